From an optimization exercise on the open Yosys and OpenROAD flow, aimed at small area; shortcuts taken in it are not production practice.
RTL that was checked went through simulation tests only; none was proved equivalent to the original.
Order is by start time. A run may have started before the one above it ended, and the first run may already hold edits.
The series may have gaps, and a smaller design here may also do less where the tests do not look.
The RTL of runs 3 to 5, 11 and 12 was laid out without a check of its function.

==> flow/design.v <==
module jexb_crc_upd (
    input  wire [15:0] crc,
    input  wire [7:0]  data,
    output wire [15:0] crc_next
);
    wire [7:0]  d1 = data ^ crc[7:0];
    wire [7:0]  d2 = d1 ^ {d1[3:0], 4'b0000};
    wire [15:0] t1 = {d2, crc[15:8]};
    wire [15:0] t2 = {12'h000, d2[7:4]};
    wire [15:0] t3 = {5'b00000, d2, 3'b000};
    assign crc_next = t1 ^ t2 ^ t3;
endmodule
module jexb_fa #(
    parameter [7:0] START_MARKER = 8'h3E,
    parameter [7:0] RC_TYPE      = 8'h31
) (
    input  wire        clk,
    input  wire        rst,
    input  wire        rx_valid,
    input  wire [7:0]  rx_data,
    input  wire [1:0]  c_op,
    input  wire [7:0]  c_idx,
    input  wire [15:0] c_mid,
    output reg         c_ready,
    output reg         c_fs_clear,
    output reg         c_baud_toggle,
    output reg  [15:0] c_val,
    output wire [4:0]  nchan
);
    localparam integer CAP            = 70;
    localparam integer MIN_LEN        = 7;
    localparam integer LEN_POS        = 2;
    localparam integer TYPE_POS       = 4;
    localparam integer PAYLOAD_BASE   = 6;
    localparam integer NCHAN          = 16;
    localparam integer JUNK_THRESHOLD = 1000;
    localparam [1:0] OP_POLL = 2'b01;
    localparam [1:0] OP_RDCH = 2'b10;
    assign nchan = NCHAN[4:0];
    localparam integer PAY_BYTES = 2 * NCHAN;
    reg [8*PAY_BYTES-1:0] buf_q;
    reg [6:0]       pos_q;       
    reg [7:0]       len_q;       
    reg             begun_q;     
    reg             done_q;      
    reg             baudok_q;    
    reg [15:0]      junk_q;      
    reg [15:0]      crc_q;       
    wire        is_marker = (rx_data == START_MARKER);
    wire        store     = rx_valid && (begun_q || is_marker);
    wire [6:0]  p         = begun_q ? pos_q : 7'd0;
    wire [6:0]  p_next    = p + 7'd1;
    wire [15:0] crc_in    = begun_q ? crc_q : 16'h0000;
    wire [15:0] crc_out;
    jexb_crc_upd u_crc (
        .crc      (crc_in),
        .data     (rx_data),
        .crc_next (crc_out)
    );
    wire [7:0] len_cur  = (p == LEN_POS) ? rx_data :
                          (begun_q ? len_q : MIN_LEN[7:0]);
    wire abort_len  = (p == LEN_POS)  && ((rx_data > CAP) || (rx_data < 8'd3));
    wire abort_type = (p == TYPE_POS) && (rx_data != RC_TYPE);
    wire complete   = !abort_len && !abort_type && ({1'b0, p_next} == len_cur);
    wire crc_ok     = (crc_out == 16'h0000);
    wire [16:0] junk_plus_one = {1'b0, junk_q} + 17'd1;
    wire [16:0] junk_plus_len = {1'b0, junk_q} + {9'd0, len_cur};
    wire [15:0] junk_inc1     = junk_plus_one[16] ? 16'hFFFF : junk_plus_one[15:0];
    wire [15:0] junk_inclen   = junk_plus_len[16] ? 16'hFFFF : junk_plus_len[15:0];
    reg        begun_rx;
    reg        done_rx;
    reg        baudok_rx;
    reg [15:0] junk_rx;
    always @* begin
        begun_rx  = begun_q;
        done_rx   = done_q;
        baudok_rx = baudok_q;
        junk_rx   = junk_q;
        if (rx_valid) begin
            if (!begun_q && !is_marker) begin
                junk_rx = junk_inc1;
            end else begin
                begun_rx = 1'b1;
                if (!begun_q)
                    done_rx = 1'b0;
                if (abort_len || abort_type) begin
                    begun_rx = 1'b0;
                end else if (complete) begin
                    begun_rx = 1'b0;
                    if (crc_ok) begin
                        baudok_rx = 1'b1;
                        done_rx   = 1'b1;
                    end else begin
                        junk_rx = junk_inclen;
                    end
                end
            end
        end
    end
    wire is_poll = (c_op == OP_POLL);
    wire is_rdch = (c_op == OP_RDCH);
    wire toggle  = is_poll && !baudok_rx && (junk_rx > JUNK_THRESHOLD);
    wire [3:0]  ch      = c_idx[3:0];
    wire [6:0]  lo_pos  = PAYLOAD_BASE + {2'b00, ch, 1'b0};
    wire [6:0]  hi_pos  = lo_pos + 7'd1;
    wire [7:0]  lo_byte = (store && p == lo_pos) ? rx_data : buf_q[16*ch +: 8];
    wire [7:0]  hi_byte = (store && p == hi_pos) ? rx_data : buf_q[16*ch + 8 +: 8];
    wire [16:0] ticks4  = {1'b0, hi_byte, lo_byte} + 17'd4;
    wire        use_mid = (c_idx >= NCHAN) || !baudok_rx;
    wire [15:0] rd_val  = use_mid ? c_mid : {2'b00, ticks4[16:3]};
    integer i;
    always @(posedge clk) begin
        for (i = 0; i < PAY_BYTES; i = i + 1) begin
            if (rst)
                buf_q[8*i +: 8] <= 8'h00;
            else if (store && p == PAYLOAD_BASE + i)
                buf_q[8*i +: 8] <= rx_data;
        end
    end
    always @(posedge clk) begin
        if (rst) begin
            pos_q         <= 7'd0;
            len_q         <= 8'd0;
            begun_q       <= 1'b0;
            done_q        <= 1'b0;
            baudok_q      <= 1'b0;
            junk_q        <= 16'd0;
            crc_q         <= 16'h0000;
            c_ready       <= 1'b0;
            c_fs_clear    <= 1'b0;
            c_baud_toggle <= 1'b0;
            c_val         <= 16'd0;
        end else begin
            if (store) begin
                pos_q <= p_next;
                len_q <= len_cur;
                crc_q <= crc_out;
            end
            begun_q  <= toggle ? 1'b0 : begun_rx;
            done_q   <= is_poll ? 1'b0 : done_rx;
            baudok_q <= baudok_rx;
            junk_q   <= toggle ? 16'd0 : junk_rx;
            c_ready       <= is_poll && done_rx;
            c_fs_clear    <= is_poll && done_rx;
            c_baud_toggle <= toggle;
            c_val         <= is_rdch ? rd_val : 16'd0;
        end
    end
endmodule
==> flow/run.sh <==
#!/bin/bash
# synth_recipe.tcl (not shown) runs the flow's synth.tcl, then flattens the netlist and writes it again
# the make line also repeats each setting of config.mk as NAME=value (left out here)
make -C /OpenROAD-flow-scripts/flow DESIGN_CONFIG=/design/flow/config.mk WORK_HOME=/design/flow/orfs CLKGATE_MAP_FILE= SYNTH_SCRIPT=/design/flow/synth_recipe.tcl finish
==> flow/config.mk <==
export PLATFORM = sky130hd
export DESIGN_NAME = jexb_fa
export DESIGN_NICKNAME = jexb_fa
export VERILOG_FILES = /design/flow/design.v
export SDC_FILE = /design/flow/constraint.sdc
export NUM_CORES = 4
export LEC_CHECK = 0
export CAP_MARGIN = 20
export CORE_MARGIN = 2
export CORE_UTILIZATION = 40
export SLEW_MARGIN = 20
==> flow/constraint.sdc <==
create_clock -name core_clock -period 10.0 [get_ports {clk}]
set_input_delay 2.0000 -clock core_clock [delete_from_list [all_inputs] [get_ports {clk}]]
set_output_delay 2.0000 -clock core_clock [all_outputs]
set_load 0.01 [all_outputs]
==> impl_metrics.tcl, run 1 <==
set metrics [dict create \
    grt_max_degree 112 \
    cts.clk_slew.worst_paths_ps 60 \
    dpl.cell_count 2246 \
    fp.dieArea_sq_mm 0.0401 \
    synth_top_cell_by_area "dfxtp_1" \
    nNetsFinal 1824 \
    rsz0062_at_grt "false" \
    drive_gt1_share_pct 12.0 \
    place_ws_ps 2980 \
    seq_area_frac_synth_pct 38.0 \
    cp.required_ps 10370 \
    worstPathArrival_ps 7000 \
    routed_wl_mm 46.2 \
    ys.flop_type "dfxtp_1" \
    netlist_area_sq_mm 0.0154 \
    ys_warn_count 1 \
    multiInputGateArea_sq_mm 0.00882 \
    r2r_start "begun_q" \
    regArea_sq_mm 0.00585 \
    ys_ff_latch 292 \
    drtIter0Drc 1099 \
    fin_hold_ws_ps 450 \
    areaGrowthSynthToFinish_pct 12.1 \
    htree_levels 2 \
    portBuffers 55 \
    detailed_place_hpwl_mm 28.5 \
    yosysTopAreaCellShare_pct 38.0 \
    cts_setup_buffers 0 \
    wire_per_inst_um 20.0 \
    route.detailed.drc 0 \
    netlist_instances 1818 \
    via_per_inst 5.83 \
    die_h_um 200 \
    hold_end "buf_q[55]" \
    numCtsBuffers 34 \
    hold_path_depth 2 \
    post-route-min-period_ps 6630 \
    post-route-period-util_pct 66.3 \
    worst_pin_slew_ps 1150 \
    ctsRootBufferMaster "clkbuf_16" \
    instances_no_fill 2307 \
    synthTopCellsByArea "dfxtp_1 38%, mux4_2 10%, a21oi_1 7.5%, nand3_1 6.8%, nand2_1 6.5%" \
    grt_pass1_vias 12900 \
    final_common_cell "dfxtp_1" \
    gp_congestion 0.911 \
    drt_pass1_iterations 6 \
    fill_cells 3671 \
    vias 13400 \
    fin_skew_ps 20.6 \
    crit_type "in -> reg" \
    clock.fmax_ghz 0.151 \
    global_route.usage.total_pct 22.6 \
    status "no timing/DRC/antenna violations" \
    maxCapViolations 0 \
    grt_first_pass_wirelength_mm 73.2 \
    slew_viol_final 0 \
    num_rows 71 \
    path_max_fanout 25 \
    synth_edf_count 0 \
    setup.worst_path.start_class "primary input" \
    ant_nets 0 \
    clock_sinks 292 \
    hold_path.startpoint "buf_q[55]" \
    timing.rr.end "junk_q[8]" \
    reg2reg_depth 18 \
    layout_common_cells "292 x dfxtp_1, 265 x nand2_1, 231 x a21oi_1" \
    clock_latency_ps 530 \
    worstSetupStartpoint "rx_data[0]" \
    cts_buffer_depth 3 \
    initial_core_util_pct 40.8 \
    hp-class "reg -> reg" \
    finalSetupViolations 0 \
    die_w_um 200 \
    synth_cell_types 84 \
    finalSetupTns_ps 0 \
    syn_avg_cell_area_sq_um 8.47 \
    postCtsHoldBufs 0 \
    n_antenna_cell 0 \
    antenna_found_initial 0 \
    finalWorstSetupSlack_ps 3370 \
    ctsResizeCount 0 \
    final_hold_viol_count 0 \
    slew_headroom_pct 22.8 \
    grt.overflow.total 0 \
    cts_tree "built" \
    fp.coreArea_sq_mm 0.0378 \
    io_pins 61 \
    worstSetupEndpointType "flip-flop" \
    r2r_setup_slack_ps 3620 \
    async_reset_ff_share_pct 0 \
]
[sequential cells by signal, summed over array words and instances (netlist names)]
name / count
len_q: 8
junk_q: 16
done_q: 1
crc_q: 16
c_val: 16
pos_q: 7
begun_q: 1
baudok_q: 1
c_fs_clear: 1
buf_q: 224
c_baud_toggle: 1
[routing by layer]
layer	wire, um	track usage, %	vias up	share of wire (%)
met5	0	0	-	0
met4	1290	7.41	0	2.8
met3	2850	3.79	80	6.2
met2	21400	36.8	440	46
met1	20700	30.6	6539	45
li1	-	-	6380	-
[critical path, cell delays in order]
cell and delay (ps):
clkdlybuf4s50_1 480, buf_4 290, clkinv_1 310, a32oi_1 330, ha_1 230, inv_1 70, fa_1 390, nand2b_1 180
a21oi_1 310, o22a_1 330, nand2_1 270, a21oi_1 200, o2bb2ai_1 130, o21ai_0 150, a2111oi_0 380, a41o_1 810
nor3b_1 120
[logic make-up after synthesis]
group / share of synthesized area (%)
multiplexers: 15.3
buffers and inverters: 5.01
adder cells (fa/ha/maj): 1.35
other: 0.0488
flip-flops: 38.0
AO/OA/AOI/OAI: 14.5
AND/OR/NAND/NOR: 22.1
XOR/XNOR: 3.68
[worst max-delay path by stage]
stage | endpoint | slack, ps | cells past startpoint
CTS | junk_q[13] | 3460 | 17
global route | junk_q[12] | 3000 | 17
finish | junk_q[13] | 3370 | 17
detailed placement | junk_q[13] | 2980 | 17
global placement | junk_q[8] | 2980 | 15
floorplan | c_val[5] | 3840 | 18
[cell type report]
type                       count  share of cell area, %
clock inverter                10                  0.710
sequential                   292                   33.9
multi-input combinational   1339                   51.1
inverter                      20                  0.435
timing repair buffer          84                   4.28
clock buffer                  51                   5.89
tap                          511                   3.70
[synth_stat cells, types with 4 or more instances]
cell	count
a41o_1	4
nor4_1	7
buf_1	10
o21a_1	10
buf_4	6
nor3b_1	8
and2_1	12
o211ai_1	5
mux2i_1	57
and3_1	16
xnor2_1	34
mux2_2	19
or3_1	5
mux4_2	70
or4_1	4
a31oi_1	10
clkbuf_1	141
nand2b_1	8
o22ai_1	5
ha_1	15
inv_1	19
a21oi_1	231
a32oi_1	4
nand2_1	265
o31ai_1	5
nor2_1	145
a211oi_1	17
a31o_2	4
buf_2	10
dfxtp_1	292
nand3_1	209
nor3_1	19
nor2b_1	5
nor3_2	5
nand4_1	9
o21ai_0	36
xor2_1	23
[per-stage QoR]
step,utilization [%],area (sq um)
after floorplan,-,15400
after global placement,42.7,16100
after detailed placement,42.7,16100
after CTS,45.7,17300
after global routing,45.7,17300
final,45.7,17300
Power of run 1 is not shown: the default activity estimate is doubtful for this run.
==> run 2, diff against run 1 <==
==> flow/design.v (replaced) <==
module jexb_crc_upd (
    input  wire [15:0] crc,
    input  wire [7:0]  data,
    output wire [15:0] crc_next
);
    wire [7:0]  d1 = data ^ crc[7:0];
    wire [7:0]  d2 = d1 ^ {d1[3:0], 4'b0000};
    wire [15:0] t1 = {d2, crc[15:8]};
    wire [15:0] t2 = {12'h000, d2[7:4]};
    wire [15:0] t3 = {5'b00000, d2, 3'b000};
    assign crc_next = t1 ^ t2 ^ t3;
endmodule
module jexb_fa #(
    parameter [7:0] START_MARKER = 8'h3E,
    parameter [7:0] RC_TYPE      = 8'h31
) (
    input  wire        clk,
    input  wire        rst,
    input  wire        rx_valid,
    input  wire [7:0]  rx_data,
    input  wire [1:0]  c_op,
    input  wire [7:0]  c_idx,
    input  wire [15:0] c_mid,
    output wire        c_ready,
    output wire        c_fs_clear,
    output wire        c_baud_toggle,
    output wire [15:0] c_val,
    output wire [4:0]  nchan
);
    localparam integer CAP       = 70;
    localparam integer NCHAN     = 16;
    localparam [10:0]  JUNK_BASE = 11'd23;    
    assign nchan = NCHAN[4:0];
    reg [7:0]  hi_q [0:NCHAN-1];    
    reg [7:2]  lo_q [0:NCHAN-1];    
    reg [6:0]  pos_q;               
    reg [6:0]  len_q;               
    reg [15:0] crc_q;               
    reg        done_q;
    reg        baudok_q;
    reg [10:0] junk_q;              
    reg        ready_q;
    reg        toggle_q;
    reg        rd_q;                
    reg [3:0]  idx_q;
    reg [15:0] mid_q;               
    wire        begun     = |pos_q;
    wire        is_marker = (rx_data == START_MARKER);
    wire        store     = rx_valid && (begun || is_marker);
    wire        junk_byte = rx_valid && !begun && !is_marker;
    wire [6:0]  p_next    = pos_q + 7'd1;
    wire [15:0] crc_out;
    jexb_crc_upd u_crc (
        .crc      (begun ? crc_q : 16'h0000),
        .data     (rx_data),
        .crc_next (crc_out)
    );
    wire at_len     = (pos_q == 7'd2);
    wire abort_len  = at_len && ((rx_data > CAP) || (rx_data < 8'd3));
    wire abort_type = (pos_q == 7'd4) && (rx_data != RC_TYPE);
    wire hit_len    = at_len ? (rx_data == 8'd3) :
                      ((pos_q > 7'd2) && (p_next == len_q));
    wire complete   = store && !abort_len && !abort_type && hit_len;
    wire crc_ok     = (crc_out == 16'h0000);
    wire good       = complete && crc_ok;
    wire bad        = complete && !crc_ok;
    wire stay       = store && !abort_len && !abort_type && !hit_len;
    wire        junk_over = junk_q[10];
    wire [10:0] junk_sum  = junk_q + (bad ? {4'd0, p_next} : 11'd1);
    wire [10:0] junk_rx   = (!junk_over && (junk_byte || bad)) ? junk_sum : junk_q;
    wire done_rx   = good ? 1'b1 : ((store && !begun) ? 1'b0 : done_q);
    wire baudok_rx = baudok_q || good;
    wire is_poll = (c_op == 2'b01);
    wire is_rdch = (c_op == 2'b10);
    wire toggle  = is_poll && !baudok_rx && junk_rx[10];
    wire use_mid = (c_idx[7:4] != 4'd0) || !baudok_rx;
    wire [7:0] wdata = rst ? 8'h00 : rx_data;
    integer i;
    always @(posedge clk) begin
        for (i = 0; i < NCHAN; i = i + 1) begin
            if (rst || (store && pos_q == 6 + 2 * i))
                lo_q[i] <= wdata[7:2];
            if (rst || (store && pos_q == 7 + 2 * i))
                hi_q[i] <= wdata;
        end
    end
    always @(posedge clk) begin
        if (at_len)
            len_q <= rx_data[6:0];
        if (store)
            crc_q <= crc_out;
        idx_q <= c_idx[3:0];
    end
    always @(posedge clk) begin
        if (rst) begin
            pos_q    <= 7'd0;
            done_q   <= 1'b0;
            baudok_q <= 1'b0;
            junk_q   <= JUNK_BASE;
            ready_q  <= 1'b0;
            toggle_q <= 1'b0;
            rd_q     <= 1'b0;
            mid_q    <= 16'd0;
        end else begin
            if (toggle || (store && !stay))
                pos_q <= 7'd0;
            else if (store)
                pos_q <= p_next;
            done_q   <= is_poll ? 1'b0 : done_rx;
            baudok_q <= baudok_rx;
            junk_q   <= toggle ? JUNK_BASE : junk_rx;
            ready_q  <= is_poll && done_rx;
            toggle_q <= toggle;
            rd_q     <= is_rdch && !use_mid;
            mid_q    <= (is_rdch && use_mid) ? c_mid : 16'd0;
        end
    end
    assign c_ready       = ready_q;
    assign c_fs_clear    = ready_q;
    assign c_baud_toggle = toggle_q;
    reg [7:0] hi_sel;
    reg [7:2] lo_sel;
    always @* begin
        hi_sel = hi_q[idx_q];
        lo_sel = lo_q[idx_q];
    end
    wire [13:0] chval = {1'b0, hi_sel, lo_sel[7:3]} + {13'd0, lo_sel[2]};
    assign c_val = mid_q | (rd_q ? {2'b00, chval} : 16'd0);
endmodule
--- a/flow/config.mk
+++ b/flow/config.mk
@@ -5,6 +5,7 @@
 export SDC_FILE = /design/flow/constraint.sdc
 export NUM_CORES = 4
 export LEC_CHECK = 0
+export ABC_AREA = 1
 export CAP_MARGIN = 20
 export CORE_MARGIN = 2
 export CORE_UTILIZATION = 40
==> impl_metrics.tcl, run 2 <==
set metrics [dict create \
    status "no timing/DRC/antenna violations" \
    drtIter0Drc 759 \
    grt_first_pass_wirelength_mm 50.1 \
    synth_cell_types 50 \
    drt_pass1_iterations 5 \
    hp-class "reg -> reg" \
    die_h_um 184 \
    wl_met2_mm 14.9 \
    routed_wl_mm 32.4 \
    cts_buffer_depth 3 \
    postCtsHoldBufs 0 \
    detailed_place_hpwl_mm 21.5 \
    finalSetupViolations 0 \
    layout_common_cells "300 x nand2_1, 247 x edfxtp_1, 126 x inv_1" \
    global_route.usage.total_pct 19.5 \
    nNetsFinal 1365 \
    clock_latency_ps 570 \
    portBuffers 55 \
    setup.worst_path.start_class "flip-flop" \
    fp.coreArea_sq_mm 0.0317 \
    crit_path_max_incr_delay_ps 530 \
    crit_type "reg -> out" \
    regMostFlops "hi_q" \
    yosysTopAreaCellShare_pct 57.2 \
    antenna_found_initial 0 \
    via_per_inst 5.11 \
    crit_family "simple AND/OR/NAND/NOR gates" \
    post-route-min-period_ps 6490 \
    path_max_fanout 14 \
    top_regs "hi_q: 128 flops, lo_q: 96 flops" \
    synth_common_cells "300 x nand2_1, 247 x edfxtp_1, 126 x inv_1, 121 x nor2_1, 58 x nand3_1" \
    fin_hold_ws_ps 461 \
    grt_max_degree 40 \
    wire_per_inst_um 18.6 \
    crit_top_cell "nand2_1" \
    ctsResizeCount 0 \
    synth_top_cell_by_area "edfxtp_1" \
    cts_tree "built" \
    grt_pass1_vias 8636 \
    largest_reg_flops 128 \
    initial_core_util_pct 40.9 \
    synth_edf_count 247 \
    worst_pin_slew_ps 1120 \
    cp_slowest_cell "clkdlybuf4s50_1" \
    synth_most_common_cell "nand2_1" \
    wl_met1_mm 14.4 \
    areaGrowthSynthToFinish_pct 16.1 \
    fill_cells 2944 \
    gp_congestion 0.819 \
    seq_area_frac_synth_pct 63.9 \
    ant_nets 0 \
    ys.flop_type "edfxtp_1" \
    worstPathArrival_ps 4490 \
    slew_viol_final 0 \
    utilization_pct 47.5 \
    vias 8886 \
    netlist_area_sq_mm 0.0130 \
    num_rows 65 \
    dr_wl_met3_mm 2.35 \
    rsz0062_at_grt "false" \
    grt.overflow.total 0 \
    clock_sinks 290 \
    crit_chain "inv_1 -> nor2_1 -> nand2_1 -> inv_1 -> nand2_1 -> nand4_1 -> a21oi_1 -> a41oi_1 -> ha_1 -> ha_1 -> inv_1 -> nor2_1 -> nand3_1 -> nand2_1 -> nand3_1 -> nand2_1 -> clkdlybuf4s50_1" \
    finalSetupTns_ps 0 \
    route.detailed.drc 0 \
    post-route-period-util_pct 64.9 \
    numCtsBuffers 31 \
    io_pins 61 \
    netlist_instances 1225 \
    maxCapViolations 0 \
    htree_levels 1 \
    drive_gt1_share_pct 11.9 \
    final_common_cell "nand2_1" \
    slew_headroom_pct 24.7 \
    ys_warn_count 3 \
    async_reset_ff_share_pct 0 \
    ys_ff_latch 290 \
    clock.fmax_ghz 0.154 \
    cts_setup_buffers 0 \
    cp.required_ps 8000 \
    die_w_um 184 \
    fp.dieArea_sq_mm 0.0339 \
    cts.clk_slew.worst_paths_ps 60 \
    final_hold_viol_count 0 \
    synthTopCellsByArea "edfxtp_1 57%, nand2_1 8.7%, dfxtp_1 6.6%, inv_1 3.6%, nor2_1 3.5%" \
    crit_buf_inv 4 \
    worstSetupEndpointType "output port" \
    fin_skew_ps 22.5 \
    ctsRootBufferMaster "clkbuf_16" \
    n_antenna_cell 0 \
    topRoutingLayerUsed "met4" \
    syn_avg_cell_area_sq_um 10.6 \
]
[run 2: cell count changes after synthesis, sizes merged, moves of 117 or more]
cell    delta
a21oi    -215
clkbuf   -124
dfxtp    -249
edfxtp   +247
inv      +117
nand3    -146
[run 2: per-stage QoR]
| stage | instances | setup WS (ps) | area, sq um |
|---|---|---|---|
| 6_report | 1739 | 3510 | 15100 |
| 5_1_grt | 1739 | 2960 | 15100 |
| 4_1_cts | 1738 | 3480 | 15000 |
| 3_5_place_dp | 1682 | 2920 | 14100 |
| 3_3_place_gp | 1682 | 3080 | 14100 |
| 2_1_floorplan | 1228 | 5060 | 13000 |
[run 2: worst reg2reg max path: stages, from the launching register on]
cell and delay (ps):
dfxtp_1 400, inv_1 120, ha_1 240, nand2_1 150, nor2_2 260, nand2_1 90, nand2_1 440, inv_1 610
nand2_1 240, nor2_2 80, nand2_4 110, inv_1 60, nand2_1 50, ha_1 190, inv_1 70, fa_1 400
o21ai_0 300, a21oi_1 110, o21bai_1 210, a21oi_1 120, nor3b_1 240, nand2_2 80, nand2_2 80, nand2_4 80
nand2_2 160, nor2_1 60
[run 2: worst paths after layout]
kind / from / end / slack (ps) / depth (start not counted)
setup / recovery: idx_q[0] / c_val[12] / 3510 / 17
hold / removal: baudok_q / baudok_q / 460 / 2
setup reg to reg: pos_q[0] / junk_q[9] / 4920 / 25
hold reg to reg: baudok_q / baudok_q / 460 / 2
[run 2: cell families after synthesis]
family,after synthesis,share of synthesized area (%)
simple gates,593,20.8
flops,290,63.9
buf+inv,176,5.85
compound gates,133,6.88
xor+xnor,17,1.15
fa+ha+maj,14,1.41
other cells,2,0.0579
[run 2: routing by layer]
metal / vias up / track usage [%]
li1: 4353 / -
met1: 4157 / 26.9
met2: 333 / 32.4
met3: 43 / 2.87
met4: 0 / 4.67
met5: - / 0
[run 2: final cells by class]
cell class,instances,area [sq um],area share [%]
Sequential cell,290,8280,55.0
Multi-Input combinational cell,762,3960,26.3
Timing Repair Buffer,93,843,5.60
Clock buffer,44,835,5.54
Inverter,136,520,3.46
Tap cell,402,503,3.34
Clock inverter,12,113,0.748
Power of run 2 is not shown: the default activity estimate is doubtful for this run.
==> run 3, diff against run 2 <==
--- a/flow/design.v
+++ b/flow/design.v
@@ -120,9 +120,14 @@
     assign c_baud_toggle = toggle_q;
     reg [7:0] hi_sel;
     reg [7:2] lo_sel;
+    integer k;
     always @* begin
-        hi_sel = hi_q[idx_q];
-        lo_sel = lo_q[idx_q];
+        hi_sel = 8'd0;
+        lo_sel = 6'd0;
+        for (k = 0; k < NCHAN; k = k + 1) begin
+            hi_sel = hi_sel | (hi_q[k] & {8{idx_q == k}});
+            lo_sel = lo_sel | (lo_q[k] & {6{idx_q == k}});
+        end
     end
     wire [13:0] chval = {1'b0, hi_sel, lo_sel[7:3]} + {13'd0, lo_sel[2]};
     assign c_val = mid_q | (rd_q ? {2'b00, chval} : 16'd0);
==> flow/flow/run.sh (new file) <==
#!/bin/bash
# Own layout flow: the standard flow, with
#  - synthesis: abc maps for area (flow/abc_area.script) instead of ORFS's
#    area script, which buffers and upsizes for a delay target;
#  - port buffers: the smallest buffer (buf_1) instead of clkdlybuf4s50_1;
#  - CTS: no dummy loads.
set -euo pipefail
WORK=$(pwd)
export FLOW_WORK=$WORK
export AREA_ABC_SCRIPT=$WORK/flow/abc_area.script
sed "s#SYNTH_SCRIPT=[^ ]*#SYNTH_SCRIPT=$WORK/flow/synth.tcl#" standard.sh > own_standard.sh
bash own_standard.sh synth > synth.log 2>&1
export BUFFER_PORTS_ARGS="-buffer_cell sky130_fd_sc_hd__buf_1"
export CTS_ARGS="-sink_clustering_enable -repair_clock_nets -dont_use_dummy_load"
bash standard.sh > layout.log 2>&1
==> flow/flow/abc_area.script (new file) <==
strash
&get -n
&dch -f
&nf -R 1000
&put
strash
&get -n
&dch -f
&nf -R 1000
&put
topo
==> flow/flow/synth.tcl (new file) <==
# The standard flow's synthesis (synth_recipe.tcl) with abc's script replaced by an
# area-oriented one. Registers are mapped before abc runs, so they are the
# same as the standard synthesis gives.
proc abc {args} {
  set i [lsearch -exact $args -script]
  if { $i >= 0 } {
    lset args [expr { $i + 1 }] $::env(AREA_ABC_SCRIPT)
  }
  yosys abc {*}$args
}
source $::env(FLOW_WORK)/synth_recipe.tcl
==> flow/standard.sh (new file) <==
#!/bin/bash
# synth_recipe.tcl (not shown) runs the flow's synth.tcl, then flattens the netlist and writes it again
# the make line also repeats each setting of config.mk as NAME=value (left out here)
make -C /OpenROAD-flow-scripts/flow DESIGN_CONFIG=/design/flow/config.mk WORK_HOME=/design/flow/orfs CLKGATE_MAP_FILE= SYNTH_SCRIPT=/design/flow/synth_recipe.tcl "${@:-finish}"
removed: flow/run.sh
==> impl_metrics.tcl, run 3 <==
set metrics [dict create \
    fin_skew_ps 11.0 \
    maxCapViolations 0 \
    clock.fmax_ghz 0.150 \
    via_per_inst 5.54 \
    grt_pass1_vias 7051 \
    initial_core_util_pct 40.5 \
    areaGrowthSynthToFinish_pct 13.8 \
    postCtsHoldBufs 0 \
    synth_top_cell_by_area "edfxtp_1" \
    yosysTopAreaCellShare_pct 64.2 \
    hold_end "junk_q[2]" \
    n_antenna_cell 0 \
    largest_reg_flops 128 \
    place_ws_ps 3190 \
    fill_cells 2606 \
    ys_ff_latch 290 \
    netlist_instances 788 \
    final_common_cell "edfxtp_1" \
    syn_avg_cell_area_sq_um 14.7 \
    ys_warn_count 3 \
    synth_common_cells "247 x edfxtp_1, 62 x nand2_1, 59 x nor2_1, 43 x dfxtp_1, 39 x a222oi_1" \
    r2r_setup_slack_ps 3320 \
    global_route.usage.total_pct 17.8 \
    synth_cell_types 41 \
    fp.dieArea_sq_mm 0.0302 \
    synth_edf_count 247 \
    worst_pin_slew_ps 951 \
    synthTopCellsByArea "edfxtp_1 64%, dfxtp_1 7.5%, a222oi_1 3.4%, a22oi_1 2.3%, xor2_1 2.3%" \
    detailed_place_hpwl_mm 17.1 \
    hold_path.startpoint "junk_q[2]" \
    regMostFlops "hi_q" \
    seq_area_frac_synth_pct 71.7 \
    drtIter0Drc 659 \
    antenna_found_initial 0 \
    netlist_area_sq_mm 0.0115 \
    vias 7074 \
    post-route-min-period_ps 6680 \
    fp.coreArea_sq_mm 0.0285 \
    layout_common_cells "247 x edfxtp_1, 62 x nand2_1, 59 x nor2_1" \
    ctsResizeCount 0 \
    synth_most_common_cell "edfxtp_1" \
    grt_first_pass_wirelength_mm 41.2 \
    rsz0062_at_grt "false" \
    cts_buffer_depth 3 \
    finalWorstSetupSlack_ps 3320 \
    hold_path_depth 2 \
    die_w_um 174 \
    cp.required_ps 10450 \
    cts_tree "built" \
    clock_latency_ps 530 \
    ant_nets 0 \
    numCtsBuffers 29 \
    gp_congestion 0.803 \
    cts.clk_slew.worst_paths_ps 60 \
    nNetsFinal 945 \
    clock_sinks 290 \
    num_rows 62 \
    grt.overflow.total 0 \
    ys.flop_type "edfxtp_1" \
    portBuffers 55 \
    die_h_um 174 \
    finalSetupViolations 0 \
    r2r_start "pos_q[4]" \
    path_max_fanout 18 \
    final_hold_viol_count 0 \
    slew_headroom_pct 36.1 \
    worstPathArrival_ps 7130 \
    routed_wl_mm 26.8 \
    post-route-period-util_pct 66.8 \
    crit_type "reg -> reg" \
    slew_viol_final 0 \
    wire_per_inst_um 21.0 \
    io_pins 61 \
    setup.worst_path.start_class "flip-flop" \
    drt_pass1_iterations 8 \
    hp-class "reg -> reg" \
    drive_gt1_share_pct 7.29 \
    utilization_pct 46.0 \
    route.detailed.drc 0 \
    grt_max_degree 47 \
    status "no timing/DRC/antenna violations" \
    reg2reg_depth 25 \
    htree_levels 1 \
    finalSetupTns_ps 0 \
    ctsRootBufferMaster "clkbuf_16" \
    timing.rr.end "junk_q[4]" \
    async_reset_ff_share_pct 0 \
    cts_setup_buffers 0 \
    top_regs "hi_q: 128 flops, lo_q: 96 flops" \
    worstSetupEndpointType "flip-flop" \
]
==> run 3: cell types whose count changed after synthesis, sizes merged, moves of 18 or more <==
cell,before,now
a31o,2,24
o21ai,44,12
inv,136,0
nand4,42,12
and2,1,19
a222oi,0,39
a22o,30,0
nor2,138,59
nand3,63,26
nand2,335,62
a22oi,0,36
==> run 3: logic make-up (layout without fill, tap and decap cells) <==
| kind of cell | Yosys count | count (layout) | share of synthesized area [%] |
|---|---|---|---|
| buf+inv | 22 | 123 | 0.975 |
| simple gates | 236 | 236 | 9.79 |
| xor+xnor | 48 | 48 | 3.64 |
| other cells | 2 | 5 | 0.0650 |
| flops | 290 | 290 | 71.7 |
| mux | 4 | 4 | 0.347 |
| fa+ha+maj | 14 | 14 | 1.58 |
| compound gates | 172 | 172 | 11.9 |
==> run 3: cell type report <==
cell class / instances / area, sq um / share of cell area (%)
clock buffer: 29 / 726 / 5.52
inverter: 14 / 52.6 / 0.400
sequential: 290 / 8280 / 63.0
timing repair buffer: 80 / 395 / 3.01
multi-input combinational: 479 / 3210 / 24.4
tap: 384 / 480 / 3.66
==> run 3: routing by layer <==
metal | global-route usage [%] | share of wire [%] | vias to the layer above
met3 | 2.17 | 4.9 | 38
met1 | 24.3 | 44 | 3510
li1 | - | - | 3318
met4 | 4.66 | 2.3 | 0
met2 | 30.2 | 49 | 208
met5 | 0 | 0 | -
==> run 3: per-stage QoR <==
| step | area [sq um] | hold WS [ps] | std cells |
|---|---|---|---|
| 5_1_grt | 13100 | 513 | 1276 |
| 4_1_cts | 13100 | 480 | 1276 |
| 6_report | 13100 | 479 | 1276 |
| 3_5_place_dp | 12400 | 472 | 1247 |
| 2_1_floorplan | 11600 | 446 | 791 |
| 3_3_place_gp | 12400 | 465 | 1247 |
==> run 3: critical path, stage by stage (launching register included) <==
cell and delay [ps]:
dfxtp_1 380, nor3_1 800, nand3_1 740, nand2_1 260
xor2_1 340, xor2_1 230, or4_1 550, nor4_1 260
nand3_1 160, nand2_1 200, clkinv_1 130, nand2_1 90
ha_1 170, clkinv_1 80, fa_1 390, o21ai_0 280
nand3_1 110, nand2_1 100, a21o_1 140, nand4_1 100
nor2_1 100, nor2_1 70, nor3_1 230, or2_0 480
a21oi_1 70, o21ai_0 110
==> run 3: worst max-delay path by stage <==
stage / startpoint / endpoint / slack [ps] / cells past startpoint
3_5_place_dp: rx_data[0] / junk_q[8] / 3190 / 22
2_1_floorplan: rx_data[7] / junk_q[6] / 3080 / 20
6_report: pos_q[4] / junk_q[4] / 3320 / 25
5_1_grt: pos_q[4] / junk_q[4] / 2700 / 25
4_1_cts: pos_q[4] / junk_q[4] / 3320 / 25
3_3_place_gp: rx_data[0] / junk_q[6] / 3330 / 22
Power of run 3 is not shown: the default activity estimate is doubtful for this run.
==> run 4, diff against run 3 <==
--- a/flow/design.v
+++ b/flow/design.v
@@ -42,8 +42,9 @@
     reg        ready_q;
     reg        toggle_q;
     reg        rd_q;                
+    reg        md_q;                
     reg [3:0]  idx_q;
-    reg [15:0] mid_q;               
+    reg [15:0] mid_q;
     wire        begun     = |pos_q;
     wire        is_marker = (rx_data == START_MARKER);
     wire        store     = rx_valid && (begun || is_marker);
@@ -90,6 +91,7 @@
         if (store)
             crc_q <= crc_out;
         idx_q <= c_idx[3:0];
+        mid_q <= c_mid;
     end
     always @(posedge clk) begin
         if (rst) begin
@@ -100,7 +102,7 @@
             ready_q  <= 1'b0;
             toggle_q <= 1'b0;
             rd_q     <= 1'b0;
-            mid_q    <= 16'd0;
+            md_q     <= 1'b0;
         end else begin
             if (toggle || (store && !stay))
                 pos_q <= 7'd0;
@@ -112,7 +114,7 @@
             ready_q  <= is_poll && done_rx;
             toggle_q <= toggle;
             rd_q     <= is_rdch && !use_mid;
-            mid_q    <= (is_rdch && use_mid) ? c_mid : 16'd0;
+            md_q     <= is_rdch && use_mid;
         end
     end
     assign c_ready       = ready_q;
@@ -130,5 +132,5 @@
         end
     end
     wire [13:0] chval = {1'b0, hi_sel, lo_sel[7:3]} + {13'd0, lo_sel[2]};
-    assign c_val = mid_q | (rd_q ? {2'b00, chval} : 16'd0);
+    assign c_val = (md_q ? mid_q : 16'd0) | (rd_q ? {2'b00, chval} : 16'd0);
 endmodule
==> flow/flow/run.sh (replaced) <==
#!/bin/bash
# Own layout flow: the standard flow, with
#  - synthesis: abc maps for area (flow/abc_area.script) instead of ORFS's
#    area script, which buffers and upsizes for a delay target;
#  - port buffers: the smallest buffer (buf_1) instead of clkdlybuf4s50_1;
#  - CTS: no dummy loads, clkbuf_8 buffers driving clusters of up to 20 sinks.
set -euo pipefail
WORK=$(pwd)
export FLOW_WORK=$WORK
export AREA_ABC_SCRIPT=$WORK/flow/abc_area.script
sed "s#SYNTH_SCRIPT=[^ ]*#SYNTH_SCRIPT=$WORK/flow/synth.tcl#" standard.sh > own_standard.sh
bash own_standard.sh synth > synth.log 2>&1
export BUFFER_PORTS_ARGS="-buffer_cell sky130_fd_sc_hd__buf_1"
export CTS_ARGS="-sink_clustering_enable -repair_clock_nets -dont_use_dummy_load -buf_list sky130_fd_sc_hd__clkbuf_8 -sink_clustering_size 20 -sink_clustering_max_diameter 60"
bash standard.sh > layout.log 2>&1
--- a/flow/config.mk
+++ b/flow/config.mk
@@ -8,5 +8,6 @@
 export ABC_AREA = 1
 export CAP_MARGIN = 20
 export CORE_MARGIN = 2
-export CORE_UTILIZATION = 40
+export CORE_UTILIZATION = 65
+export PLACE_DENSITY = 0.75
 export SLEW_MARGIN = 20
==> impl_metrics.tcl, run 4 <==
set metrics [dict create \
    grt.overflow.total 0 \
    portBuffers 55 \
    worstSetupEndpointType "output port" \
    n_antenna_cell 0 \
    via_per_inst 6.54 \
    gp_congestion 0.893 \
    cts_buffer_depth 3 \
    grt_pass1_vias 6893 \
    route.detailed.drc 0 \
    regMostFlops "hi_q" \
    stdcell_area_sq_mm 0.0124 \
    post-route-min-period_ps 6450 \
    seq_area_frac_synth_pct 72.4 \
    cp_slowest_cell "nor3_1" \
    crit_chain "nand2_1 -> nor3_1 -> buf_4 -> a222oi_1 -> nand2_1 -> a221oi_1 -> nand4_1 -> ha_1 -> ha_1 -> nand3_1 -> nand2b_1 -> or3_1 -> or2_0 -> nor2_1 -> clkinv_1 -> a32o_1 -> buf_1" \
    ys_ff_latch 291 \
    crit_path_max_incr_delay_ps 510 \
    crit_type "reg -> out" \
    routed_wl_mm 25.6 \
    clock.fmax_ghz 0.155 \
    clock_sinks 291 \
    netlist_area_sq_mm 0.0115 \
    utilization_pct 71.6 \
    worstPathArrival_ps 4450 \
    cts_setup_buffers 0 \
    die_h_um 137 \
    drt_pass1_iterations 9 \
    syn_avg_cell_area_sq_um 14.9 \
    slew_headroom_pct 24.2 \
    grt_max_degree 48 \
    global_route.usage.total_pct 27.9 \
    synth_top_cell_by_area "edfxtp_1" \
    layout_common_cells "247 x edfxtp_1, 62 x nand2_1, 55 x nor2_1" \
    final_hold_viol_count 0 \
    cts.clk_slew.worst_paths_ps 110 \
    worst_pin_slew_ps 1130 \
    ys_warn_count 3 \
    synth_cell_types 42 \
    ys.flop_type "edfxtp_1" \
    clock_latency_ps 530 \
    yosysTopAreaCellShare_pct 64.7 \
    final_common_cell "edfxtp_1" \
    cp.required_ps 8000 \
    vias 7094 \
    numCtsBuffers 20 \
    crit_family "simple AND/OR/NAND/NOR gates" \
    postCtsHoldBufs 0 \
    maxCapViolations 0 \
    fp.dieArea_sq_mm 0.0187 \
    hp-class "reg -> reg" \
    finalSetupViolations 0 \
    crit_buf_inv 3 \
    finalSetupTns_ps 0 \
    ctsRootBufferMaster "clkbuf_8" \
    drive_gt1_share_pct 5.70 \
    drtIter0Drc 788 \
    r2r_setup_slack_ps 3770 \
    synthTopCellsByArea "edfxtp_1 65%, dfxtp_1 7.7%, a222oi_1 3.6%, xor2_1 2.1%, nand2_1 2.0%" \
    async_reset_ff_share_pct 0 \
    synth_common_cells "247 x edfxtp_1, 62 x nand2_1, 55 x nor2_1, 44 x dfxtp_1, 41 x a222oi_1" \
    cts_tree "built" \
    fp.coreArea_sq_mm 0.0173 \
    path_max_fanout 11 \
    top_regs "hi_q: 128 flops, lo_q: 96 flops" \
    netlist_instances 769 \
    grt_first_pass_wirelength_mm 38.7 \
    areaGrowthSynthToFinish_pct 8.03 \
    num_rows 48 \
    fin_skew_ps 23.9 \
    htree_levels 1 \
    detailed_place_hpwl_mm 16.9 \
    setup.worst_path.start_class "flip-flop" \
    rsz0062_at_grt "false" \
    ant_nets 0 \
    slew_viol_final 0 \
    ctsResizeCount 0 \
    post-route-period-util_pct 64.5 \
    status "no timing/DRC/antenna violations" \
    synth_most_common_cell "edfxtp_1" \
    place_area_sq_mm 0.0121 \
    initial_core_util_pct 66.3 \
    die_w_um 137 \
    io_pins 61 \
    wire_per_inst_um 23.6 \
    nNetsFinal 913 \
    antenna_found_initial 0 \
    synth_edf_count 247 \
    largest_reg_flops 128 \
]
==> run 4: changes by cell type after synthesis, moves of 3 or more <==
| cell | change |
|---|---|
| a31o_1 | -6 |
| nor2_1 | -4 |
| a32o_1 | +6 |
| nand4_1 | +5 |
| a21o_1 | -6 |
| o21ai_0 | +4 |
| a22o_1 | +11 |
| or2_0 | -3 |
| a22oi_1 | -9 |
| and2_0 | -15 |
| a21oi_1 | +3 |
==> run 4: worst paths after layout <==
kind              cells past startpoint         to  startpoint
setup / recovery                     17  c_val[10]    idx_q[3]
hold / removal                        1  junk_q[9]   junk_q[9]
setup reg to reg                     23   pos_q[5]    pos_q[2]
hold reg to reg                       1  junk_q[9]   junk_q[9]
==> run 4: metrics by stage <==
stage / cells / hold WS (ps) / worst slack, ps
floorplan: 772 / 422 / 3350
global placement: 1065 / 438 / 3770
detailed placement: 1065 / 445 / 3630
CTS: 1085 / 462 / 3560
global route: 1085 / 488 / 3060
finish: 1085 / 466 / 3550
==> run 4: final cells by class <==
cell class	instances	area (sq um)
clock buffers	20	275
fillers	1173	4910
flip-flops and latches	291	8300
inverters	14	52.6
well taps	225	282
multi-input cells	461	3130
repair buffers	74	350
==> run 4: kinds of logic after synthesis <==
logic type	Yosys count	synth area share, %
adders and majority gates	14	1.59
xor gates and xnor gates	47	3.59
other	2	0.0655
and+or+nand+nor	217	8.95
buffers and inverters	20	0.851
DFF	291	72.4
AOI/OAI and AO/OA	174	12.2
muxes	4	0.349
==> run 4: worst reg2reg max path, delay by kind of cell (launching register included) <==
kind / cells / cell delay, ps
flops: 1 / 480
buf+inv: 2 / 200
compound gates: 5 / 820
xor+xnor: 2 / 570
fa+ha+maj: 2 / 550
simple gates: 12 / 3490
==> run 4: routing by layer <==
| metal | wire length (um) | GRT usage, % | up-vias |
|---|---|---|---|
| li1 | - | - | 3247 |
| met1 | 10100 | 37.6 | 3499 |
| met2 | 12900 | 47.2 | 306 |
| met3 | 1840 | 4.22 | 42 |
| met4 | 664 | 8.76 | 0 |
| met5 | 0 | 0 | - |
Power of run 4 is not shown: the default activity estimate is doubtful for this run.
==> run 5, diff against run 4 <==
--- a/flow/config.mk
+++ b/flow/config.mk
@@ -8,6 +8,5 @@
 export ABC_AREA = 1
 export CAP_MARGIN = 20
 export CORE_MARGIN = 2
-export CORE_UTILIZATION = 65
-export PLACE_DENSITY = 0.75
+export CORE_UTILIZATION = 40
 export SLEW_MARGIN = 20
==> impl_metrics.tcl, run 5 <==
set metrics [dict create \
    portBuffers 55 \
    final_common_cell "edfxtp_1" \
    finalSetupViolations 0 \
    synthTopCellsByArea "edfxtp_1 65%, dfxtp_1 7.7%, a222oi_1 3.6%, xor2_1 2.1%, nand2_1 2.0%" \
    detailed_place_hpwl_mm 17.5 \
    synth_top_cell_by_area "edfxtp_1" \
    cts.clk_slew.worst_paths_ps 110 \
    cts_buffer_depth 3 \
    areaGrowthSynthToFinish_pct 10.7 \
    async_reset_ff_share_pct 0 \
    io_pins 61 \
    instances_no_fill 1251 \
    initial_core_util_pct 40.9 \
    vias 7002 \
    route.detailed.drc 0 \
    worstPathArrival_ps 4590 \
    ant_nets 0 \
    post-route-period-util_pct 65.9 \
    drt_pass1_iterations 10 \
    layout_common_cells "247 x edfxtp_1, 62 x nand2_1, 55 x nor2_1" \
    seq_area_frac_synth_pct 72.4 \
    fp.dieArea_sq_mm 0.0300 \
    final_hold_viol_count 0 \
    slew_viol_final 0 \
    nNetsFinal 926 \
    gp_congestion 0.782 \
    antenna_found_initial 0 \
    dr_wl_met3_mm 1.94 \
    fp.coreArea_sq_mm 0.0280 \
    cp.required_ps 8000 \
    ys_warn_count 3 \
    wl_met2_mm 12.9 \
    finalSetupTns_ps 0 \
    regMostFlops "hi_q" \
    status "no timing/DRC/antenna violations" \
    setup.worst_path.start_class "flip-flop" \
    clock_latency_ps 610 \
    post-route-min-period_ps 6590 \
    wire_per_inst_um 21.8 \
    ctsRootBufferMaster "clkbuf_8" \
    clock_sinks 291 \
    global_route.usage.total_pct 18.0 \
    dpl.cell_count 1226 \
    fin_skew_ps 117 \
    maxCapViolations 0 \
    htree_levels 1 \
    synth_common_cells "247 x edfxtp_1, 62 x nand2_1, 55 x nor2_1, 44 x dfxtp_1, 41 x a222oi_1" \
    crit_type "reg -> out" \
    routed_wl_mm 27.3 \
    wl_met1_mm 11.9 \
    grt.overflow.total 0 \
    grt_pass1_vias 6837 \
    worst_pin_slew_ps 1060 \
    die_w_um 173 \
    n_antenna_cell 0 \
    largest_reg_flops 128 \
    ctsResizeCount 0 \
    topRoutingLayerUsed "met4" \
    drive_gt1_share_pct 7.10 \
    cts_tree "built" \
    synth_most_common_cell "edfxtp_1" \
    ys.flop_type "edfxtp_1" \
    worstSetupEndpointType "output port" \
    die_h_um 173 \
    cts_setup_buffers 0 \
    clock.fmax_ghz 0.152 \
    yosysTopAreaCellShare_pct 64.7 \
    synth_edf_count 247 \
    numCtsBuffers 25 \
    via_per_inst 5.60 \
    hp-class "reg -> reg" \
    netlist_area_sq_mm 0.0115 \
    syn_avg_cell_area_sq_um 14.9 \
    slew_headroom_pct 28.9 \
    grt_max_degree 48 \
    path_max_fanout 8 \
    postCtsHoldBufs 0 \
    netlist_instances 769 \
    rsz0062_at_grt "false" \
    grt_first_pass_wirelength_mm 41.8 \
    top_regs "hi_q: 128 flops, lo_q: 96 flops" \
    synth_cell_types 42 \
    ys_ff_latch 291 \
    drtIter0Drc 766 \
    num_rows 61 \
]
==> run 5: cell counts after synthesis <==
Identical to the previous run, type by type.
==> run 5: final cells by class <==
cell class	instances	area, sq um
Fill cell	2571	15300
Sequential cell	291	8300
Multi-Input combinational cell	461	3110
Tap cell	378	473
Timing Repair Buffer	82	410
Clock buffer	25	344
Inverter	14	52.6
==> run 5: path summary, 6_finish.rpt <==
path         cells after the start       from   endpoint  slack [ps]
min reg2reg                      1  junk_q[9]  junk_q[9]         470
min                              1  junk_q[9]  junk_q[9]         470
max reg2reg                     23   pos_q[4]   pos_q[5]        3800
max                             17   idx_q[2]  c_val[10]        3410
==> run 5: per-layer routing <==
layer | vias to the layer above | global-route usage (%)
met5 | - | 0
met4 | 0 | 3.81
met3 | 35 | 2.43
met2 | 261 | 29.7
met1 | 3432 | 25.8
li1 | 3274 | -
==> run 5: per-stage QoR <==
step / worst slack, ps / utilization (%) / hold WS [ps] / instance area [sq um]
2_1_floorplan: 3350 / - / 422 / 11500
3_3_place_gp: 3690 / 44.1 / 447 / 12300
3_5_place_dp: 3590 / 44.1 / 446 / 12300
4_1_cts: 3430 / 45.3 / 462 / 12700
5_1_grt: 3040 / 45.3 / 501 / 12700
6_report: 3410 / 45.3 / 468 / 12700
==> run 5: cells by family (layout without fill, tap and decap cells) <==
family,Yosys count,in the layout,synth area share (%)
flip-flops,291,291,72.4
multiplexers,4,4,0.349
buffers and inverters,20,121,0.851
adder cells (fa/ha/maj),14,14,1.59
XOR/XNOR,47,47,3.59
AO/OA/AOI/OAI,174,174,12.2
AND/OR/NAND/NOR,217,217,8.95
other,2,5,0.0655
==> run 5: critical path: stages (launching register included) <==
cell      delay, ps
dfxtp_1         490
nand2_1         160
nor2_1          520
buf_4           290
a222oi_1        110
nand2_1          90
a221oi_1         90
nand4_1         160
ha_1            170
ha_1            180
nand3_1         230
nand2b_1        260
or3_1           380
or2_0           230
nor2_1          190
clkinv_1         90
a32o_1          240
buf_1           130
Power of run 5 is not shown: the default activity estimate is doubtful for this run.
==> run 6, diff against run 5 <==
--- a/flow/design.v
+++ b/flow/design.v
@@ -67,7 +67,7 @@
     wire bad        = complete && !crc_ok;
     wire stay       = store && !abort_len && !abort_type && !hit_len;
     wire        junk_over = junk_q[10];
-    wire [10:0] junk_sum  = junk_q + (bad ? {4'd0, p_next} : 11'd1);
+    wire [10:0] junk_sum  = junk_q + {4'd0, bad ? pos_q : 7'd0} + 11'd1;
     wire [10:0] junk_rx   = (!junk_over && (junk_byte || bad)) ? junk_sum : junk_q;
     wire done_rx   = good ? 1'b1 : ((store && !begun) ? 1'b0 : done_q);
     wire baudok_rx = baudok_q || good;
==> flow/flow/run.sh (replaced) <==
#!/bin/bash
# Own layout flow: the standard flow, with
#  - synthesis: abc maps for area (flow/abc_area.script) instead of ORFS's
#    area script, which buffers and upsizes for a delay target;
#  - port buffers: the smallest buffer (buf_1) instead of clkdlybuf4s50_1;
#  - CTS: no dummy loads, clkbuf_8 buffers driving clusters of up to 16 sinks.
set -euo pipefail
WORK=$(pwd)
export FLOW_WORK=$WORK
export AREA_ABC_SCRIPT=$WORK/flow/abc_area.script
sed "s#SYNTH_SCRIPT=[^ ]*#SYNTH_SCRIPT=$WORK/flow/synth.tcl#" standard.sh > own_standard.sh
bash own_standard.sh synth > synth.log 2>&1
export BUFFER_PORTS_ARGS="-buffer_cell sky130_fd_sc_hd__buf_1"
export CTS_ARGS="-sink_clustering_enable -repair_clock_nets -dont_use_dummy_load -buf_list sky130_fd_sc_hd__clkbuf_8 -sink_clustering_size 16 -sink_clustering_max_diameter 60"
bash standard.sh > layout.log 2>&1
--- a/flow/config.mk
+++ b/flow/config.mk
@@ -8,5 +8,6 @@
 export ABC_AREA = 1
 export CAP_MARGIN = 20
 export CORE_MARGIN = 2
-export CORE_UTILIZATION = 40
+export CORE_UTILIZATION = 70
+export PLACE_DENSITY = 0.8
 export SLEW_MARGIN = 20
==> impl_metrics.tcl, run 6 <==
set metrics [dict create \
    status "no timing/DRC/antenna violations" \
    postCtsHoldBufs 0 \
    setup.worst_path.start_class "flip-flop" \
    ys.flop_type "edfxtp_1" \
    slew_headroom_pct 25.0 \
    grt_max_degree 46 \
    worstPathArrival_ps 7340 \
    cp_slowest_cell "nor3_1" \
    ctsResizeCount 0 \
    place_area_sq_mm 0.0121 \
    final_common_cell "edfxtp_1" \
    ys_ff_latch 291 \
    reg2reg_depth 21 \
    ys_warn_count 3 \
    die_h_um 132 \
    maxCapViolations 0 \
    fill_cells 942 \
    fp.dieArea_sq_mm 0.0174 \
    drive_gt1_share_pct 6.01 \
    post-route-min-period_ps 6990 \
    worst_pin_slew_ps 1120 \
    ctsRootBufferMaster "clkbuf_8" \
    grt.overflow.total 0 \
    clock_latency_ps 540 \
    clock_sinks 291 \
    grt_pass1_vias 7112 \
    netlist_area_sq_mm 0.0115 \
    hold_end "junk_q[0]" \
    io_pins 61 \
    multiInputGateArea_sq_mm 0.00313 \
    nNetsFinal 918 \
    synth_most_common_cell "edfxtp_1" \
    route.detailed.drc 0 \
    fp.coreArea_sq_mm 0.0159 \
    synth_top_cell_by_area "edfxtp_1" \
    fin_skew_ps 78.7 \
    crit_type "reg -> reg" \
    synth_common_cells "247 x edfxtp_1, 65 x nand2_1, 54 x nor2_1, 44 x dfxtp_1, 40 x a222oi_1" \
    areaGrowthSynthToFinish_pct 8.11 \
    crit_family "simple AND/OR/NAND/NOR gates" \
    n_antenna_cell 0 \
    num_rows 46 \
    initial_core_util_pct 72.0 \
    slew_viol_final 0 \
    drtIter0Drc 1152 \
    syn_avg_cell_area_sq_um 14.9 \
    final_hold_viol_count 0 \
    detailed_place_hpwl_mm 17.0 \
    regArea_sq_mm 0.00830 \
    post-route-period-util_pct 69.9 \
    largest_reg_flops 128 \
    seq_area_frac_synth_pct 72.3 \
    timing.rr.end "pos_q[5]" \
    regMostFlops "hi_q" \
    finalSetupViolations 0 \
    synth_edf_count 247 \
    portBuffers 55 \
    hp-class "reg -> reg" \
    clock.fmax_ghz 0.143 \
    stdcell_area_sq_mm 0.0124 \
    cts_buffer_depth 3 \
    top_regs "hi_q: 128 flops, lo_q: 96 flops" \
    cp.required_ps 10350 \
    synth_cell_types 43 \
    crit_chain "nor3_1 -> nand3_1 -> nand2_1 -> xor2_1 -> xnor2_1 -> xor2_1 -> nor4_1 -> and3_1 -> nor3_1 -> nand2_1 -> ha_1 -> fa_1 -> o21ai_0 -> nand3_1 -> nand2_1 -> a21o_1 -> a31o_1 -> nand3_1 -> nand2b_1 -> or2_0 -> a211oi_1" \
    layout_common_cells "247 x edfxtp_1, 65 x nand2_1, 54 x nor2_1, 54 x buf_1, 44 x dfxtp_1" \
    gp_congestion 0.881 \
    worstSetupEndpointType "flip-flop" \
    grt_first_pass_wirelength_mm 39.6 \
    rsz0062_at_grt "false" \
    global_route.usage.total_pct 29.9 \
    die_w_um 132 \
    hold_path_depth 1 \
    cts_setup_buffers 0 \
    synthTopCellsByArea "edfxtp_1 65%, dfxtp_1 7.7%, a222oi_1 3.5%, a22oi_1 2.2%, nand2_1 2.1%" \
    yosysTopAreaCellShare_pct 64.6 \
    crit_buf_inv 0 \
    via_per_inst 6.75 \
    vias 7302 \
    numCtsBuffers 22 \
    path_max_fanout 18 \
    finalSetupTns_ps 0 \
    htree_levels 1 \
    hold_path.startpoint "junk_q[0]" \
    drt_pass1_iterations 8 \
    routed_wl_mm 25.9 \
    cts_tree "built" \
    ant_nets 0 \
    wire_per_inst_um 24.0 \
    netlist_instances 771 \
    async_reset_ff_share_pct 0 \
    r2r_start "pos_q[4]" \
    cts.clk_slew.worst_paths_ps 90 \
    antenna_found_initial 0 \
    crit_path_max_incr_delay_ps 870 \
    r2r_setup_slack_ps 3010 \
]
==> run 6: cell types whose count changed in the layout (fill, tap and decap cells not counted), moves of 5 or more <==
| cell | previous run | this run |
|---|---|---|
| and2_0 | 4 | 10 |
| buf_4 | 27 | 20 |
| xnor2_1 | 19 | 24 |
| a22oi_1 | 27 | 33 |
| nand3_1 | 25 | 16 |
| o21ai_0 | 16 | 10 |
| a21o_1 | 5 | 10 |
==> run 6: worst reg2reg max path: stages (launching register included) <==
cell,delay (ps)
dfxtp_1,430
nor3_1,870
nand3_1,800
nand2_1,300
xor2_1,390
xnor2_1,310
xor2_1,290
nor4_1,90
and3_1,210
nor3_1,620
nand2_1,130
ha_1,230
fa_1,400
o21ai_0,320
nand3_1,130
nand2_1,110
a21o_1,140
a31o_1,150
nand3_1,80
nand2b_1,370
or2_0,380
a211oi_1,100
==> run 6: how the worst max path moves through the flow <==
stage	startpoint	endpoint	slack, ps	depth (start not counted)
after floorplan	rx_data[6]	pos_q[2]	3970	20
after global placement	rx_data[6]	pos_q[5]	3060	21
after detailed placement	rx_data[6]	pos_q[5]	2780	21
after CTS	pos_q[4]	pos_q[5]	3000	21
after global routing	pos_q[4]	pos_q[2]	2430	21
final	pos_q[4]	pos_q[5]	3010	21
==> run 6: metal layers <==
| metal | up-vias | wire, um | GRT usage (%) |
|---|---|---|---|
| met5 | - | 0 | 0 |
| met4 | 0 | 969 | 12.7 |
| met3 | 62 | 2370 | 3.23 |
| met2 | 433 | 13300 | 51.9 |
| met1 | 3561 | 9350 | 38.9 |
| li1 | 3246 | - | - |
==> run 6: cell families (layout without fill, tap and decap cells) <==
| logic type | Yosys count | count (layout) | synth area share, % |
|---|---|---|---|
| flops | 291 | 291 | 72.3 |
| simple gates | 217 | 217 | 8.97 |
| compound gates | 177 | 177 | 12.5 |
| xor+xnor | 50 | 50 | 3.81 |
| buf+inv | 20 | 111 | 0.850 |
| fa+ha+maj | 14 | 14 | 1.59 |
| other cells | 2 | 5 | 0.0654 |
==> run 6: area by class of cell <==
class | instances | share of cell area, %
Sequential cell | 291 | 66.8
Multi-Input combinational cell | 463 | 25.2
Timing Repair Buffer | 75 | 2.88
Clock buffer | 22 | 2.44
Tap cell | 216 | 2.18
Inverter | 14 | 0.423
==> run 6: metrics by stage <==
| step | hold slack (ps) | setup slack, ps | cells | utilization [%] |
|---|---|---|---|---|
| 2_1_floorplan | 442 | 3970 | 774 | - |
| 3_3_place_gp | 458 | 3060 | 1059 | 75.9 |
| 3_5_place_dp | 462 | 2780 | 1059 | 75.9 |
| 4_1_cts | 482 | 3000 | 1081 | 77.8 |
| 5_1_grt | 500 | 2430 | 1081 | 77.9 |
| 6_report | 480 | 3010 | 1081 | 77.9 |
Power of run 6 is not shown: the default activity estimate is doubtful for this run.
==> run 7, diff against run 6 <==
--- a/flow/config.mk
+++ b/flow/config.mk
@@ -6,8 +6,8 @@
 export NUM_CORES = 4
 export LEC_CHECK = 0
 export ABC_AREA = 1
-export CAP_MARGIN = 20
+export CAP_MARGIN = 0
 export CORE_MARGIN = 2
 export CORE_UTILIZATION = 70
 export PLACE_DENSITY = 0.8
-export SLEW_MARGIN = 20
+export SLEW_MARGIN = 0
==> impl_metrics.tcl, run 7 <==
set metrics [dict create \
    rsz0062_at_grt "false" \
    portBuffers 55 \
    netlist_area_sq_mm 0.0115 \
    synth_most_common_cell "edfxtp_1" \
    htree_levels 1 \
    die_w_um 132 \
    syn_avg_cell_area_sq_um 14.9 \
    numCtsBuffers 22 \
    top_regs "hi_q: 128 flops, lo_q: 96 flops" \
    maxCapViolations 0 \
    ctsResizeCount 0 \
    io_pins 61 \
    clock.fmax_ghz 0.143 \
    fill_cells 964 \
    crit_family "simple AND/OR/NAND/NOR gates" \
    hp-class "reg -> reg" \
    crit_type "reg -> reg" \
    fin_skew_ps 45.7 \
    layout_common_cells "247 x edfxtp_1, 65 x nand2_1, 54 x nor2_1, 54 x buf_1, 44 x dfxtp_1" \
    clock_latency_ps 550 \
    clock_sinks 291 \
    yosysTopAreaCellShare_pct 64.6 \
    crit_buf_inv 0 \
    place_area_sq_mm 0.0121 \
    final_hold_viol_count 0 \
    via_per_inst 6.73 \
    largest_reg_flops 128 \
    cts.clk_slew.worst_paths_ps 90 \
    antenna_found_initial 0 \
    setup.worst_path.start_class "flip-flop" \
    ys_warn_count 3 \
    nNetsFinal 918 \
    cts_buffer_depth 3 \
    routed_wl_mm 25.9 \
    path_max_fanout 18 \
    seq_area_frac_synth_pct 72.3 \
    cp.required_ps 10390 \
    n_antenna_cell 0 \
    worstPathArrival_ps 7410 \
    crit_path_max_incr_delay_ps 860 \
    ys.flop_type "edfxtp_1" \
    status "no timing/DRC/antenna violations" \
    detailed_place_hpwl_mm 17.0 \
    grt_pass1_vias 7102 \
    ctsRootBufferMaster "clkbuf_8" \
    ys_ff_latch 291 \
    crit_chain "nor3_1 -> nand3_1 -> nand2_1 -> xor2_1 -> xnor2_1 -> xor2_1 -> nor4_1 -> and3_1 -> nor3_1 -> nand2_1 -> ha_1 -> fa_1 -> o21ai_0 -> nand3_1 -> nand2_1 -> a21o_1 -> a31o_1 -> nand3_1 -> nand2b_1 -> or2_0 -> a211oi_1" \
    die_h_um 132 \
    wire_per_inst_um 23.9 \
    synth_top_cell_by_area "edfxtp_1" \
    regMostFlops "hi_q" \
    slew_headroom_pct 9.69 \
    initial_core_util_pct 72.0 \
    post-route-period-util_pct 70.1 \
    post-route-min-period_ps 7010 \
    synth_common_cells "247 x edfxtp_1, 65 x nand2_1, 54 x nor2_1, 44 x dfxtp_1, 40 x a222oi_1" \
    grt.overflow.total 0 \
    gp_congestion 0.881 \
    postCtsHoldBufs 0 \
    synthTopCellsByArea "edfxtp_1 65%, dfxtp_1 7.7%, a222oi_1 3.5%, a22oi_1 2.2%, nand2_1 2.1%" \
    synth_edf_count 247 \
    grt_first_pass_wirelength_mm 39.7 \
    worst_pin_slew_ps 1350 \
    finalSetupTns_ps 0 \
    cts_tree "built" \
    slew_viol_final 0 \
    grt_max_degree 46 \
    final_common_cell "edfxtp_1" \
    cts_setup_buffers 0 \
    global_route.usage.total_pct 29.9 \
    drtIter0Drc 1085 \
    stdcell_area_sq_mm 0.0124 \
    vias 7270 \
    cp_slowest_cell "nor3_1" \
    async_reset_ff_share_pct 0 \
    fp.dieArea_sq_mm 0.0174 \
    fp.coreArea_sq_mm 0.0159 \
    finalSetupViolations 0 \
    route.detailed.drc 0 \
    num_rows 46 \
    worstSetupEndpointType "flip-flop" \
    areaGrowthSynthToFinish_pct 8.00 \
    synth_cell_types 43 \
    netlist_instances 771 \
    ant_nets 0 \
    drt_pass1_iterations 6 \
    drive_gt1_share_pct 5.78 \
]
## run 7: cell counts after synthesis
Identical to the previous run, type by type.
## run 7: cell type report
class,instances,area (sq um),share of cell area [%]
clock buffer,22,303,2.44
inverter,14,52.6,0.424
multi-input combinational,463,3120,25.2
sequential,291,8300,66.9
tap,216,270,2.18
timing repair buffer,75,358,2.89
## run 7: path summary, 6_finish.rpt
kind,cells after the start,to,start,slack [ps]
max reg2reg,21,pos_q[5],pos_q[4],2990
min,1,junk_q[4],junk_q[4],480
max,21,pos_q[5],pos_q[4],2990
min reg2reg,1,junk_q[4],junk_q[4],480
## run 7: through the flow
stage	hold slack [ps]	instances	worst slack, ps	util, %
global route	500	1081	2400	77.8
detailed placement	462	1059	2770	75.9
global placement	458	1059	3060	75.9
floorplan	442	774	3970	-
CTS	483	1081	3000	77.8
finish	477	1081	2990	77.8
## run 7: per-layer routing
metal,share of wire (%),vias to the layer above,global-route usage (%)
met5,0,-,0
met4,4.0,0,12.7
met3,9.6,74,3.27
met2,51,438,51.7
met1,36,3509,39.0
li1,-,3249,-
## run 7: worst reg2reg max path, cell delays in order, from the launching register on
cell      delay, ps
dfxtp_1         430
nor3_1          860
nand3_1         780
nand2_1         310
xor2_1          390
xnor2_1         300
xor2_1          300
nor4_1           90
and3_1          210
nor3_1          630
nand2_1         130
ha_1            230
fa_1            400
o21ai_0         310
nand3_1         120
nand2_1         120
a21o_1          140
a31o_1          150
nand3_1          80
nand2b_1        370
or2_0           390
a211oi_1        100
## run 7: cells by family (layout without fill, tap and decap cells)
group / count (synthesis) / count (layout) / share of synthesized area (%)
buffers and inverters: 20 / 111 / 0.850
other: 2 / 5 / 0.0654
xor gates and xnor gates: 50 / 50 / 3.81
AOI/OAI and AO/OA: 177 / 177 / 12.5
adders and majority gates: 14 / 14 / 1.59
and+or+nand+nor: 217 / 217 / 8.97
DFF: 291 / 291 / 72.3
Power of run 7 is not shown: the default activity estimate is doubtful for this run.
==> run 8, diff against run 7 <==
--- a/flow/config.mk
+++ b/flow/config.mk
@@ -6,8 +6,9 @@
 export NUM_CORES = 4
 export LEC_CHECK = 0
 export ABC_AREA = 1
-export CAP_MARGIN = 0
+export CAP_MARGIN = 20
 export CORE_MARGIN = 2
 export CORE_UTILIZATION = 70
+export GPL_TIMING_DRIVEN = 0
 export PLACE_DENSITY = 0.8
-export SLEW_MARGIN = 0
+export SLEW_MARGIN = 20
==> impl_metrics.tcl, run 8 <==
set metrics [dict create \
    status "no timing/DRC/antenna violations" \
    cts_setup_buffers 0 \
    nNetsFinal 915 \
    crit_buf_inv 0 \
    rsz0062_at_grt "false" \
    dr_wl_met3_mm 2.40 \
    crit_family "simple AND/OR/NAND/NOR gates" \
    antenna_found_initial 0 \
    hold_path_depth 1 \
    postCtsHoldBufs 0 \
    finalSetupTns_ps 0 \
    fin_hold_ws_ps 463 \
    grt_pass1_vias 7218 \
    synth_cell_types 43 \
    die_h_um 132 \
    synth_most_common_cell "edfxtp_1" \
    cp.required_ps 10390 \
    yosysTopAreaCellShare_pct 64.6 \
    final_hold_viol_count 0 \
    detailed_place_hpwl_mm 17.4 \
    regMostFlops "hi_q" \
    hold_end "junk_q[0]" \
    worst_pin_slew_ps 1130 \
    drt_pass1_iterations 8 \
    worstPathArrival_ps 7470 \
    areaGrowthSynthToFinish_pct 8.70 \
    vias 7363 \
    path_max_fanout 18 \
    die_w_um 132 \
    final_common_cell "edfxtp_1" \
    crit_path_max_incr_delay_ps 920 \
    hp-class "reg -> reg" \
    cts_buffer_depth 3 \
    netlist_area_sq_mm 0.0115 \
    clock.fmax_ghz 0.141 \
    netlist_instances 771 \
    cts.clk_slew.worst_paths_ps 100 \
    worstSetupEndpointType "flip-flop" \
    grt_max_degree 41 \
    grt_first_pass_wirelength_mm 39.9 \
    ys_ff_latch 291 \
    wl_met1_mm 9.23 \
    htree_levels 1 \
    fin_skew_ps 54.1 \
    topRoutingLayerUsed "met4" \
    cts_tree "built" \
    path_depth 21 \
    maxCapViolations 0 \
    portBuffers 55 \
    synth_edf_count 247 \
    timing.rr.end "pos_q[3]" \
    hold_path.startpoint "junk_q[0]" \
    ant_nets 0 \
    synthTopCellsByArea "edfxtp_1 65%, dfxtp_1 7.7%, a222oi_1 3.5%, a22oi_1 2.2%, nand2_1 2.1%" \
    drive_gt1_share_pct 7.31 \
    routed_wl_mm 26.2 \
    numCtsBuffers 22 \
    reg2reg_depth 21 \
    fp.coreArea_sq_mm 0.0159 \
    slew_headroom_pct 24.6 \
    initial_core_util_pct 72.0 \
    drtIter0Drc 972 \
    via_per_inst 6.83 \
    ctsRootBufferMaster "clkbuf_8" \
    r2r_setup_slack_ps 2930 \
    wl_met2_mm 13.4 \
    synth_top_cell_by_area "edfxtp_1" \
    seq_area_frac_synth_pct 72.3 \
    async_reset_ff_share_pct 0 \
    largest_reg_flops 128 \
    crit_chain "nor3_1 -> nand3_1 -> nand2_1 -> xor2_1 -> xor2_1 -> xnor2_1 -> nor4_1 -> and3_1 -> nor3_1 -> nand2_1 -> ha_1 -> fa_1 -> o21ai_0 -> nand3_1 -> nand2_1 -> a21o_1 -> a31o_1 -> nand3_1 -> nand2b_1 -> or2_0 -> a211oi_1" \
    fp.dieArea_sq_mm 0.0174 \
    r2r_start "pos_q[4]" \
    clock_latency_ps 540 \
    setup.worst_path.start_class "flip-flop" \
    num_rows 46 \
    ys.flop_type "edfxtp_1" \
    gp_congestion 0.879 \
    layout_common_cells "247 x edfxtp_1, 65 x nand2_1, 54 x buf_1" \
    io_pins 61 \
    global_route.usage.total_pct 30.3 \
    crit_type "reg -> reg" \
    wire_per_inst_um 24.3 \
    cp_slowest_cell "nor3_1" \
    slew_viol_final 0 \
    finalSetupViolations 0 \
    clock_sinks 291 \
    post-route-min-period_ps 7070 \
    n_antenna_cell 0 \
    ctsResizeCount 0 \
    top_regs "hi_q: 128 flops, lo_q: 96 flops" \
    synth_common_cells "247 x edfxtp_1, 65 x nand2_1, 54 x nor2_1, 44 x dfxtp_1, 40 x a222oi_1" \
    grt.overflow.total 0 \
    syn_avg_cell_area_sq_um 14.9 \
    ys_warn_count 3 \
    post-route-period-util_pct 70.7 \
    route.detailed.drc 0 \
]
[run 8: cell counts after synthesis]
No cell type changed its count.
[run 8: area by class of cell]
class	count	area, sq um
tap	216	270
timing repair buffer	66	320
fill	938	3460
clock buffer	22	303
buffer	6	45.0
sequential	291	8300
multi-input combinational	463	3190
inverter	14	53.8
[run 8: metal layers]
metal | global-route usage, % | up-vias
met1 | 38.8 | 3606
met4 | 15.5 | 0
li1 | - | 3251
met2 | 51.2 | 433
met5 | 0 | -
met3 | 4.58 | 73
[run 8: logic make-up after synthesis]
family	share of synthesized area, %
compound gates	12.5
flops	72.3
other cells	0.0654
buf+inv	0.850
fa+ha+maj	1.59
xor+xnor	3.81
simple gates	8.97
[run 8: worst max path at each step]
stage	to	slack [ps]	startpoint
3_5_place_dp	pos_q[5]	2800	rx_data[4]
3_3_place_gp	pos_q[2]	2690	rx_data[4]
6_report	pos_q[3]	2930	pos_q[4]
5_1_grt	pos_q[2]	2310	pos_q[4]
4_1_cts	c_val[12]	2740	idx_q[2]
2_1_floorplan	pos_q[2]	3970	rx_data[6]
[run 8: stage by stage]
stage	instance area (sq um)	util (%)	setup slack (ps)	std cells
finish	12500	78.3	2930	1078
global route	12500	78.3	2310	1078
CTS	12500	78.2	2740	1078
detailed placement	12200	76.3	2800	1056
global placement	12000	75.1	2690	1045
floorplan	11500	-	3970	774
[run 8: worst register-to-register path, delay by kind of cell (launching register included)]
| kind | cells | cell delay [ps] |
|---|---|---|
| fa+ha+maj | 2 | 670 |
| simple gates | 12 | 4200 |
| xor+xnor | 3 | 930 |
| compound gates | 4 | 720 |
| flops | 1 | 420 |
Power of run 8 is not shown: the default activity estimate is doubtful for this run.
==> run 9, diff against run 8 <==
--- a/flow/flow/run.sh
+++ b/flow/flow/run.sh
@@ -3,6 +3,8 @@
 #  - synthesis: abc maps for area (flow/abc_area.script) instead of ORFS's
 #    area script, which buffers and upsizes for a delay target;
 #  - port buffers: the smallest buffer (buf_1) instead of clkdlybuf4s50_1;
+#  - after global routing, gates off the critical paths are downsized
+#    (RECOVER_POWER);
 #  - CTS: no dummy loads, clkbuf_8 buffers driving clusters of up to 16 sinks.
 set -euo pipefail
 WORK=$(pwd)
@@ -11,5 +13,6 @@
 sed "s#SYNTH_SCRIPT=[^ ]*#SYNTH_SCRIPT=$WORK/flow/synth.tcl#" standard.sh > own_standard.sh
 bash own_standard.sh synth > synth.log 2>&1
 export BUFFER_PORTS_ARGS="-buffer_cell sky130_fd_sc_hd__buf_1"
+export RECOVER_POWER=100
 export CTS_ARGS="-sink_clustering_enable -repair_clock_nets -dont_use_dummy_load -buf_list sky130_fd_sc_hd__clkbuf_8 -sink_clustering_size 16 -sink_clustering_max_diameter 60"
 bash standard.sh > layout.log 2>&1
--- a/flow/config.mk
+++ b/flow/config.mk
@@ -9,6 +9,5 @@
 export CAP_MARGIN = 20
 export CORE_MARGIN = 2
 export CORE_UTILIZATION = 70
-export GPL_TIMING_DRIVEN = 0
 export PLACE_DENSITY = 0.8
 export SLEW_MARGIN = 20
==> impl_metrics.tcl, run 9 <==
set metrics [dict create \
    slew_viol_final 145 \
    async_reset_ff_share_pct 0 \
    post-route-period-util_pct 70.9 \
    num_rows 46 \
    nNetsFinal 918 \
    worstPathArrival_ps 7420 \
    io_pins 61 \
    gp_congestion 0.881 \
    antenna_found_initial 0 \
    portBuffers 55 \
    fp.dieArea_sq_mm 0.0174 \
    n_antenna_cell 0 \
    netlist_area_sq_mm 0.0115 \
    hp-class "reg -> reg" \
    drtIter0Drc 1094 \
    ctsRootBufferMaster "clkbuf_8" \
    grt_first_pass_wirelength_mm 39.6 \
    fill_cells 952 \
    maxCapViolations 4 \
    clock_sinks 291 \
    yosysTopAreaCellShare_pct 64.6 \
    worst_pin_slew_ps 2390 \
    post-route-min-period_ps 7090 \
    synth_edf_count 247 \
    grt.overflow.total 0 \
    crit_type "in -> reg" \
    initial_core_util_pct 72.0 \
    global_route.usage.total_pct 29.9 \
    via_per_inst 6.72 \
    regMostFlops "hi_q" \
    fp.coreArea_sq_mm 0.0159 \
    final_common_cell "edfxtp_1" \
    grt_max_degree 46 \
    drt_pass1_iterations 8 \
    regArea_sq_mm 0.00830 \
    finalSetupViolations 0 \
    largest_reg_flops 128 \
    rsz0062_at_grt "false" \
    ant_nets 0 \
    dpl.cell_count 1059 \
    postCtsHoldBufs 0 \
    synthTopCellsByArea "edfxtp_1 65%, dfxtp_1 7.7%, a222oi_1 3.5%, a22oi_1 2.2%, nand2_1 2.1%" \
    setup.worst_path.start_class "primary input" \
    cts.clk_slew.worst_paths_ps 90 \
    die_h_um 132 \
    grt_pass1_vias 7112 \
    status "complete, but fails checks" \
    fin_skew_ps 75.1 \
    synth_cell_types 43 \
    seq_area_frac_synth_pct 72.3 \
    ys_warn_count 3 \
    clock_latency_ps 540 \
    die_w_um 132 \
    clock.fmax_ghz 0.141 \
    slew_headroom_pct -59.4 \
    areaGrowthSynthToFinish_pct 7.78 \
    cts_setup_buffers 0 \
    top_regs "hi_q: 128 flops, lo_q: 96 flops" \
    synth_most_common_cell "edfxtp_1" \
    r2r_setup_slack_ps 2950 \
    drive_gt1_share_pct 4.86 \
    final_hold_viol_count 0 \
    synth_top_cell_by_area "edfxtp_1" \
    ctsResizeCount 0 \
    multiInputGateArea_sq_mm 0.00312 \
    finalSetupTns_ps 0 \
    ys.flop_type "edfxtp_1" \
    worstSetupEndpointType "flip-flop" \
    routed_wl_mm 25.9 \
    cts_tree "built" \
    route.detailed.drc 0 \
    instances_no_fill 1081 \
    synth_common_cells "247 x edfxtp_1, 65 x nand2_1, 54 x nor2_1, 44 x dfxtp_1, 40 x a222oi_1" \
    detailed_place_hpwl_mm 17.0 \
    vias 7269 \
    numCtsBuffers 22 \
    ys_ff_latch 291 \
    cp.required_ps 10330 \
    violations "max-capacitance violations, max-slew violations" \
    cts_buffer_depth 3 \
    htree_levels 1 \
    layout_common_cells "247 x edfxtp_1, 65 x nand2_1, 54 x nor2_1" \
    wire_per_inst_um 24.0 \
    netlist_instances 771 \
    path_max_fanout 40 \
    syn_avg_cell_area_sq_um 14.9 \
]
## run 9: cell type report
class | count | share of cell area (%)
Timing Repair Buffer | 75 | 2.73
Tap cell | 216 | 2.18
Sequential cell | 291 | 67.0
Inverter | 14 | 0.425
Clock buffer | 22 | 2.45
Multi-Input combinational cell | 463 | 25.2
## run 9: cell families (layout without fill, tap and decap cells)
kind of cell               Yosys count  count (layout)  synth area share (%)
AOI/OAI and AO/OA                  177             177                  12.5
buffers and inverters               20             111                 0.850
adders and majority gates           14              14                  1.59
and+or+nand+nor                    217             217                  8.97
other                                2               5                0.0654
DFF                                291             291                  72.3
xor gates and xnor gates            50              50                  3.81
## run 9: routing by layer
layer	track usage [%]	part of all wire [%]
met5	0	0
met4	12.7	3.5
met3	3.23	8.7
met2	51.9	51
met1	38.9	37
## run 9: path summary, 6_finish.rpt
path,to,start,depth (start not counted)
min reg2reg,junk_q[0],junk_q[0],1
max,pos_q[5],rx_data[6],21
min,junk_q[0],junk_q[0],1
max reg2reg,pos_q[5],pos_q[4],21
## run 9: stage by stage
step	hold WS, ps	setup WS (ps)	area [sq um]	util, %
after CTS	482	3000	12400	77.8
after global routing	500	2360	12400	77.6
after detailed placement	462	2780	12100	75.9
final	479	2910	12400	77.6
after floorplan	442	3970	11500	-
after global placement	458	3060	12100	75.9
## run 9: critical path, stage by stage
cell      delay [ps]
clkbuf_1         170
nor2_1           180
nand3_1          120
nor3_1           190
a21o_1           170
nand2_1          150
inv_1           1030
nand2_1          160
nor3_1           710
nand2_1          130
ha_1             230
fa_1             400
o21ai_0          320
nand3_1          120
nand2_1          120
a21o_1           140
a31o_1           150
nand3_1           80
nand2b_1         360
or2_0            380
a211oi_1         100
Power of run 9 is not shown: the default activity estimate is doubtful for this run.
==> run 10, diff against run 9 <==
==> flow/flow/run.sh (replaced) <==
#!/bin/bash
# Own layout flow: the standard flow, with
#  - synthesis: abc maps for area (flow/abc_area.script) instead of ORFS's
#    area script, which buffers and upsizes for a delay target;
#  - port buffers: the smallest buffer (buf_1) instead of clkdlybuf4s50_1;
#  - CTS: no dummy loads, clkbuf_4 buffers driving clusters of up to 10 sinks.
set -euo pipefail
WORK=$(pwd)
export FLOW_WORK=$WORK
export AREA_ABC_SCRIPT=$WORK/flow/abc_area.script
sed "s#SYNTH_SCRIPT=[^ ]*#SYNTH_SCRIPT=$WORK/flow/synth.tcl#" standard.sh > own_standard.sh
bash own_standard.sh synth > synth.log 2>&1
export BUFFER_PORTS_ARGS="-buffer_cell sky130_fd_sc_hd__buf_1"
export CTS_ARGS="-sink_clustering_enable -repair_clock_nets -dont_use_dummy_load -buf_list sky130_fd_sc_hd__clkbuf_4 -sink_clustering_size 10 -sink_clustering_max_diameter 50"
bash standard.sh > layout.log 2>&1
==> flow/flow/abc_area.script (replaced) <==
strash
&get -n
&dch -f
&nf -R 1000
&put
strash
&get -n
&dch -f
&nf -R 1000
&put
strash
&get -n
&dch -f
&nf -R 1000
&put
topo
==> impl_metrics.tcl, run 10 <==
set metrics [dict create \
    syn_avg_cell_area_sq_um 15.2 \
    num_rows 46 \
    cp.required_ps 8000 \
    final_hold_viol_count 0 \
    synthTopCellsByArea "edfxtp_1 65%, dfxtp_1 7.7%, a222oi_1 4.1%, xor2_1 2.1%, xnor2_1 1.8%" \
    areaGrowthSynthToFinish_pct 7.97 \
    ys.flop_type "edfxtp_1" \
    crit_type "reg -> out" \
    largest_reg_flops 128 \
    ys_warn_count 3 \
    setup.worst_path.start_class "flip-flop" \
    finalWorstSetupSlack_ps 3450 \
    cts.clk_slew.worst_paths_ps 100 \
    die_w_um 132 \
    fin_skew_ps 39.6 \
    io_pins 61 \
    yosysTopAreaCellShare_pct 64.8 \
    clock_latency_ps 620 \
    slew_viol_final 0 \
    slew_headroom_pct 33.2 \
    synth_most_common_cell "edfxtp_1" \
    finalSetupTns_ps 0 \
    place_ws_ps 3160 \
    top_regs "hi_q: 128 flops, lo_q: 96 flops" \
    gp_congestion 0.910 \
    final_common_cell "edfxtp_1" \
    crit_chain "nand2b_1 -> nor3_1 -> buf_4 -> a22oi_1 -> nand4_1 -> a221oi_1 -> nand3_1 -> ha_1 -> ha_1 -> nand3_1 -> or3_1 -> nor3_1 -> nand2_1 -> a32oi_1 -> o21ai_0 -> buf_1" \
    worstPathArrival_ps 4550 \
    grt_max_degree 46 \
    route.detailed.drc 0 \
    ctsResizeCount 0 \
    clock_sinks 291 \
    vias 7223 \
    async_reset_ff_share_pct 0 \
    via_per_inst 6.69 \
    post-route-min-period_ps 6550 \
    synth_edf_count 247 \
    netlist_area_sq_mm 0.0114 \
    fp.coreArea_sq_mm 0.0159 \
    layout_common_cells "247 x edfxtp_1, 54 x buf_1, 48 x nand2_1" \
    portBuffers 55 \
    ant_nets 0 \
    netlist_instances 755 \
    crit_buf_inv 2 \
    place_area_sq_mm 0.0121 \
    numCtsBuffers 35 \
    crit_family "simple AND/OR/NAND/NOR gates" \
    cts_tree "built" \
    regMostFlops "hi_q" \
    fp.dieArea_sq_mm 0.0174 \
    drtIter0Drc 978 \
    stdcell_area_sq_mm 0.0124 \
    n_antenna_cell 0 \
    clock.fmax_ghz 0.153 \
    drive_gt1_share_pct 7.75 \
    finalSetupViolations 0 \
    initial_core_util_pct 71.8 \
    drt_pass1_iterations 6 \
    cts_buffer_depth 3 \
    fill_cells 998 \
    status "no timing/DRC/antenna violations" \
    grt_pass1_vias 7201 \
    detailed_place_hpwl_mm 17.1 \
    post-route-period-util_pct 65.5 \
    synth_top_cell_by_area "edfxtp_1" \
    rsz0062_at_grt "false" \
    die_h_um 132 \
    ys_ff_latch 291 \
    crit_path_max_incr_delay_ps 730 \
    htree_levels 2 \
    cts_setup_buffers 0 \
    routed_wl_mm 25.6 \
    worstSetupEndpointType "output port" \
    global_route.usage.total_pct 29.9 \
    maxCapViolations 0 \
    synth_common_cells "247 x edfxtp_1, 48 x nand2_1, 47 x a222oi_1, 44 x dfxtp_1, 44 x nor2_1" \
    seq_area_frac_synth_pct 72.5 \
    postCtsHoldBufs 0 \
    grt.overflow.total 0 \
    antenna_found_initial 0 \
    wire_per_inst_um 23.7 \
    grt_first_pass_wirelength_mm 39.6 \
    worst_pin_slew_ps 1000 \
    hp-class "reg -> reg" \
    ctsRootBufferMaster "clkbuf_4" \
    path_max_fanout 8 \
    synth_cell_types 40 \
    cp_slowest_cell "nor3_1" \
    nNetsFinal 917 \
]
## run 10: changes by cell type in the layout (fill, tap and decap cells not counted), sizes merged, moves of 7 or more
cell / change
buf: +12
nand2: -17
a21o: +11
o21bai: -7
a22oi: -9
nand3: +8
nor2: -10
a222oi: +7
## run 10: final timing paths
kind,start,slack (ps),end,cells after the start
setup / recovery,idx_q[1],3450,c_val[12],16
hold / removal,junk_q[5],470,junk_q[5],2
setup reg to reg,pos_q[4],3590,pos_q[5],22
hold reg to reg,junk_q[5],470,junk_q[5],2
## run 10: per-layer routing
metal	vias to the layer above	track usage, %	wire [um]
li1	3247	-	-
met1	3493	40.8	9880
met2	431	48.5	12400
met3	52	7.04	2630
met4	0	9.96	654
met5	-	0	0
## run 10: cell families (layout without fill, tap and decap cells)
logic type / Yosys count / count (layout) / synth area share (%)
flops: 291 / 291 / 72.5
simple gates: 196 / 196 / 8.40
other cells: 2 / 5 / 0.0656
xor+xnor: 50 / 50 / 3.83
buf+inv: 21 / 127 / 0.886
compound gates: 181 / 181 / 12.7
fa+ha+maj: 14 / 14 / 1.60
## run 10: worst min-delay path: stages, from the launching register on
cell and delay [ps]:
dfxtp_1 320, nand2_1 50, a21oi_1 50
## run 10: through the flow
| stage | std cells | util (%) | hold WS, ps |
|---|---|---|---|
| global route | 1080 | 77.5 | 488 |
| detailed placement | 1045 | 75.8 | 455 |
| global placement | 1045 | 75.8 | 449 |
| finish | 1080 | 77.5 | 470 |
| floorplan | 758 | - | 436 |
| CTS | 1080 | 77.4 | 470 |
## run 10: cell type report
| class | count | area, sq um | share of cell area (%) |
|---|---|---|---|
| inverter | 15 | 56.3 | 0.456 |
| tap | 216 | 270 | 2.19 |
| multi-input combinational | 446 | 3090 | 25.0 |
| clock buffer | 35 | 263 | 2.13 |
| timing repair buffer | 77 | 373 | 3.02 |
| sequential | 291 | 8300 | 67.2 |
Power of run 10 is not shown: the default activity estimate is doubtful for this run.
==> run 11, diff against run 10 <==
--- a/flow/design.v
+++ b/flow/design.v
@@ -43,8 +43,7 @@
     reg        toggle_q;
     reg        rd_q;                
     reg        md_q;                
-    reg [3:0]  idx_q;
-    reg [15:0] mid_q;
+    reg [15:0] arg_q;               
     wire        begun     = |pos_q;
     wire        is_marker = (rx_data == START_MARKER);
     wire        store     = rx_valid && (begun || is_marker);
@@ -90,8 +89,7 @@
             len_q <= rx_data[6:0];
         if (store)
             crc_q <= crc_out;
-        idx_q <= c_idx[3:0];
-        mid_q <= c_mid;
+        arg_q <= use_mid ? c_mid : {c_mid[15:4], c_idx[3:0]};
     end
     always @(posedge clk) begin
         if (rst) begin
@@ -120,17 +118,27 @@
     assign c_ready       = ready_q;
     assign c_fs_clear    = ready_q;
     assign c_baud_toggle = toggle_q;
-    reg [7:0] hi_sel;
-    reg [7:2] lo_sel;
-    integer k;
-    always @* begin
-        hi_sel = 8'd0;
-        lo_sel = 6'd0;
-        for (k = 0; k < NCHAN; k = k + 1) begin
-            hi_sel = hi_sel | (hi_q[k] & {8{idx_q == k}});
-            lo_sel = lo_sel | (lo_q[k] & {6{idx_q == k}});
+    wire [13:0] chsel;
+    wire [15:0] sel;
+    wire [13:0] row [0:NCHAN-1];
+    genvar g, b;
+    generate
+        for (g = 0; g < NCHAN; g = g + 1) begin : g_sel
+            assign sel[g] = (arg_q[3:0] == g);
+            assign row[g] = {hi_q[g], lo_q[g]} & {14{sel[g]}};
         end
-    end
+        for (b = 0; b < 14; b = b + 1) begin : g_bit
+            wire o0 = row[0][b]  | row[1][b]  | row[2][b];
+            wire o1 = row[3][b]  | row[4][b]  | row[5][b];
+            wire o2 = row[6][b]  | row[7][b]  | row[8][b];
+            wire o3 = row[9][b]  | row[10][b] | row[11][b];
+            wire o4 = row[12][b] | row[13][b] | row[14][b];
+            wire o5 = row[15][b];
+            assign chsel[b] = (o0 | o1 | o2) | (o3 | o4 | o5);
+        end
+    endgenerate
+    wire [7:0] hi_sel = chsel[13:6];
+    wire [7:2] lo_sel = chsel[5:0];
     wire [13:0] chval = {1'b0, hi_sel, lo_sel[7:3]} + {13'd0, lo_sel[2]};
-    assign c_val = (md_q ? mid_q : 16'd0) | (rd_q ? {2'b00, chval} : 16'd0);
+    assign c_val = (md_q ? arg_q : 16'd0) | (rd_q ? {2'b00, chval} : 16'd0);
 endmodule
==> flow/flow/run.sh (replaced) <==
#!/bin/bash
# Own layout flow: the standard flow, with
#  - synthesis: abc maps for area (flow/abc_area.script) instead of ORFS's
#    area script, which buffers and upsizes for a delay target;
#  - port buffers: the smallest buffer (buf_1) instead of clkdlybuf4s50_1;
#  - CTS: no dummy loads, clkbuf_8 buffers driving clusters of up to 16 sinks.
set -euo pipefail
WORK=$(pwd)
export FLOW_WORK=$WORK
export AREA_ABC_SCRIPT=$WORK/flow/abc_area.script
sed "s#SYNTH_SCRIPT=[^ ]*#SYNTH_SCRIPT=$WORK/flow/synth.tcl#" standard.sh > own_standard.sh
bash own_standard.sh synth > synth.log 2>&1
export BUFFER_PORTS_ARGS="-buffer_cell sky130_fd_sc_hd__buf_1"
export CTS_ARGS="-sink_clustering_enable -repair_clock_nets -dont_use_dummy_load -buf_list sky130_fd_sc_hd__clkbuf_8 -sink_clustering_size 16 -sink_clustering_max_diameter 60"
bash standard.sh > layout.log 2>&1
==> impl_metrics.tcl, run 11 <==
set metrics [dict create \
    io_pins 61 \
    synth_edf_count 247 \
    synth_xor_area_share_pct 3.69 \
    regMostFlops "hi_q" \
    async_reset_ff_share_pct 0 \
    clock_sinks 287 \
    numCtsBuffers 21 \
    post-route-period-util_pct 70.5 \
    ys_warn_count 3 \
    status "no timing/DRC/antenna violations" \
    yosysTopAreaCellShare_pct 65.2 \
    nNetsFinal 889 \
    path_max_fanout 14 \
    cts.clk_slew.worst_paths_ps 100 \
    grt_first_pass_wirelength_mm 38.6 \
    synth_top_cell_by_area "edfxtp_1" \
    synth_most_common_cell "edfxtp_1" \
    global_route.usage.total_pct 29.1 \
    antenna_found_initial 0 \
    areaGrowthSynthToFinish_pct 7.78 \
    netlist_instances 749 \
    num_rows 46 \
    via_per_inst 6.87 \
    vias 7231 \
    grt_pass1_vias 6958 \
    post-route-min-period_ps 7050 \
    crit_family "simple AND/OR/NAND/NOR gates" \
    worstPathArrival_ps 5050 \
    final_common_cell "edfxtp_1" \
    largest_reg_flops 128 \
    netlist_area_sq_mm 0.0114 \
    wl_met1_mm 9.61 \
    synthAdderAreaFrac_pct 1.61 \
    cp.required_ps 8000 \
    synth_cell_types 43 \
    fill_cells 939 \
    synth-compound-area-share_pct 12.4 \
    fp.dieArea_sq_mm 0.0173 \
    topRoutingLayerUsed "met4" \
    layout_common_cells "247 x edfxtp_1, 59 x a222oi_1, 56 x nand2_1" \
    syn_avg_cell_area_sq_um 15.2 \
    detailed_place_hpwl_mm 16.5 \
    initial_core_util_pct 71.6 \
    regArea_sq_mm 0.00822 \
    setup.worst_path.start_class "flip-flop" \
    route.detailed.drc 0 \
    synth.mux.area_fraction_pct 0.484 \
    ctsRootBufferMaster "clkbuf_8" \
    crit_path_max_incr_delay_ps 860 \
    ys.flop_type "edfxtp_1" \
    multiInputGateArea_sq_mm 0.00314 \
    fin_skew_ps 12.5 \
    wire_per_inst_um 24.1 \
    maxCapViolations 0 \
    fp.coreArea_sq_mm 0.0159 \
    rsz0062_at_grt "false" \
    finalSetupTns_ps 0 \
    n_antenna_cell 0 \
    grt_max_degree 47 \
    yosys.area_share.simple_pct 8.76 \
    cp_slowest_cell "nor2_1" \
    drtIter0Drc 1191 \
    top_regs "hi_q: 128 flops, lo_q: 96 flops" \
    synth_common_cells "247 x edfxtp_1, 59 x a222oi_1, 56 x nand2_1, 48 x nor2_1, 40 x dfxtp_1" \
    finalSetupViolations 0 \
    ant_nets 0 \
    gp_congestion 0.908 \
    clock.fmax_ghz 0.142 \
    cts_setup_buffers 0 \
    crit_buf_inv 1 \
    crit_top_cell "or3_1" \
    clock_latency_ps 530 \
    die_h_um 132 \
    routed_wl_mm 25.3 \
    slew_headroom_pct 22.3 \
    seq_area_frac_synth_pct 72.2 \
    portBuffers 55 \
    grt.overflow.total 0 \
    cts_buffer_depth 3 \
    die_w_um 132 \
    drive_gt1_share_pct 6.22 \
    wl_met2_mm 12.3 \
    ys_ff_latch 287 \
    hp-class "reg -> reg" \
    ctsResizeCount 0 \
    synthTopCellsByArea "edfxtp_1 65%, dfxtp_1 7.0%, a222oi_1 5.2%, xor2_1 2.2%, nand2_1 1.8%" \
    final_hold_viol_count 0 \
    dr_wl_met3_mm 2.67 \
    crit_chain "nand2b_1 -> nor2_1 -> a222oi_1 -> nand3_1 -> a21oi_1 -> nand3_1 -> ha_1 -> and3b_1 -> nand2_1 -> or2_0 -> or3_1 -> or3_1 -> or3_1 -> a32o_1 -> buf_1" \
    drt_pass1_iterations 8 \
    worstSetupEndpointType "output port" \
    slew_viol_final 0 \
    synth_comb_area_leader "compound AO/OA/AOI/OAI gates" \
    cts_tree "built" \
    htree_levels 1 \
    postCtsHoldBufs 0 \
    worst_pin_slew_ps 1160 \
    crit_type "reg -> out" \
]
run 11: kinds of logic after synthesis:
family	after synthesis
compound gates	169
xor+xnor	48
fa+ha+maj	14
simple gates	207
flops	287
mux	5
buf+inv	17
other cells	2
run 11: final timing paths:
check                           slack (ps)  depth (start not counted)  startpoint        end
worst min-delay path                   480                          1   junk_q[0]  junk_q[0]
worst max register to register        3660                         22    pos_q[4]   pos_q[6]
worst min register to register         480                          1   junk_q[0]  junk_q[0]
worst max-delay path                  2950                         15    arg_q[1]  c_val[11]
run 11: layer usage:
| layer | up-vias | GRT usage, % |
|---|---|---|
| li1 | 3198 | - |
| met1 | 3506 | 40.4 |
| met2 | 469 | 48.2 |
| met3 | 58 | 3.86 |
| met4 | 0 | 9.90 |
| met5 | - | 0 |
run 11: area by class of cell:
cell class	count	share of cell area (%)
Tap cell	216	2.20
Inverter	11	0.337
Clock buffer	21	2.36
Timing Repair Buffer	69	2.55
Sequential cell	287	67.0
Multi-Input combinational cell	448	25.6
run 11: metrics by stage:
step	cell area, sq um	instances	util [%]	worst slack [ps]	hold WS, ps
after floorplan	11400	752	-	4090	442
after global routing	12300	1052	77.2	2720	519
after global placement	12000	1031	75.2	3170	456
after detailed placement	12000	1031	75.3	2920	462
final	12300	1052	77.2	2950	482
after CTS	12200	1052	77.1	2870	487
Power of run 11 is not shown: the default activity estimate is doubtful for this run.
==> run 12, diff against run 11 <==
==> flow/flow/run.sh (replaced) <==
#!/bin/bash
# Own layout flow: the standard flow, with
#  - synthesis: abc maps for area (flow/abc_area.script) instead of ORFS's
#    area script, which buffers and upsizes for a delay target;
#  - port buffers: the smallest buffer (buf_1) instead of clkdlybuf4s50_1;
#  - CTS: no dummy loads, clkbuf_4 buffers driving clusters of up to 10 sinks.
set -euo pipefail
WORK=$(pwd)
export FLOW_WORK=$WORK
export AREA_ABC_SCRIPT=$WORK/flow/abc_area.script
sed "s#SYNTH_SCRIPT=[^ ]*#SYNTH_SCRIPT=$WORK/flow/synth.tcl#" standard.sh > own_standard.sh
bash own_standard.sh synth > synth.log 2>&1
export BUFFER_PORTS_ARGS="-buffer_cell sky130_fd_sc_hd__buf_1"
export CTS_ARGS="-sink_clustering_enable -repair_clock_nets -dont_use_dummy_load -buf_list sky130_fd_sc_hd__clkbuf_4 -sink_clustering_size 10 -sink_clustering_max_diameter 50"
bash standard.sh > layout.log 2>&1
==> impl_metrics.tcl, run 12 <==
set metrics [dict create \
    cts.clk_slew.worst_paths_ps 100 \
    drtIter0Drc 1165 \
    hp-class "reg -> reg" \
    global_route.usage.total_pct 29.3 \
    dpl.cell_count 1031 \
    slew_headroom_pct 23.2 \
    fin_skew_ps 60.1 \
    hold_path.startpoint "junk_q[0]" \
    drive_gt1_share_pct 7.65 \
    fp.coreArea_sq_mm 0.0159 \
    place_area_sq_mm 0.0120 \
    nNetsFinal 903 \
    vias 7313 \
    synth_top_cell_by_area "edfxtp_1" \
    hold_path_depth 1 \
    finalSetupTns_ps 0 \
    netlist_area_sq_mm 0.0114 \
    via_per_inst 6.86 \
    synth_most_common_cell "edfxtp_1" \
    post-route-min-period_ps 7160 \
    final_common_cell "edfxtp_1" \
    cts_buffer_depth 3 \
    hold_end "junk_q[0]" \
    crit_path_max_incr_delay_ps 850 \
    ys_ff_latch 287 \
    worst_pin_slew_ps 1150 \
    post-route-period-util_pct 71.6 \
    top_regs "hi_q: 128 flops, lo_q: 96 flops" \
    rsz0062_at_grt "false" \
    worstSetupEndpointType "output port" \
    portBuffers 55 \
    r2r_setup_slack_ps 3680 \
    num_rows 46 \
    cts_setup_buffers 0 \
    grt_pass1_vias 7093 \
    numCtsBuffers 34 \
    die_h_um 132 \
    fp.dieArea_sq_mm 0.0173 \
    path_max_fanout 14 \
    seq_area_frac_synth_pct 72.2 \
    layout_common_cells "247 x edfxtp_1, 59 x a222oi_1, 56 x nand2_1" \
    final_hold_viol_count 0 \
    clock.fmax_ghz 0.140 \
    status "no timing/DRC/antenna violations" \
    areaGrowthSynthToFinish_pct 7.71 \
    yosysTopAreaCellShare_pct 65.2 \
    regMostFlops "hi_q" \
    drt_pass1_iterations 10 \
    netlist_instances 749 \
    route.detailed.drc 0 \
    synth_cell_types 43 \
    ys_warn_count 3 \
    slew_viol_final 0 \
    antenna_found_initial 0 \
    crit_chain "nand2b_1 -> nor2_1 -> a222oi_1 -> nand3_1 -> a21oi_1 -> nand3_1 -> ha_1 -> and3b_1 -> nand2_1 -> or2_0 -> or3_1 -> or3_1 -> or3_1 -> a32o_1 -> buf_1" \
    cts_tree "built" \
    crit_family "simple AND/OR/NAND/NOR gates" \
    ctsResizeCount 0 \
    synth_edf_count 247 \
    worstPathArrival_ps 5160 \
    wire_per_inst_um 23.8 \
    routed_wl_mm 25.3 \
    htree_levels 2 \
    cp.required_ps 8000 \
    postCtsHoldBufs 0 \
    grt.overflow.total 0 \
    r2r_start "pos_q[4]" \
    largest_reg_flops 128 \
    reg2reg_depth 22 \
    ys.flop_type "edfxtp_1" \
    synthTopCellsByArea "edfxtp_1 65%, dfxtp_1 7.0%, a222oi_1 5.2%, xor2_1 2.2%, nand2_1 1.8%" \
    crit_buf_inv 1 \
    timing.rr.end "pos_q[1]" \
    crit_top_cell "or3_1" \
    detailed_place_hpwl_mm 16.5 \
    gp_congestion 0.908 \
    fill_cells 947 \
    clock_latency_ps 630 \
    grt_max_degree 47 \
    n_antenna_cell 0 \
    ctsRootBufferMaster "clkbuf_4" \
    stdcell_area_sq_mm 0.0123 \
    finalSetupViolations 0 \
    ant_nets 0 \
    cp_slowest_cell "nor2_1" \
    initial_core_util_pct 71.6 \
    clock_sinks 287 \
    die_w_um 132 \
    maxCapViolations 0 \
    io_pins 61 \
    instances_no_fill 1066 \
    fin_hold_ws_ps 486 \
    multiInputGateArea_sq_mm 0.00314 \
    async_reset_ff_share_pct 0 \
    syn_avg_cell_area_sq_um 15.2 \
    regArea_sq_mm 0.00822 \
    grt_first_pass_wirelength_mm 38.6 \
    crit_type "reg -> out" \
    setup.worst_path.start_class "flip-flop" \
    synth_common_cells "247 x edfxtp_1, 59 x a222oi_1, 56 x nand2_1, 48 x nor2_1, 40 x dfxtp_1" \
]
[run 12: cells by family after synthesis]
group | count (synthesis) | share of synthesized area (%)
and+or+nand+nor | 207 | 8.76
buffers and inverters | 17 | 0.759
xor gates and xnor gates | 48 | 3.69
muxes | 5 | 0.484
adders and majority gates | 14 | 1.61
AOI/OAI and AO/OA | 169 | 12.4
other | 2 | 0.0660
DFF | 287 | 72.2
[run 12: layout make-up]
class	count	share of cell area, %
clock buffers	34	2.08
inverters	11	0.337
multi-input cells	448	25.6
flip-flops and latches	287	67.0
well taps	216	2.20
repair buffers	70	2.76
[run 12: metal layers]
layer / track usage, % / up-vias / share of wire, %
met5: 0 / - / 0
met4: 13.3 / 0 / 4.0
met3: 4.63 / 82 / 10
met2: 47.0 / 488 / 48
met1: 40.2 / 3500 / 38
li1: - / 3243 / -
[run 12: worst max-delay path by stage]
stage / start / to / slack, ps / cells after the start
global placement: rx_data[3] / pos_q[2] / 3170 / 20
finish: arg_q[1] / c_val[11] / 2840 / 15
floorplan: rx_data[3] / pos_q[1] / 4090 / 19
global route: arg_q[1] / c_val[12] / 2610 / 16
detailed placement: pos_q[4] / pos_q[6] / 2920 / 22
CTS: pos_q[4] / pos_q[5] / 2890 / 22
[run 12: per-stage QoR]
stage	util, %	setup WS (ps)
finish	77.2	2840
global route	77.2	2610
CTS	76.9	2890
detailed placement	75.3	2920
global placement	75.2	3170
floorplan	-	4090
Power of run 12 is not shown: the default activity estimate is doubtful for this run.
==> run 13, diff against run 12 <==
--- a/flow/design.v
+++ b/flow/design.v
@@ -65,9 +65,9 @@
     wire good       = complete && crc_ok;
     wire bad        = complete && !crc_ok;
     wire stay       = store && !abort_len && !abort_type && !hit_len;
-    wire        junk_over = junk_q[10];
     wire [10:0] junk_sum  = junk_q + {4'd0, bad ? pos_q : 7'd0} + 11'd1;
-    wire [10:0] junk_rx   = (!junk_over && (junk_byte || bad)) ? junk_sum : junk_q;
+    wire [10:0] junk_rx   = (junk_byte || bad) ?
+                            {junk_q[10] | junk_sum[10], junk_sum[9:0]} : junk_q;
     wire done_rx   = good ? 1'b1 : ((store && !begun) ? 1'b0 : done_q);
     wire baudok_rx = baudok_q || good;
     wire is_poll = (c_op == 2'b01);
@@ -124,7 +124,7 @@
     genvar g, b;
     generate
         for (g = 0; g < NCHAN; g = g + 1) begin : g_sel
-            assign sel[g] = (arg_q[3:0] == g);
+            assign sel[g] = rd_q && (arg_q[3:0] == g);
             assign row[g] = {hi_q[g], lo_q[g]} & {14{sel[g]}};
         end
         for (b = 0; b < 14; b = b + 1) begin : g_bit
@@ -140,5 +140,5 @@
     wire [7:0] hi_sel = chsel[13:6];
     wire [7:2] lo_sel = chsel[5:0];
     wire [13:0] chval = {1'b0, hi_sel, lo_sel[7:3]} + {13'd0, lo_sel[2]};
-    assign c_val = (md_q ? arg_q : 16'd0) | (rd_q ? {2'b00, chval} : 16'd0);
+    assign c_val = (md_q ? arg_q : 16'd0) | {2'b00, chval};
 endmodule
==> flow/flow/run.sh (replaced) <==
#!/bin/bash
# Own layout flow: the standard flow, with
#  - synthesis: abc maps for area (flow/abc_area.script) instead of ORFS's
#    area script, which buffers and upsizes for a delay target;
#  - port buffers: the smallest buffer (buf_1) instead of clkdlybuf4s50_1;
#  - CTS: no dummy loads, clkbuf_8 buffers driving clusters of up to 16 sinks.
set -euo pipefail
WORK=$(pwd)
export FLOW_WORK=$WORK
export AREA_ABC_SCRIPT=$WORK/flow/abc_area.script
sed "s#SYNTH_SCRIPT=[^ ]*#SYNTH_SCRIPT=$WORK/flow/synth.tcl#" standard.sh > own_standard.sh
bash own_standard.sh synth > synth.log 2>&1
export BUFFER_PORTS_ARGS="-buffer_cell sky130_fd_sc_hd__buf_1"
export CTS_ARGS="-sink_clustering_enable -repair_clock_nets -dont_use_dummy_load -buf_list sky130_fd_sc_hd__clkbuf_8 -sink_clustering_size 16 -sink_clustering_max_diameter 60"
bash standard.sh > layout.log 2>&1
==> impl_metrics.tcl, run 13 <==
set metrics [dict create \
    via_per_inst 6.71 \
    crit_type "reg -> reg" \
    ctsRootBufferMaster "clkbuf_8" \
    fp.coreArea_sq_mm 0.0158 \
    htree_levels 1 \
    portBuffers 55 \
    ys_warn_count 3 \
    synth_edf_count 247 \
    areaGrowthSynthToFinish_pct 7.95 \
    die_w_um 131 \
    regMostFlops "hi_q" \
    worst_pin_slew_ps 1220 \
    seq_area_frac_synth_pct 72.5 \
    ctsResizeCount 0 \
    synth_cell_types 42 \
    antenna_found_initial 0 \
    slew_headroom_pct 18.4 \
    synth_top_cell_by_area "edfxtp_1" \
    final_common_cell "edfxtp_1" \
    n_antenna_cell 0 \
    io_pins 61 \
    grt_pass1_vias 7099 \
    setup.worst_path.start_class "flip-flop" \
    route.detailed.drc 0 \
    cp.required_ps 10450 \
    synth_most_common_cell "edfxtp_1" \
    die_h_um 131 \
    fin_skew_ps 15.2 \
    netlist_area_sq_mm 0.0113 \
    clock.fmax_ghz 0.144 \
    path_max_fanout 18 \
    fp.dieArea_sq_mm 0.0172 \
    worstPathArrival_ps 7380 \
    final_hold_viol_count 0 \
    cts_setup_buffers 0 \
    ys_ff_latch 287 \
    ys.flop_type "edfxtp_1" \
    grt_first_pass_wirelength_mm 37.9 \
    post-route-period-util_pct 69.3 \
    vias 7048 \
    numCtsBuffers 21 \
    largest_reg_flops 128 \
    gp_congestion 0.900 \
    drtIter0Drc 1014 \
    grt.overflow.total 0 \
    r2r_start "pos_q[4]" \
    nNetsFinal 888 \
    slew_viol_final 0 \
    ant_nets 0 \
    layout_common_cells "247 x edfxtp_1, 70 x a222oi_1, 56 x nand2_1" \
    async_reset_ff_share_pct 0 \
    global_route.usage.total_pct 28.4 \
    worstSetupStartpoint "pos_q[4]" \
    syn_avg_cell_area_sq_um 15.2 \
    hp-class "reg -> reg" \
    worstSetupEndpointType "flip-flop" \
    routed_wl_mm 24.3 \
    cts_buffer_depth 3 \
    postCtsHoldBufs 0 \
    grt_max_degree 48 \
    cts_tree "built" \
    synthTopCellsByArea "edfxtp_1 65%, dfxtp_1 7.1%, a222oi_1 6.2%, xor2_1 2.3%, a21o_1 1.9%" \
    wire_per_inst_um 23.1 \
    status "no timing/DRC/antenna violations" \
    yosysTopAreaCellShare_pct 65.5 \
    post-route-min-period_ps 6930 \
    drt_pass1_iterations 7 \
    clock_latency_ps 530 \
    netlist_instances 745 \
    top_regs "hi_q: 128 flops, lo_q: 96 flops" \
    drive_gt1_share_pct 6.11 \
    synth_common_cells "247 x edfxtp_1, 70 x a222oi_1, 56 x nand2_1, 47 x nor2_1, 40 x dfxtp_1" \
    crit_path_max_incr_delay_ps 700 \
    hold_path.startpoint "junk_q[10]" \
    num_rows 46 \
    finalSetupViolations 0 \
    cts.clk_slew.worst_paths_ps 90 \
    maxCapViolations 0 \
    clock_sinks 287 \
    detailed_place_hpwl_mm 16.0 \
    finalSetupTns_ps 0 \
    cp_slowest_cell "nand3_1" \
    initial_core_util_pct 71.6 \
    rsz0062_at_grt "false" \
]
run 13: changes by cell type in the layout (fill, tap and decap cells not counted), moves of 9 or more:
cell / change
a211oi_1: -9
a222oi_1: +11
a22oi_1: -11
and3_1: +11
clkbuf_4: -34
clkbuf_8: +21
run 13: stage by stage:
step	utilization [%]	setup slack, ps	hold WS (ps)	instances	instance area [sq um]
after global placement	75.3	3190	456	1029	11900
final	77.3	3070	479	1051	12200
after CTS	77.1	3140	485	1050	12200
after detailed placement	75.3	2910	461	1029	11900
after global routing	77.3	2580	535	1051	12200
after floorplan	-	2890	435	748	11300
run 13: critical path: cells and delay by family (launching register included):
kind                       cells  cell delay, ps
adders and majority gates      1             330
DFF                            1             410
xor gates and xnor gates       2             660
and+or+nand+nor               15            4060
AOI/OAI and AO/OA              7            1370
run 13: logic make-up after synthesis:
group	count (synthesis)	share of synthesized area, %
fa+ha+maj	14	1.61
compound gates	155	11.3
simple gates	212	9.06
flops	287	72.5
buf+inv	16	0.729
mux	9	0.839
other cells	2	0.0663
xor+xnor	50	3.87
run 13: final timing paths:
| kind | cells after the start | slack, ps | end |
|---|---|---|---|
| setup reg to reg | 25 | 3070 | pos_q[2] |
| hold reg to reg | 2 | 480 | junk_q[10] |
| setup / recovery | 25 | 3070 | pos_q[2] |
| hold / removal | 2 | 480 | junk_q[10] |
run 13: layout make-up:
cell class              count  area (sq um)
multi-input cells         445          3080
well taps                 216           270
inverters                  10          37.5
clock buffers              21           289
flip-flops and latches    287          8220
fillers                   937          3600
repair buffers             72           335
run 13: routing by layer:
layer / share of wire, % / wire length [um] / GRT usage, % / up-vias
li1: - / - / - / 3159
met2: 51 / 12400 / 48.6 / 380
met4: 3.4 / 824 / 10.6 / 0
met5: 0 / 0 / 0 / -
met1: 38 / 9180 / 38.1 / 3445
met3: 8.0 / 1960 / 3.55 / 64
Power of run 13 is not shown: the default activity estimate is doubtful for this run.
==> run 14, diff against run 13 <==
==> flow/flow/run.sh (replaced) <==
#!/bin/bash
# Own layout flow: the standard flow, with
#  - synthesis: abc maps for area (flow/abc_area.script) instead of ORFS's
#    area script, which buffers and upsizes for a delay target;
#  - port buffers: the smallest buffer (buf_1) instead of clkdlybuf4s50_1;
#  - after synthesis, repair buffers no larger than buf_2;
#  - CTS: no dummy loads, clkbuf_8 buffers driving clusters of up to 16 sinks.
set -euo pipefail
WORK=$(pwd)
export FLOW_WORK=$WORK
export AREA_ABC_SCRIPT=$WORK/flow/abc_area.script
sed "s#SYNTH_SCRIPT=[^ ]*#SYNTH_SCRIPT=$WORK/flow/synth.tcl#" standard.sh > own_standard.sh
bash own_standard.sh synth > synth.log 2>&1
export DONT_USE_CELLS="sky130_fd_sc_hd__buf_4 sky130_fd_sc_hd__buf_6 sky130_fd_sc_hd__buf_8 sky130_fd_sc_hd__buf_12 sky130_fd_sc_hd__buf_16"
export BUFFER_PORTS_ARGS="-buffer_cell sky130_fd_sc_hd__buf_1"
export CTS_ARGS="-sink_clustering_enable -repair_clock_nets -dont_use_dummy_load -buf_list sky130_fd_sc_hd__clkbuf_8 -sink_clustering_size 16 -sink_clustering_max_diameter 60"
bash standard.sh > layout.log 2>&1
==> impl_metrics.tcl, run 14 <==
set metrics [dict create \
    slew_viol_final 0 \
    fin_hold_ws_ps 479 \
    async_reset_ff_share_pct 0 \
    cp.required_ps 10450 \
    finalSetupTns_ps 0 \
    portBuffers 55 \
    drtIter0Drc 1014 \
    fp.coreArea_sq_mm 0.0158 \
    grt_max_degree 48 \
    fin_skew_ps 15.2 \
    synth_cell_types 42 \
    final_common_cell "edfxtp_1" \
    layout_common_cells "247 x edfxtp_1, 70 x a222oi_1, 56 x nand2_1" \
    path_max_fanout 18 \
    synth_edf_count 247 \
    netlist_instances 745 \
    syn_avg_cell_area_sq_um 15.2 \
    regMostFlops "hi_q" \
    grt.overflow.total 0 \
    route.detailed.drc 0 \
    htree_levels 1 \
    ys_warn_count 3 \
    cts.clk_slew.worst_paths_ps 90 \
    wire_per_inst_um 23.1 \
    routed_wl_mm 24.3 \
    slew_headroom_pct 18.4 \
    finalWorstSetupSlack_ps 3070 \
    num_rows 46 \
    postCtsHoldBufs 0 \
    synth_top_cell_by_area "edfxtp_1" \
    largest_reg_flops 128 \
    antenna_found_initial 0 \
    ctsRootBufferMaster "clkbuf_8" \
    drt_pass1_iterations 7 \
    synth_common_cells "247 x edfxtp_1, 70 x a222oi_1, 56 x nand2_1, 47 x nor2_1, 40 x dfxtp_1" \
    cts_tree "built" \
    initial_core_util_pct 71.6 \
    detailed_place_hpwl_mm 16.0 \
    fp.dieArea_sq_mm 0.0172 \
    maxCapViolations 0 \
    clock_sinks 287 \
    synth_most_common_cell "edfxtp_1" \
    areaGrowthSynthToFinish_pct 7.95 \
    worst_pin_slew_ps 1220 \
    synthTopCellsByArea "edfxtp_1 65%, dfxtp_1 7.1%, a222oi_1 6.2%, xor2_1 2.3%, a21o_1 1.9%" \
    nNetsFinal 888 \
    global_route.usage.total_pct 28.4 \
    ys_ff_latch 287 \
    worstPathArrival_ps 7380 \
    numCtsBuffers 21 \
    yosysTopAreaCellShare_pct 65.5 \
    grt_pass1_vias 7099 \
    netlist_area_sq_mm 0.0113 \
    worstSetupEndpointType "flip-flop" \
    post-route-min-period_ps 6930 \
    drive_gt1_share_pct 6.11 \
    ant_nets 0 \
    setup.worst_path.start_class "flip-flop" \
    post-route-period-util_pct 69.3 \
    crit_type "reg -> reg" \
    top_regs "hi_q: 128 flops, lo_q: 96 flops" \
    ys.flop_type "edfxtp_1" \
    final_hold_viol_count 0 \
    n_antenna_cell 0 \
    finalSetupViolations 0 \
    fill_cells 937 \
    clock.fmax_ghz 0.144 \
    cts_buffer_depth 3 \
    ctsResizeCount 0 \
    gp_congestion 0.900 \
    rsz0062_at_grt "false" \
    hp-class "reg -> reg" \
    clock_latency_ps 530 \
    grt_first_pass_wirelength_mm 37.9 \
    vias 7048 \
    die_h_um 131 \
    status "no timing/DRC/antenna violations" \
    seq_area_frac_synth_pct 72.5 \
    via_per_inst 6.71 \
    die_w_um 131 \
    cts_setup_buffers 0 \
    place_ws_ps 2910 \
    io_pins 61 \
]
## run 14: layer usage
metal  GRT usage (%)  wire length [um]  up-vias  share of wire (%)
met2            48.6             12400      380                 51
met1            38.1              9180     3445                 38
met3            3.55              1960       64                8.0
met4            10.6               824        0                3.4
li1                -                 -     3159                  -
met5               0                 0        -                  0
## run 14: per-stage QoR
| stage | utilization, % | area [sq um] | instances |
|---|---|---|---|
| after global placement | 75.3 | 11900 | 1029 |
| after CTS | 77.1 | 12200 | 1050 |
| after global routing | 77.3 | 12200 | 1051 |
| after floorplan | - | 11300 | 748 |
| final | 77.3 | 12200 | 1051 |
| after detailed placement | 75.3 | 11900 | 1029 |
## run 14: cell families after synthesis
| logic type | after synthesis | share of synthesized area (%) |
|---|---|---|
| compound gates | 155 | 11.3 |
| xor+xnor | 50 | 3.87 |
| fa+ha+maj | 14 | 1.61 |
| buf+inv | 16 | 0.729 |
| flops | 287 | 72.5 |
| mux | 9 | 0.839 |
| other cells | 2 | 0.0663 |
| simple gates | 212 | 9.06 |
## run 14: area by class of cell
class / count / area [sq um] / share of cell area, %
Sequential cell: 287 / 8220 / 67.2
Multi-Input combinational cell: 445 / 3080 / 25.2
Timing Repair Buffer: 72 / 335 / 2.74
Clock buffer: 21 / 289 / 2.36
Tap cell: 216 / 270 / 2.21
Inverter: 10 / 37.5 / 0.307
## run 14: path summary, 6_finish.rpt
path                   start          to  slack (ps)  cells past startpoint
hold reg to reg   junk_q[10]  junk_q[10]         480                      2
hold / removal    junk_q[10]  junk_q[10]         480                      2
setup / recovery    pos_q[4]    pos_q[2]        3070                     25
setup reg to reg    pos_q[4]    pos_q[2]        3070                     25
## run 14: worst max-delay path: stages, from the launching register on
cell	delay, ps
dfxtp_1	410
nor3_1	590
nand3_1	700
nand2_1	280
xor2_1	370
xnor2_1	290
and3_1	230
nand4_1	100
nor3_1	240
nand2_1	90
nor3_1	330
nor2_1	190
and2_0	200
ha_1	330
a21oi_1	150
o21ai_0	160
a21o_1	210
a21oi_1	210
nor2b_1	70
o21a_1	180
and3_1	190
a21oi_1	180
nand3b_1	170
nor2b_1	360
nand3_1	320
a211oi_1	280
Power of run 14 is not shown: the default activity estimate is doubtful for this run.
==> run 15, diff against run 14 <==
==> flow/flow/run.sh (replaced) <==
#!/bin/bash
# Own layout flow: the standard flow, with
#  - synthesis: abc maps for area (flow/abc_area.script) instead of ORFS's
#    area script, which buffers and upsizes for a delay target;
#  - port buffers: the smallest buffer (buf_1) instead of clkdlybuf4s50_1;
#  - CTS: no dummy loads, clkbuf_8 buffers driving clusters of up to 16 sinks.
set -euo pipefail
WORK=$(pwd)
export FLOW_WORK=$WORK
export AREA_ABC_SCRIPT=$WORK/flow/abc_area.script
sed "s#SYNTH_SCRIPT=[^ ]*#SYNTH_SCRIPT=$WORK/flow/synth.tcl#" standard.sh > own_standard.sh
bash own_standard.sh synth > synth.log 2>&1
export BUFFER_PORTS_ARGS="-buffer_cell sky130_fd_sc_hd__buf_1"
export CTS_ARGS="-sink_clustering_enable -repair_clock_nets -dont_use_dummy_load -buf_list sky130_fd_sc_hd__clkbuf_8 -sink_clustering_size 16 -sink_clustering_max_diameter 60"
bash standard.sh > layout.log 2>&1
--- a/flow/config.mk
+++ b/flow/config.mk
@@ -8,6 +8,6 @@
 export ABC_AREA = 1
 export CAP_MARGIN = 20
 export CORE_MARGIN = 2
-export CORE_UTILIZATION = 70
-export PLACE_DENSITY = 0.8
+export CORE_UTILIZATION = 60
+export PLACE_DENSITY = 0.7
 export SLEW_MARGIN = 20
==> impl_metrics.tcl, run 15 <==
set metrics [dict create \
    clock_latency_ps 560 \
    crit_family "simple AND/OR/NAND/NOR gates" \
    cp_slowest_cell "nand3_1" \
    worstSetupStartpoint "pos_q[4]" \
    final_hold_viol_count 0 \
    via_per_inst 6.47 \
    slew_headroom_pct 28.4 \
    synth_edf_count 247 \
    path_max_fanout 18 \
    cp.required_ps 10470 \
    initial_core_util_pct 60.8 \
    final_common_cell "edfxtp_1" \
    synthAdderAreaFrac_pct 1.61 \
    finalSetupTns_ps 0 \
    netlist_area_sq_mm 0.0113 \
    post-route-min-period_ps 6680 \
    cts_tree "built" \
    yosysTopAreaCellShare_pct 65.5 \
    io_pins 61 \
    antenna_found_initial 1 \
    seq_area_frac_synth_pct 72.5 \
    status "no timing/DRC/antenna violations" \
    ant_nets 0 \
    areaGrowthSynthToFinish_pct 8.28 \
    detailed_place_hpwl_mm 16.7 \
    hp-class "reg -> reg" \
    routed_wl_mm 25.3 \
    grt_max_degree 48 \
    die_w_um 141 \
    worstPathArrival_ps 7140 \
    largest_reg_flops 128 \
    n_antenna_cell 0 \
    portBuffers 55 \
    wire_per_inst_um 23.7 \
    regMostFlops "hi_q" \
    rsz0062_at_grt "false" \
    synthTopCellsByArea "edfxtp_1 65%, dfxtp_1 7.1%, a222oi_1 6.2%, xor2_1 2.3%, a21o_1 1.9%" \
    top_regs "hi_q: 128 flops, lo_q: 96 flops" \
    crit_type "reg -> reg" \
    dr_wl_met3_mm 1.94 \
    synth_comb_area_leader "compound AO/OA/AOI/OAI gates" \
    route.detailed.drc 0 \
    drtIter0Drc 982 \
    synth_common_cells "247 x edfxtp_1, 70 x a222oi_1, 56 x nand2_1, 47 x nor2_1, 40 x dfxtp_1" \
    grt.overflow.total 0 \
    cts.clk_slew.worst_paths_ps 100 \
    drive_gt1_share_pct 6.46 \
    crit_buf_inv 0 \
    finalSetupViolations 0 \
    synth.mux.area_fraction_pct 0.839 \
    async_reset_ff_share_pct 0 \
    dpl.cell_count 1047 \
    utilization_pct 65.8 \
    synth-compound-area-share_pct 11.3 \
    ys.flop_type "edfxtp_1" \
    htree_levels 1 \
    cts_setup_buffers 0 \
    gp_congestion 0.864 \
    postCtsHoldBufs 0 \
    numCtsBuffers 23 \
    maxCapViolations 0 \
    instances_no_fill 1070 \
    ctsRootBufferMaster "clkbuf_8" \
    ctsResizeCount 0 \
    yosys.area_share.simple_pct 9.06 \
    nNetsFinal 889 \
    topRoutingLayerUsed "met4" \
    synth_cell_types 42 \
    post-route-period-util_pct 66.8 \
    grt_first_pass_wirelength_mm 38.5 \
    cts_buffer_depth 3 \
    layout_common_cells "247 x edfxtp_1, 70 x a222oi_1, 56 x nand2_1" \
    netlist_instances 745 \
    worstSetupEndpointType "flip-flop" \
    clock.fmax_ghz 0.150 \
    global_route.usage.total_pct 25.3 \
    slew_viol_final 0 \
    drt_pass1_iterations 9 \
    die_h_um 141 \
    worst_pin_slew_ps 1060 \
    fin_skew_ps 45.5 \
    grt_pass1_vias 6847 \
    hold_path.startpoint "baudok_q" \
    fp.coreArea_sq_mm 0.0186 \
    fp.dieArea_sq_mm 0.0200 \
    synth_top_cell_by_area "edfxtp_1" \
    wl_met1_mm 10.9 \
    r2r_start "pos_q[4]" \
    vias 6927 \
    num_rows 50 \
    synth_most_common_cell "edfxtp_1" \
    syn_avg_cell_area_sq_um 15.2 \
    synth_xor_area_share_pct 3.87 \
    wl_met2_mm 12.1 \
    crit_path_max_incr_delay_ps 650 \
    setup.worst_path.start_class "flip-flop" \
    ys_warn_count 3 \
    ys_ff_latch 287 \
    clock_sinks 287 \
]
==> run 15: cell types whose count changed in the layout (fill, tap and decap cells not counted), sizes merged <==
cell / change
buf: -1
clkbuf: +2
==> run 15: worst reg2reg max path, stage by stage (launching register included) <==
cell and delay (ps):
dfxtp_1 420, nor3_1 610, nand3_1 650, nand2_1 250, xor2_1 360, xnor2_1 290, and3_1 230, nand4_1 100
nor3_1 200, nand2_1 80, nor3_1 200, nor2_1 160, and2_0 190, ha_1 340, a21oi_1 140, o21ai_0 140
a21o_1 200, a21oi_1 210, nor2b_1 80, o21a_1 190, and3_1 200, a21oi_1 200, nand3b_1 170, nor2b_1 350
nand3_1 290, a211oi_1 320
==> run 15: cell families after synthesis <==
family	Yosys count
multiplexers	9
buffers and inverters	16
flip-flops	287
AO/OA/AOI/OAI	155
AND/OR/NAND/NOR	212
other	2
XOR/XNOR	50
adder cells (fa/ha/maj)	14
==> run 15: path summary, 6_finish.rpt <==
| kind | endpoint | depth (start not counted) | slack, ps |
|---|---|---|---|
| worst max-delay path | pos_q[2] | 25 | 3320 |
| worst min-delay path | baudok_q | 2 | 490 |
| worst max register to register | pos_q[2] | 25 | 3320 |
| worst min register to register | baudok_q | 2 | 490 |
==> run 15: per-layer routing <==
metal,GRT usage [%],vias to the layer above
met5,0,-
met4,6.42,0
met3,2.73,30
met2,41.0,279
met1,37.6,3462
li1,-,3156
==> run 15: per-stage QoR <==
step                      hold WS (ps)  setup slack, ps  instance area (sq um)
after global routing               526             2590                  12300
after global placement             450             3400                  11900
after floorplan                    435             2890                  11300
after CTS                          498             3270                  12300
after detailed placement           474             3040                  11900
final                              495             3320                  12300
==> run 15: area by class of cell <==
type / count / area [sq um]
Sequential cell: 287 / 8220
Fill cell: 1377 / 6370
Multi-Input combinational cell: 445 / 3080
Timing Repair Buffer: 71 / 328
Clock buffer: 23 / 317
Tap cell: 234 / 293
Inverter: 10 / 37.5
Power of run 15 is not shown: the default activity estimate is doubtful for this run.
==> run 16, diff against run 15 <==
--- a/flow/config.mk
+++ b/flow/config.mk
@@ -8,6 +8,6 @@
 export ABC_AREA = 1
 export CAP_MARGIN = 20
 export CORE_MARGIN = 2
-export CORE_UTILIZATION = 60
-export PLACE_DENSITY = 0.7
+export CORE_UTILIZATION = 75
+export PLACE_DENSITY = 0.85
 export SLEW_MARGIN = 20
==> impl_metrics.tcl, run 16 <==
set metrics [dict create \
    maxCapViolations 0 \
    netlist_area_sq_mm 0.0113 \
    layout_common_cells "247 x edfxtp_1, 70 x a222oi_1, 56 x nand2_1" \
    fin_hold_ws_ps 481 \
    hold_path_depth 2 \
    gp_congestion 0.847 \
    die_h_um 127 \
    htree_levels 1 \
    hp-class "reg -> reg" \
    cts.clk_slew.worst_paths_ps 100 \
    finalSetupTns_ps 0 \
    areaGrowthSynthToFinish_pct 7.51 \
    crit_type "reg -> reg" \
    timing.rr.end "pos_q[4]" \
    io_pins 61 \
    reg2reg_depth 24 \
    initial_core_util_pct 77.4 \
    rsz0062_at_grt "false" \
    ys.flop_type "edfxtp_1" \
    finalSetupViolations 0 \
    fp.dieArea_sq_mm 0.0161 \
    grt_first_pass_wirelength_mm 37.9 \
    setup.worst_path.start_class "flip-flop" \
    clock.fmax_ghz 0.148 \
    nNetsFinal 886 \
    slew_viol_final 0 \
    portBuffers 55 \
    synthAdderAreaFrac_pct 1.61 \
    cp_slowest_cell "nand3_1" \
    crit_top_cell "a21oi_1" \
    fp.coreArea_sq_mm 0.0146 \
    num_rows 44 \
    ys_warn_count 3 \
    synth_top_cell_by_area "edfxtp_1" \
    synthTopCellsByArea "edfxtp_1 65%, dfxtp_1 7.1%, a222oi_1 6.2%, xor2_1 2.3%, a21o_1 1.9%" \
    antenna_found_initial 1 \
    drt_pass1_iterations 7 \
    yosysTopAreaCellShare_pct 65.5 \
    grt_max_degree 48 \
    grt_pass1_vias 6858 \
    stdcell_area_sq_mm 0.0122 \
    largest_reg_flops 128 \
    synth_cell_types 42 \
    synth_xor_area_share_pct 3.87 \
    global_route.usage.total_pct 31.2 \
    postCtsHoldBufs 0 \
    drive_gt1_share_pct 5.76 \
    synth-compound-area-share_pct 11.3 \
    routed_wl_mm 24.9 \
    fin_skew_ps 23.9 \
    regArea_sq_mm 0.00822 \
    n_antenna_cell 0 \
    clock_sinks 287 \
    ys_ff_latch 287 \
    worstPathArrival_ps 7210 \
    seq_area_frac_synth_pct 72.5 \
    cp.required_ps 10440 \
    synth_common_cells "247 x edfxtp_1, 70 x a222oi_1, 56 x nand2_1, 47 x nor2_1, 40 x dfxtp_1" \
    vias 7082 \
    crit_path_max_incr_delay_ps 660 \
    synth.mux.area_fraction_pct 0.839 \
    ant_nets 0 \
    detailed_place_hpwl_mm 16.4 \
    worstSetupEndpointType "flip-flop" \
    syn_avg_cell_area_sq_um 15.2 \
    slew_headroom_pct 21.9 \
    grt.overflow.total 0 \
    cts_tree "built" \
    cts_buffer_depth 3 \
    final_hold_viol_count 0 \
    status "no timing/DRC/antenna violations" \
    r2r_start "pos_q[4]" \
    async_reset_ff_share_pct 0 \
    multiInputGateArea_sq_mm 0.00308 \
    fill_cells 736 \
    synth_edf_count 247 \
    final_common_cell "edfxtp_1" \
    synth_comb_area_leader "compound AO/OA/AOI/OAI gates" \
    regMostFlops "hi_q" \
    worst_pin_slew_ps 1170 \
    ctsRootBufferMaster "clkbuf_8" \
    via_per_inst 6.96 \
    route.detailed.drc 0 \
    hold_path.startpoint "junk_q[10]" \
    drtIter0Drc 1163 \
    place_area_sq_mm 0.0119 \
    die_w_um 127 \
    clock_latency_ps 530 \
    crit_chain "nor3_1 -> nand3_1 -> nand2_1 -> xor2_1 -> xor2_1 -> xnor2_1 -> nor4_1 -> nand2_1 -> nor3_1 -> nor2_1 -> and2_0 -> ha_1 -> a21oi_1 -> o21ai_0 -> a21o_1 -> a21oi_1 -> nor2b_1 -> o21a_1 -> and3_1 -> a21oi_1 -> nand3b_1 -> nor2b_1 -> nand3_1 -> a211oi_1" \
    post-route-period-util_pct 67.7 \
    cts_setup_buffers 0 \
    netlist_instances 745 \
    ctsResizeCount 0 \
    hold_end "junk_q[10]" \
    path_max_fanout 18 \
    synth_most_common_cell "edfxtp_1" \
    wire_per_inst_um 24.5 \
    r2r_setup_slack_ps 3230 \
    numCtsBuffers 21 \
    top_regs "hi_q: 128 flops, lo_q: 96 flops" \
    yosys.area_share.simple_pct 9.06 \
    post-route-min-period_ps 6770 \
]
==> run 16: cell families (layout without fill, tap and decap cells) <==
| logic type | Yosys count | count (layout) |
|---|---|---|
| AOI/OAI and AO/OA | 155 | 155 |
| other | 2 | 5 |
| xor gates and xnor gates | 50 | 50 |
| muxes | 9 | 9 |
| and+or+nand+nor | 212 | 212 |
| buffers and inverters | 16 | 101 |
| adders and majority gates | 14 | 14 |
| DFF | 287 | 287 |
==> run 16: stage by stage <==
stage	worst slack, ps	cells	util (%)
floorplan	2890	748	-
global placement	3360	994	80.9
detailed placement	2980	996	81.1
CTS	3230	1017	83.1
global route	2480	1017	83.2
finish	3230	1017	83.2
==> run 16: metal layers <==
metal  global-route usage, %  vias to the layer above  part of all wire [%]
met1                    43.4                     3405                    38
li1                        -                     3151                     -
met2                    50.2                      466                    48
met4                    10.5                        0                   3.1
met3                    6.92                       60                    11
met5                       0                        -                     0
==> run 16: layout make-up <==
class / instances / share of cell area, %
repair buffers: 70 / 2.69
inverters: 10 / 0.308
clock buffers: 21 / 2.37
multi-input cells: 445 / 25.3
flip-flops and latches: 287 / 67.5
well taps: 184 / 1.89
==> run 16: worst max-delay path by stage <==
stage | end | depth (start not counted) | slack, ps | start
floorplan | pos_q[2] | 21 | 2890 | rx_data[7]
global placement | pos_q[4] | 22 | 3360 | rx_data[1]
detailed placement | pos_q[6] | 22 | 2980 | rx_data[3]
CTS | pos_q[6] | 24 | 3230 | pos_q[4]
global route | pos_q[3] | 24 | 2480 | pos_q[4]
finish | pos_q[4] | 24 | 3230 | pos_q[4]
==> run 16: critical path: cells and delay by family (launching register included) <==
family	cells	cell delay, ps
xor gates and xnor gates	3	870
and+or+nand+nor	13	3690
DFF	1	420
adders and majority gates	1	330
AOI/OAI and AO/OA	7	1380
Power of run 16 is not shown: the default activity estimate is doubtful for this run.

==> port drivers added, routing unchanged <==
The results above use ideal ports. As a check the final layouts listed here were re-extracted and re-timed, cells and wires unchanged. Step 1 (the two cells are an assumption about what drives the block):
set clk [get_ports {clk}]
set_driving_cell -lib_cell sky130_fd_sc_hd__clkbuf_16 $clk
set_driving_cell -lib_cell sky130_fd_sc_hd__buf_2 [delete_from_list [all_inputs] $clk]
Step 2, shift: input delay + t, output delay - t, t = (earliest + latest rising clock arrival at the registers) / 2. This alone moves slack from input paths to output paths. Slacks: ideal ports / drivers / drivers and shift; pairs: ideal ports / drivers.
run | shift t [ns] | setup slack, ns | hold WS [ns] | worst data-port slew with drivers (ns) | pins driven straight from the clock port
run 1 | 0.577 | 3.370 / 3.400 / 2.823 | 0.450 / 0.450 / 0.450 | 0.05 | 1
run 2 | 0.606 | 3.512 / 3.462 / 3.015 | 0.461 / 0.461 / 0.461 | 0.03 | 1
run 3 | 0.570 | 3.318 / 3.318 / 3.176 | 0.479 / 0.479 / 0.479 | 0.05 | 1
run 4 | 0.565 | 3.548 / 3.505 / 3.665 | 0.466 / 0.466 / 0.466 | 0.04 | 1
run 5 | 0.601 | 3.406 / 3.361 / 3.453 | 0.468 / 0.468 / 0.468 | 0.04 | 1
run 6 | 0.543 | 3.008 / 3.008 / 2.865 | 0.480 / 0.480 / 0.480 | 0.03 | 1
run 7 | 0.574 | 2.989 / 2.989 / 2.732 | 0.477 / 0.477 / 0.477 | 0.03 | 1
run 8 | 0.554 | 2.929 / 2.900 / 2.742 | 0.463 / 0.463 / 0.463 | 0.04 | 1
run 9 | 0.549 | 2.914 / 2.938 / 2.389 | 0.479 / 0.479 / 0.479 | 0.03 | 1
run 10 | 0.633 | 3.450 / 3.416 / 3.146 | 0.470 / 0.470 / 0.470 | 0.04 | 1
run 11 | 0.566 | 2.950 / 2.909 / 3.296 | 0.482 / 0.482 / 0.482 | 0.04 | 1
run 12 | 0.640 | 2.845 / 2.808 / 3.344 | 0.486 / 0.486 / 0.486 | 0.04 | 1
run 13 | 0.566 | 3.072 / 3.072 / 2.799 | 0.479 / 0.479 / 0.479 | 0.04 | 1
run 14 | 0.566 | 3.072 / 3.072 / 2.799 | 0.479 / 0.479 / 0.479 | 0.04 | 1
run 15 | 0.577 | 3.324 / 3.324 / 3.016 | 0.495 / 0.495 / 0.495 | 0.03 | 1
run 16 | 0.557 | 3.226 / 3.226 / 2.981 | 0.481 / 0.481 / 0.481 | 0.04 | 1
For run 1, which loses most, drivers alone change the setup slack by +0.030 ns; drivers and shift together by -0.547 ns.
